This design comes from an exercise in tuning for small area and few clock cycles per item on the open sky130 flow, not from production work.
RTL that was checked went through simulation tests only; none was proved equivalent to the original.
Order is by start time. A run may have started before the one above it ended, and the first run may already hold edits.
Some runs may be left out. An edit can pass the tests and still lose a function that they never use.
Only the layout flow was run in run 1; the RTL was not checked for function there.
Power is estimated from default activity; no workload was simulated.

`run.sh`:
```
#!/bin/bash
# synth_recipe.tcl (not shown) runs the flow's synth.tcl, then flattens the netlist and writes it again
# the make line also repeats each setting of config.mk as NAME=value (left out here)
make -C /OpenROAD-flow-scripts/flow DESIGN_CONFIG=/design/flow/config.mk WORK_HOME=/design/flow/orfs CLKGATE_MAP_FILE= SYNTH_SCRIPT=/design/flow/synth_recipe.tcl finish
```
`constraint.sdc`:
```
create_clock -name core_clock -period 12.0 [get_ports {clk}]
set_input_delay 2.4000 -clock core_clock [delete_from_list [all_inputs] [get_ports {clk}]]
set_output_delay 2.4000 -clock core_clock [all_outputs]
set_load 0.01 [all_outputs]
```
`config.mk`:
```
export PLATFORM = sky130hd
export DESIGN_NAME = bbe_getput
export DESIGN_NICKNAME = bbe_getput
export VERILOG_FILES = /design/flow/design.v
export SDC_FILE = /design/flow/constraint.sdc
export NUM_CORES = 4
export LEC_CHECK = 0
export CAP_MARGIN = 20
export CORE_MARGIN = 2
export CORE_UTILIZATION = 40
export SLEW_MARGIN = 20
```
`design.v`:
```
module bbe_getput (
    input  wire        clk,
    input  wire        rst,
    input  wire        in_valid,
    output wire        in_ready,
    input  wire        in_op,       
    input  wire [6:0]  in_n,        
    input  wire [63:0] in_base,
    input  wire [63:0] in_len,
    input  wire [63:0] in_cap,
    input  wire [63:0] in_pos,
    input  wire [71:0] in_win,      
    input  wire [63:0] in_val,
    output reg         out_valid,
    output reg  [1:0]  out_code,    
    output reg  [63:0] out_x,
    output reg  [63:0] out_base,
    output reg  [63:0] out_len,
    output reg  [63:0] out_cap,
    output reg  [63:0] out_pos,
    output reg  [71:0] out_wdata,
    output reg  [8:0]  out_wmask    
);
    localparam [1:0] C_OK      = 2'd0;
    localparam [1:0] C_ILLEGAL = 2'd1;
    localparam [1:0] C_DESC    = 2'd2;
    localparam [1:0] C_BOUNDS  = 2'd3;
    localparam [64:0] MEM_BYTES = 65'h1_0000_0000;
    assign in_ready = 1'b1;
    wire        illegal  = (in_n > 7'd64);
    wire [64:0] base_cap = {1'b0, in_base} + {1'b0, in_cap};
    wire        desc_bad = (in_len > in_cap) || (base_cap > MEM_BYTES);
    wire [64:0] end_pos  = {1'b0, in_pos} + {58'd0, in_n};
    wire [65:0] need_sum = {1'b0, end_pos} + 66'd7;
    wire [62:0] need     = need_sum[65:3];
    wire        bounds_bad = ({2'b00, need} > {1'b0, in_len});
    wire [1:0]  code = illegal  ? C_ILLEGAL :
                       desc_bad ? C_DESC    :
                       bounds_bad ? C_BOUNDS : C_OK;
    wire        ok = (code == C_OK);
    wire [63:0] q        = {2'b00, end_pos[64:3]};
    wire [63:0] norm_base = in_base + q;
    wire [63:0] norm_len  = in_len - q;
    wire [63:0] norm_cap  = in_cap - q;
    wire [63:0] norm_pos  = {61'd0, end_pos[2:0]};
    wire [2:0]  s  = in_pos[2:0];
    wire [6:0]  sn = {4'd0, s} + in_n;           
    wire [6:0]  sh = 7'd72 - sn;                  
    wire [63:0] mask = (in_n >= 7'd64) ? 64'hFFFF_FFFF_FFFF_FFFF
                                       : ((64'd1 << in_n) - 64'd1);
    wire [71:0] win_shr  = in_win >> sh;
    wire [63:0] get_x    = win_shr[63:0] & mask;
    wire [71:0] fmask    = {8'd0, mask} << sh;
    wire [71:0] fval     = {8'd0, in_val & mask} << sh;
    wire [71:0] put_data = (in_win & ~fmask) | fval;
    wire [7:0]  nbytes   = ({1'b0, sn} + 8'd7) >> 3;
    reg  [8:0]  put_mask;
    integer j;
    always @(*) begin
        for (j = 0; j < 9; j = j + 1)
            put_mask[8 - j] = (in_n != 7'd0) && (j < nbytes);
    end
    always @(posedge clk) begin
        if (rst)
            out_valid <= 1'b0;
        else
            out_valid <= in_valid;
    end
    always @(posedge clk) begin
        if (in_valid) begin
            out_code <= code;
            if (ok) begin
                out_x     <= in_op ? 64'd0 : get_x;
                out_base  <= norm_base;
                out_len   <= norm_len;
                out_cap   <= norm_cap;
                out_pos   <= norm_pos;
                out_wdata <= in_op ? put_data : in_win;
                out_wmask <= in_op ? put_mask : 9'd0;
            end else begin
                out_x     <= 64'd0;
                out_base  <= in_base;
                out_len   <= in_len;
                out_cap   <= in_cap;
                out_pos   <= in_pos;
                out_wdata <= in_win;
                out_wmask <= 9'd0;
            end
        end
    end
endmodule
```
==> impl_results.md, run 1 <==
- Share of cells above drive strength 1: 5.68%
- Syn Inst Count: ~6500
- Kind of cell with the highest combined delay on the critical path: simple AND/OR/NAND/NOR gates
- Via density per instance: about 6.4
- Worst Hold Path Cells: 1
- Nets: 7905
- Switch Pwr: between 3 and 4 mW
- First-pass GRT wire length: 378 mm
- Reg area: roughly 0.012 mm²
- GRT Residual Overflow: 0
- Clock share of power: roughly a fifth
- CTS Root Buffer Type: clkbuf_16
- DRT Wirelength: about 270 mm
- Worst hold endpoint: out_pos[8]
- Num CTS Buffers: 50
- Slew @ Worst Pin: around 1.2 ns
- Clock-pin slew on the worst setup and hold paths: roughly 0.060 ns
- Critical hold path startpoint: in_valid
- Switching portion of total power: roughly 50%
- Combinational share of power: between 50% and 60%
- Post-DRT Antenna Nets: 0
- Die Ht: 361 µm
- Core Region: 0.126 mm²
- Post-layout util: 49.4%
- Die area: between 0.1 and 0.15 mm²
- Total power: roughly 8 mW
- Setup violators final: 0
- Initial Util: 40.4%
- Max-cap violations: 0
- Hold Path Class: in2reg
- Status: timing/DRC/antenna clean
- H-tree levels: 2
- Fmax: approximately 88 MHz
- Commonest non-fill, non-tap cell in the layout: nand2_1
- Antenna violations before repair: 17
- Sequential share of power: around 22%
- Mean Syn Cell Area: slightly below 8 µm²
- Synth cell types: about 110
- Most frequent cells in the layout: 841 x nand2_1, 803 x clkdlybuf4s50_1, 557 x a21oi_1, 510 x nor2_1, 508 x o21ai_0
- Pwr/cell area: approximately 130 mW/mm²
- Syn nets: approximately 7300
- Pleak: 24.9 nW
- Crit-path slowest cell: nor4_4
- Drt first pass iters: 7
- WP data arrival: 11.83 ns
- Post-DP HPWL: approximately 220 mm
- # rows: 130
- Int Power: approximately 4 mW
- Worst VDD drop: approximately 150 µV
- WP buf/inv: 5
- CTS tree: built
- CP Capture Type: flip-flop
- Post-synth EDFFs: ~400
- Final Cycle Share: roughly 95%
- Initial DRC Count: between 7000 and 8000
- Ys async rst share: 0%
- FILL cells: 12500
- Crit path kind: in2reg
- Routed WL per cell: slightly above 30 µm
- Post-DP Area: 0.0606 mm²
- Cell Area, Synth: slightly above 0.05 mm²
- RSZ-0062 raised after global routing: no
- Area of the multi-input gates: 0.0361 mm²
- Final number of max-transition violations: 0
- Die span in x: between 300 and 400 µm
- Clock Sink Count: a little over 400
- Number of synthesized register bits: between 400 and 500
- Area Growth Syn to Fin: 22.3%
- Final Instance Area: 0.0622 mm²
- Startpoint Class: input port
- Req. time, crit path: ~12 ns
- Vias in the first global route: 52600
- Fin crit period: 11.35 ns
- Final hold violations: 0
- Longest Clk Path Bufs: 3
- Max incr delay on CP: between 0.6 and 0.7 ns
- Ys Warns: 1
- Most used DFF post-synth: edfxtp_1
- PortBufs: about 800
- Vias: approximately 57000
- Worst setup path startpoint: in_n[1]
- Slew HR: between 15 and 20%
- Global Route Usage Sum: 39.4%
- Register area share after synthesis: a little under a quarter
- Largest net degree at the start of global routing: 180
- DRC violations left: 0
- Final GP Congestion: ~1.1
- Crit-path max FO: 31
- I/O Pins: between 800 and 900
- CTS hold repair buffers: 0
## final cells by class
| type | instances | area share, % |
|---|---|---|
| antenna | 11 | 0.0443 |
| multi-input combinational | 5424 | 58.1 |
| inverter | 300 | 1.82 |
| tap | 1650 | 3.32 |
| timing repair buffer | 931 | 14.7 |
| sequential | 404 | 19.5 |
| clock inverter | 27 | 0.388 |
| clock buffer | 60 | 2.11 |
## Yosys cell counts, types with 19 or more instances
library cell	instances	area share [%]
a22o_1	26	0.45
nand2_1	843	6.2
nor4_1	43	0.53
a211oi_1	75	1.1
o211ai_1	67	0.99
o21ai_1	123	1.2
nor2b_1	45	0.55
xnor2_1	214	3.7
o21ai_0	512	5.0
buf_1	67	0.49
clkbuf_1	270	2.0
nand2b_1	52	0.64
nor2_1	512	3.8
a221oi_1	27	0.47
and3_1	90	1.1
edfxtp_1	403	24
mux2_2	49	1.1
buf_2	59	0.58
nand4_1	100	1.2
a31oi_1	90	1.1
mux2i_1	195	3.8
o21bai_1	38	0.56
mux4_2	70	3.1
xor2_1	107	1.8
a311oi_1	30	0.52
or3_1	30	0.37
nor3_1	142	1.4
a21o_1	181	2.7
ha_1	386	9.5
o31ai_1	45	0.66
and2_1	90	1.1
o21a_1	44	0.65
o31a_1	19	0.33
nand3_1	208	2.0
o22ai_1	41	0.50
inv_1	298	2.2
a21oi_1	557	5.5
a211o_1	21	0.36
## stage by stage
| stage | hold WS [ns] | setup TNS [ns] | setup slack (ns) | instances |
|---|---|---|---|---|
| floorplan | 2.47 | 0 | 2.34 | 6536 |
| global placement | 2.84 | -0.00370 | -0.00191 | 8708 |
| detailed placement | 2.84 | -0.918 | -0.124 | 8708 |
| CTS | 2.16 | 0 | 0.494 | 8795 |
| global route | 2.16 | 0 | 0.191 | 8803 |
| finish | 2.17 | 0 | 0.648 | 8807 |
## metal layers
| layer | global-route usage [%] | wire length [µm] | vias up |
|---|---|---|---|
| met2 | 62.3 | 119000 | 3361 |
| met4 | 21.1 | 17100 | 8 |
| li1 | - | - | 25400 |
| met5 | 0 | 50 | - |
| met3 | 7.42 | 24400 | 692 |
| met1 | 50.7 | 108000 | 27300 |
## state kept, by name (all words and copies together), names as in the netlist
| name | flops |
|---|---|
| out_wmask | 9 |
| out_valid | 1 |
| out_x | 64 |
| out_code | 2 |
| out_cap | 64 |
| out_len | 64 |
| out_base | 64 |
| out_wdata | 72 |
| out_pos | 64 |
## repair_timing
item	CTS	global route
resized for setup	0	2
setup buffers	0	1
endpoints found under the setup margin	0	8
## worst max-delay path by stage
stage | to | cells after the start
global placement | out_x[61] | 34
global route | out_x[62] | 31
detailed placement | out_x[59] | 34
floorplan | out_base[0] | 36
CTS | out_x[62] | 34
finish | out_x[62] | 31
## power by group through the flow
stage	sequential (mW)	clock, mW	combinational, mW
final	1.72	1.53	4.71
after global routing	1.73	1.59	4.90
after CTS	1.72	1.54	4.50
after detailed placement	1.75	0	4.48
after global placement	1.75	0	4.50
after floorplan	1.78	0	2.58
## cell families (layout without fill, tap and decap cells)
family	count (synthesis)	after routing	share of synthesized area [%]
buffers and inverters	708	1318	5.49
xor gates and xnor gates	325	325	5.68
adders and majority gates	391	391	9.69
AOI/OAI and AO/OA	2101	2101	25.8
muxes	328	328	8.33
and+or+nand+nor	2277	2277	21.2
other	2	13	0.0148
DFF	404	404	23.8
==> run 2: changes to the inputs <==
==> design.v (replaced) <==
module bbe_getput (
    input  wire        clk,
    input  wire        rst,
    input  wire        in_valid,
    output wire        in_ready,
    input  wire        in_op,       
    input  wire [6:0]  in_n,        
    input  wire [63:0] in_base,
    input  wire [63:0] in_len,
    input  wire [63:0] in_cap,
    input  wire [63:0] in_pos,
    input  wire [71:0] in_win,      
    input  wire [63:0] in_val,
    output wire        out_valid,
    output wire [1:0]  out_code,    
    output wire [63:0] out_x,
    output wire [63:0] out_base,
    output wire [63:0] out_len,
    output wire [63:0] out_cap,
    output wire [63:0] out_pos,
    output wire [71:0] out_wdata,
    output wire [8:0]  out_wmask    
);
    localparam [1:0] C_OK      = 2'd0;
    localparam [1:0] C_ILLEGAL = 2'd1;
    localparam [1:0] C_DESC    = 2'd2;
    localparam [1:0] C_BOUNDS  = 2'd3;
    assign in_ready = 1'b1;
    wire        illegal  = in_n[6] & (|in_n[5:0]);             
    wire [33:0] bc_lo    = {1'b0, in_base[32:0]} + {1'b0, in_cap[32:0]};
    wire        bc_big   = (|in_base[63:33]) | (|in_cap[63:33]) | bc_lo[33] |
                           (bc_lo[32] & (|bc_lo[31:0]));
    wire        desc_bad = (in_len > in_cap) | bc_big;
    wire [6:0]  i_sn     = {4'd0, in_pos[2:0]} + in_n;
    wire [3:0]  i_c2     = (i_sn + 7'd7) >> 3;
    wire [33:0] need     = {1'b0, in_pos[35:3]} + {30'd0, i_c2};
    wire        bounds_bad = (|in_pos[63:36]) | (need > {1'b0, in_len[32:0]});
    wire [1:0]  code = illegal  ? C_ILLEGAL :
                       desc_bad ? C_DESC    :
                       bounds_bad ? C_BOUNDS : C_OK;
    reg         r_valid;
    reg  [1:0]  r_code;
    reg         r_op;
    reg  [6:0]  r_n;
    reg  [63:0] r_base, r_len, r_cap, r_pos, r_val;
    reg  [71:0] r_win;
    always @(posedge clk) begin
        if (rst)
            r_valid <= 1'b0;
        else
            r_valid <= in_valid;
    end
    always @(posedge clk) begin
        r_code <= code;
        r_op   <= in_op;
        r_n    <= in_n;
        r_base <= in_base;
        r_len  <= in_len;
        r_cap  <= in_cap;
        r_pos  <= in_pos;
        r_win  <= in_win;
        r_val  <= in_val;
    end
    wire ok = (r_code == C_OK);
    wire [2:0]  s  = r_pos[2:0];
    wire [6:0]  sn = {4'd0, s} + r_n;            
    wire [32:0] q  = (r_pos[35:3] + {29'd0, sn[6:3]}) & {33{ok}};
    assign out_valid = r_valid;
    assign out_code  = r_code;
    assign out_base  = {r_base[63:33], r_base[32:0] + q};
    assign out_len   = {r_len[63:33],  r_len[32:0]  - q};
    assign out_cap   = {r_cap[63:33],  r_cap[32:0]  - q};
    assign out_pos   = {r_pos[63:36], r_pos[35:3] & {33{~ok}},
                        ok ? sn[2:0] : s};
    wire [6:0]  sh = 7'd72 - sn;                  
    wire        get_ok = ok & ~r_op;
    wire        put_ok = ok & r_op & (r_n != 7'd0);
    reg  [71:0] win_m;
    integer i;
    always @(*) begin
        win_m = r_win;
        for (i = 0; i < 7; i = i + 1)
            if (i < s) win_m[71 - i] = 1'b0;
    end
    reg  [71:0] rev_val;
    always @(*) begin
        for (i = 0; i < 72; i = i + 1)
            rev_val[i] = (i >= 8) ? r_val[71 - i] : 1'b0;
    end
    wire [71:0] sh_in  = r_op ? rev_val : win_m;
    wire [71:0] sh_out = sh_in >> sh;
    assign out_x = sh_out[63:0] & {64{get_ok}};
    wire [6:0]  sn_g = sn & {7{put_ok}};
    reg  [71:0] put_data;
    reg  [8:0]  put_mask;
    always @(*) begin
        for (i = 0; i < 72; i = i + 1)
            put_data[71 - i] = ((i < sn_g) && (i >= s)) ? sh_out[i] : r_win[71 - i];
        for (i = 0; i < 9; i = i + 1)
            put_mask[8 - i] = (8 * i < sn_g);
    end
    assign out_wdata = put_data;
    assign out_wmask = put_mask;
endmodule
==> run 2 against run 1 <==
Combinational power shrank 53%. Clock power shrank 3%. Sequential share of layout area grew 2.4 points. Final cell count shrank 46%. Setup slack gained 0.81 ns. Total power shrank 35%. Global-route usage shrank 5.3 points. Sequential cell count shrank 1. Synthesized cell count shrank 52%. Wire length shrank 54%. Critical path depth shrank 5. Via count shrank 53%. Critical endpoint is now out_len[31].
==> impl_results.md, run 2 <==
- Status: timing/DRC/antenna clean (unchanged)
- Max reg flops: 72 (unchanged)
- Fin crit period: 10.54 ns (was 11.35 ns)
- Max incr delay on CP: 0.60 ns (was 0.69 ns)
- Share of cells above drive strength 1: 7.06% (was 5.68%)
- Clock Sink Count: 403 (was 404)
- Clock-pin slew on the worst setup and hold paths: 0.06 ns (about the same)
- CP Capture Type: primary output (was flip-flop)
- Crit-path slowest cell: nor3_1 (was nor4_4)
- Slew @ Worst Pin: 1.22 ns (was 1.24 ns)
- GRT Residual Overflow: 0 (unchanged)
- Synth cell types: 86 (was 108)
- Req. time, crit path: 9.60 ns (was 12.48 ns)
- Post-synth top area share: 29.6% (was 23.8%)
- Top-count cell post-synth: dfxtp_1 (was nand2_1)
- Num CTS Buffers: 48 (was 50)
- Die span in x: 265 µm (was 361 µm)
- Drt first pass iters: 6 (was 7)
- Pleak: 15.8 nW (was 24.9 nW)
- Final hold violations: 0 (unchanged)
- Initial Util: 40.5% (was 40.4%)
- Final GP Congestion: 0.999 (was 1.06)
- PortBufs: 806 (unchanged)
- Slew HR: 18.0% (was 17.1%)
- Final number of max-transition violations: 0 (unchanged)
- Setup TNS: 0 ns (unchanged)
- Fmax: 94.9 MHz (was 88.1 MHz)
- Switch Pwr: 1.96 mW (was 3.89 mW)
- FILL cells: 6234 (was 12500)
- Routed WL per cell: 26.4 µm (was 30.5 µm)
- Worst setup path startpoint: r_pos[0] (was in_n[1])
- Top reg by flops: r_win (was out_wdata)
- Setup bufs post-CTS: 0 (unchanged)
- Largest net degree at the start of global routing: 58 (was 180)
- CTS hold repair buffers: 0 (unchanged)
- Antenna violations before repair: 15 (was 17)
- Max-cap violations: 0 (unchanged)
- Ys async rst share: 0% (unchanged)
- Area Growth Syn to Fin: 35.6% (was 22.3%)
- I/O Pins: 808 (unchanged)
- Post-layout util: 54.9% (was 49.4%)
- H-tree levels: 2 (unchanged)
- Die area: 0.0702 mm² (was 0.130 mm²)
- Number of synthesized register bits: 403 (was 404)
- Clock share of power: 28.7% (was 19.3%)
- DRT Wirelength: 125 mm (was 269 mm)
- Synth cell count leaders: 403 x dfxtp_1, 271 x nor2_1, 244 x nand2_1 (was 843 x nand2_1, 557 x a21oi_1, 512 x nor2_1, 512 x o21ai_0, 403 x edfxtp_1)
- Length of routed met3 wiring: 11.6 mm (was 24.4 mm)
- CP Capture Point: out_len[31] (was out_x[62])
- Sequential share of power: 28.4% (was 21.6%)
- Longest Clk Path Bufs: 3 (unchanged)
- Startpoint Class: flip-flop (was input port)
- Cell Area, Synth: 0.0272 mm² (was 0.0509 mm²)
- Global Route Usage Sum: 34.1% (was 39.4%)
- Setup violators final: 0 (unchanged)
- Area leader, netlist: dfxtp_1 (was edfxtp_1)
- Register area share after synthesis: 29.6% (was 23.8%)
- # rows: 95 (was 130)
- RSZ-0062 raised after global routing: no (unchanged)
- Post-DRT Antenna Nets: 0 (unchanged)
- Ys Warns: 1 (unchanged)
- Final Cycle Share: 87.8% (was 94.6%)
- Combinational share of power: 42.9% (was 59.1%)
- Core Region: 0.0673 mm² (was 0.126 mm²)
- CTS Root Buffer Type: clkbuf_16 (unchanged)
- Most frequent cells in the layout: 806 x clkdlybuf4s50_1, 402 x dfxtp_1, 270 x nor2_1, 244 x nand2_1, 241 x ha_1 (was 841 x nand2_1, 803 x clkdlybuf4s50_1, 557 x a21oi_1, 510 x nor2_1, 508 x o21ai_0)
- Wl on met1: 50.6 mm (was 108 mm)
- Most used DFF post-synth: dfxtp_1 (was edfxtp_1)
- Die Ht: 265 µm (was 361 µm)
- Crit path kind: reg2out (was in2reg)
- Switching portion of total power: 38.2% (was 48.8%)
- Vias in the first global route: 25200 (was 52600)
- Syn Inst Count: 3162 (was 6536)
- CTS tree: built (unchanged)
- Synth area leaders: dfxtp_1 30%, ha_1 11%, mux4_2 4.9% (was edfxtp_1 24%, ha_1 9.5%, nand2_1 6.2%)
- Post-CTS sizing: 0 (unchanged)
- Max Used Layer: met5 (unchanged)
- WP data arrival: 8.14 ns (was 11.83 ns)
- Vias: 26600 (was 56800)
- Post-synth EDFFs: 0 (was 403)
- Initial DRC Count: 2531 (was 7577)
- DRC violations left: 0 (unchanged)
- Nets: 4456 (was 7905)
- Worst VDD drop: 113 µV (was 147 µV)
- WL met2: 57.0 mm (was 119 mm)
- Syn nets: 3815 (was 7330)
- Most common cell on crit path: a21o_1
- Post-DP HPWL: 105 mm (was 217 mm)
- Mean Syn Cell Area: 8.61 µm² (was 7.78 µm²)
- Pwr/cell area: 139 mW/mm² (was 128 mW/mm²)
- First-pass GRT wire length: 176 mm (was 378 mm)
- Hold Path Class: in2reg (unchanged)
- Commonest non-fill, non-tap cell in the layout: clkdlybuf4s50_1 (was nand2_1)
- Int Power: 3.18 mW (was 4.07 mW)
- Via density per instance: 5.63 (was 6.45)
- Crit-path max FO: 9 (was 31)
run 2: cell types whose count changed in the layout (fill, tap and decap cells not counted), moves of 143 or more:
cell / delta
edfxtp_1: -403
o21ai_0: -327
nor2_1: -240
ha_1: -143
dfxtp_1: +401
nand2_1: -597
a21oi_1: -374
run 2: per-stage QoR:
stage / area, µm² / cells / hold WS (ns) / worst slack [ns] / power [mW]
detailed placement: 35300 / 4625 / 2.85 / 2.26 / 3.63
finish: 36900 / 4714 / 2.22 / 1.46 / 5.15
floorplan: 27200 / 3162 / 2.43 / 3.93 / 2.70
global route: 36900 / 4712 / 2.19 / 0.983 / 5.36
CTS: 36900 / 4710 / 2.18 / 1.57 / 5.12
global placement: 35300 / 4625 / 2.85 / 2.39 / 3.63
run 2: per-layer routing:
metal,track usage [%],vias up
met4,12.4,22
li1,-,12400
met2,55.4,1354
met3,8.89,241
met5,0.970,-
met1,43.5,12500
run 2: logic make-up (layout without fill, tap and decap cells):
| kind of cell | Yosys count | count (layout) | synth area share (%) |
|---|---|---|---|
| xor gates and xnor gates | 179 | 179 | 5.92 |
| AOI/OAI and AO/OA | 710 | 710 | 16.7 |
| DFF | 403 | 403 | 29.6 |
| and+or+nand+nor | 945 | 945 | 16.4 |
| adders and majority gates | 250 | 250 | 11.7 |
| other | 1 | 4 | 0.0138 |
| buffers and inverters | 434 | 1110 | 7.79 |
| muxes | 240 | 240 | 11.8 |
run 2: power by group through the flow:
stage / Clock [mW] / Sequential [mW] / Combinational, mW
2_1_floorplan: 0 / 1.46 / 1.23
3_3_place_gp: 0 / 1.49 / 2.15
3_5_place_dp: 0 / 1.49 / 2.14
4_1_cts: 1.51 / 1.46 / 2.15
5_1_grt: 1.56 / 1.47 / 2.33
6_report: 1.48 / 1.46 / 2.21
run 2: how the worst min path moves through the flow:
stage	start	end	slack, ns	depth (start not counted)
floorplan	in_base[0]	r_base[0]	2.43	0
global placement	in_op	r_op	2.85	1
detailed placement	in_val[55]	r_val[55]	2.85	1
CTS	in_win[46]	r_win[46]	2.18	1
global route	in_win[46]	r_win[46]	2.19	1
finish	in_val[20]	r_val[20]	2.22	1
run 2: layout make-up:
type / count / area (µm²) / share of cell area, %
multi-input combinational: 2325 / 17200 / 46.5
timing repair buffer: 825 / 8230 / 22.3
sequential: 403 / 8070 / 21.9
clock buffer: 70 / 1400 / 3.80
tap: 873 / 1090 / 2.96
inverter: 200 / 751 / 2.03
clock inverter: 15 / 204 / 0.552
antenna: 3 / 7.51 / 0.0203
run 2: worst max-delay path, delay by kind of cell (launching register included):
family / cells / cell delay (ns)
and+or+nand+nor: 8 / 1.93
adders and majority gates: 4 / 1.36
xor gates and xnor gates: 3 / 0.90
AOI/OAI and AO/OA: 9 / 2.09
DFF: 1 / 0.39
buffers and inverters: 2 / 0.84
Testbench counts for the RTL of run 2, summed over its fixed seeds: cycles 24,000, items 24,000.
==> run 3: changes to the inputs <==
==> flow/run.sh (new file) <==
#!/bin/bash
# The standard layout (standard.sh: ORFS synthesis to final layout),
# with the port buffers that ORFS's global placement inserts made from the
# smallest buffer cell, sky130_fd_sc_hd__buf_1, in place of the default
# clkdlybuf4s50_1. Every input and output port still gets its own buffer.
set -euo pipefail
export BUFFER_PORTS_ARGS="-buffer_cell sky130_fd_sc_hd__buf_1"
bash standard.sh > standard_make.log 2>&1
==> standard.sh (new file) <==
#!/bin/bash
# synth_recipe.tcl (not shown) runs the flow's synth.tcl, then flattens the netlist and writes it again
# the make line also repeats each setting of config.mk as NAME=value (left out here)
make -C /OpenROAD-flow-scripts/flow DESIGN_CONFIG=/design/flow/config.mk WORK_HOME=/design/flow/orfs CLKGATE_MAP_FILE= SYNTH_SCRIPT=/design/flow/synth_recipe.tcl "${@:-finish}"
--- a/config.mk
+++ b/config.mk
@@ -8,4 +8,5 @@
 export CAP_MARGIN = 20
 export CORE_MARGIN = 2
 export CORE_UTILIZATION = 40
+export CTS_BUF_LIST = sky130_fd_sc_hd__clkbuf_4
 export SLEW_MARGIN = 20
removed: run.sh
==> run 3 against run 2 <==
Critical path depth down 1. Sequential share of layout area rose by 3.6 points. Sequential cell count unchanged. First-iteration DRC count grew 26%. Total power is 8.9% lower. Hold slack got worse by 0.71 ns. Combinational power is 12% lower. Synthesized area unchanged. Setup slack better by 0.17 ns. Global-route usage down 1.1 points. Die area unchanged. Utilization down 7.8 points. Critical endpoint unchanged.
==> impl_results.md, run 3 <==
- Status: timing/DRC/antenna clean (unchanged)
- Clock-pin slew on the worst setup and hold paths: 0.08 ns (was 0.06 ns)
- Setup violators final: 0 (unchanged)
- Ys async rst share: 0% (unchanged)
- Vias in the first global route: 25400 (was 25200)
- Switch Pwr: 1.99 mW (was 1.96 mW)
- Die span in x: 265 µm (unchanged)
- Switching portion of total power: 42.5% (was 38.2%)
- Slew HR: 18.1% (was 18.0%)
- Fmax: 96.4 MHz (was 94.9 MHz)
- Post-route setup slack: 1.63 ns (was 1.46 ns)
- Length of routed met3 wiring: 12.5 mm (was 11.6 mm)
- # rows: 95 (unchanged)
- Combinational share of power: 41.7% (was 42.9%)
- Setup TNS: 0 ns (unchanged)
- Via density per instance: 5.65 (was 5.63)
- Mean Syn Cell Area: 8.61 µm² (unchanged)
- DRT Wirelength: 121 mm (was 125 mm)
- Final Instance Area: 0.0317 mm² (was 0.0369 mm²)
- Most frequent cells in the layout: 806 x buf_1, 402 x dfxtp_1, 270 x nor2_1, 244 x nand2_1, 241 x ha_1 (was 806 x clkdlybuf4s50_1, 402 x dfxtp_1, 270 x nor2_1, 244 x nand2_1, 241 x ha_1)
- Area Growth Syn to Fin: 16.3% (was 35.6%)
- Syn Inst Count: 3162 (unchanged)
- Largest net degree at the start of global routing: 61 (was 58)
- Initial Util: 40.5% (unchanged)
- Area share of fa/ha/maj cells after synthesis: 11.7% (unchanged)
- CP Capture Type: primary output (unchanged)
- GRT Residual Overflow: 0 (unchanged)
- Area leader, netlist: dfxtp_1 (unchanged)
- Post-synth EDFFs: 0 (unchanged)
- XOR/XNOR share of the synthesized area: 5.92% (unchanged)
- Max Used Layer: met5 (unchanged)
- WP data arrival: 7.97 ns (was 8.14 ns)
- H-tree levels: 3 (was 2)
- CP Capture Point: out_len[31] (unchanged)
- Die Ht: 265 µm (unchanged)
- RSZ-0062 raised after global routing: no (unchanged)
- Startpoint Class: flip-flop (unchanged)
- Register area share after synthesis: 29.6% (unchanged)
- Sequential share of power: 31.2% (was 28.4%)
- Vias: 27300 (was 26600)
- I/O Pins: 808 (unchanged)
- Slew @ Worst Pin: 1.22 ns (about the same)
- Synth cell types: 86 (unchanged)
- WL met2: 54.2 mm (was 57.0 mm)
- DRC violations left: 0 (unchanged)
- Syn nets: 3815 (unchanged)
- Share of cells above drive strength 1: 9.19% (was 7.06%)
- Synth area leaders: dfxtp_1 30%, ha_1 11%, mux4_2 4.9% (unchanged)
- Pleak: 13.7 nW (was 15.8 nW)
- First-pass GRT wire length: 170 mm (was 176 mm)
- Nets: 4520 (was 4456)
- Ys Warns: 1 (unchanged)
- Synth cell count leaders: 403 x dfxtp_1, 271 x nor2_1, 244 x nand2_1 (unchanged)
- Crit-path max FO: 12 (was 9)
- Drt first pass iters: 9 (was 6)
- Initial DRC Count: 3182 (was 2531)
- Worst setup path startpoint: r_pos[1] (was r_pos[0])
- CTS Root Buffer Type: clkbuf_4 (was clkbuf_16)
- Max-cap violations: 0 (unchanged)
- Mux share of post-synthesis cell area: 11.8% (unchanged)
- Post-synthesis simple-gate area fraction: 16.4% (unchanged)
- Final Cycle Share: 86.4% (was 87.8%)
- Main combinational cell family by area after synthesis: compound AO/OA/AOI/OAI gates (unchanged)
- Crit path kind: reg2out (unchanged)
- Antenna violations before repair: 25 (was 15)
- Clock Sink Count: 403 (unchanged)
- Pwr/cell area: 148 mW/mm² (was 139 mW/mm²)
- Number of synthesized register bits: 403 (unchanged)
- Pre-CTS setup slack: 2.65 ns (was 2.26 ns)
- Post-layout util: 47.1% (was 54.9%)
- Hold Path Class: in2reg (unchanged)
- Commonest non-fill, non-tap cell in the layout: buf_1 (was clkdlybuf4s50_1)
- Setup bufs post-CTS: 0 (unchanged)
- PortBufs: 806 (unchanged)
- Cell Area, Synth: 0.0272 mm² (unchanged)
- Core Region: 0.0673 mm² (unchanged)
- Final hold violations: 0 (unchanged)
- Global Route Usage Sum: 33.0% (was 34.1%)
- Top-count cell post-synth: dfxtp_1 (unchanged)
- CTS hold repair buffers: 0 (unchanged)
- Post-synthesis compound-gate area fraction: 16.7% (unchanged)
- Post-CTS sizing: 0 (unchanged)
- CTS tree: built (unchanged)
- Final number of max-transition violations: 0 (unchanged)
- Req. time, crit path: 9.60 ns (about the same)
- Worst VDD drop: 97.9 µV (was 113 µV)
- Final GP Congestion: 1.01 (was 0.999)
- Post-DP Area: 0.0302 mm² (was 0.0353 mm²)
- Most used DFF post-synth: dfxtp_1 (unchanged)
- Routed WL per cell: 25.2 µm (was 26.4 µm)
- Post-DRT Antenna Nets: 0 (unchanged)
- Num CTS Buffers: 111 (was 48)
- Longest Clk Path Bufs: 3 (unchanged)
- Top reg by flops: r_win (unchanged)
- Max reg flops: 72 (unchanged)
- Post-DP HPWL: 101 mm (was 105 mm)
- Post-synth top area share: 29.6% (unchanged)
- Die area: 0.0702 mm² (unchanged)
- Clock share of power: 27.1% (was 28.7%)
- Fin crit period: 10.37 ns (was 10.54 ns)
- Wl on met1: 49.0 mm (was 50.6 mm)
- Int Power: 2.70 mW (was 3.18 mW)
-- run 3: cell counts after synthesis --
No cell type changed its count.
-- run 3: cells by family after synthesis --
group	Yosys count
XOR/XNOR	179
other	1
multiplexers	240
AND/OR/NAND/NOR	945
adder cells (fa/ha/maj)	250
AO/OA/AOI/OAI	710
flip-flops	403
buffers and inverters	434
-- run 3: metrics by stage --
step	total power, mW	hold WS (ns)	cells
final	4.69	1.51	4830
after global routing	4.90	1.46	4828
after CTS	4.66	1.42	4823
after detailed placement	3.37	2.49	4627
after global placement	3.38	2.49	4627
after floorplan	2.70	2.43	3162
-- run 3: layer usage --
metal,global-route usage [%],up-vias
met5,0,-
met4,14.2,30
met3,9.27,291
met2,51.6,1583
met1,42.5,12800
li1,-,12600
-- run 3: layout make-up --
type	instances	area [µm²]
fill	6873	35600
multi-input combinational	2325	17200
sequential	403	8070
timing repair buffer	826	3180
clock buffer	147	1100
tap	873	1090
inverter	200	751
clock inverter	49	300
antenna	7	17.5
-- run 3: worst min-delay path by stage --
stage,start,endpoint,slack [ns],depth (start not counted)
CTS,in_win[31],r_win[31],1.42,1
global placement,in_win[36],r_win[36],2.49,1
floorplan,in_base[0],r_base[0],2.43,0
detailed placement,in_win[67],r_win[67],2.49,1
global route,in_val[34],r_val[34],1.46,1
finish,in_win[11],r_win[11],1.51,1
-- run 3: power groups by stage --
stage | clock network (mW) | logic [mW] | registers [mW]
after floorplan | 0 | 1.23 | 1.46
after global placement | 0 | 1.89 | 1.49
after detailed placement | 0 | 1.89 | 1.49
after CTS | 1.31 | 1.90 | 1.46
after global routing | 1.37 | 2.07 | 1.47
final | 1.27 | 1.95 | 1.46
-- run 3: worst max-delay path, stage by stage, from the launching register on --
cell       delay (ns)
dfxtp_1          0.55
ha_1             0.31
a21o_1           0.17
a21oi_2          0.20
xor2_2           0.48
inv_2            0.26
ha_1             0.28
fa_1             0.40
a21o_1           0.19
a21oi_1          0.28
nor2_1           0.19
nand2_1          0.12
xor2_1           0.06
nand2b_1         0.21
ha_1             0.39
and2_1           0.21
nand4_1          0.10
a2111oi_0        0.55
nor3_1           0.21
nor3_1           0.58
a211oi_1         0.27
a21oi_1          0.43
a21o_1           0.18
a21oi_1          0.07
xnor2_1          0.19
buf_1            0.18
==> run 4: changes to the inputs <==
==> design.v (replaced) <==
module bbe_getput (
    input  wire        clk,
    input  wire        rst,
    input  wire        in_valid,
    output wire        in_ready,
    input  wire        in_op,       
    input  wire [6:0]  in_n,        
    input  wire [63:0] in_base,
    input  wire [63:0] in_len,
    input  wire [63:0] in_cap,
    input  wire [63:0] in_pos,
    input  wire [71:0] in_win,      
    input  wire [63:0] in_val,
    output wire        out_valid,
    output wire [1:0]  out_code,    
    output wire [63:0] out_x,
    output wire [63:0] out_base,
    output wire [63:0] out_len,
    output wire [63:0] out_cap,
    output wire [63:0] out_pos,
    output wire [71:0] out_wdata,
    output wire [8:0]  out_wmask    
);
    localparam [1:0] C_OK      = 2'd0;
    localparam [1:0] C_ILLEGAL = 2'd1;
    localparam [1:0] C_DESC    = 2'd2;
    localparam [1:0] C_BOUNDS  = 2'd3;
    localparam integer LO = 14;     
    localparam integer HI = 33 - LO;
    assign in_ready = 1'b1;
    function [33:0] rca;
        input [32:0] a, b;
        input        ci;
        input integer w;
        reg   [33:0] c;
        integer      k;
        begin
            rca = 34'd0;
            c = 34'd0;
            c[0] = ci;
            for (k = 0; k < 33; k = k + 1)
                if (k < w) begin
                    rca[k] = a[k] ^ b[k] ^ c[k];
                    c[k+1] = (a[k] & b[k]) | (a[k] & c[k]) | (b[k] & c[k]);
                end
            rca[33] = c[w];
        end
    endfunction
    function carry;
        input [63:0] g0, p0;
        input integer w;
        reg   [63:0] g, p;
        integer      i, k;
        begin
            g = g0;
            p = p0;
            for (k = 1; k < 64; k = k * 2)
                for (i = 0; i + k < 64; i = i + 2 * k)
                    if (i + k < w) begin
                        g[i] = g[i + k] | (p[i + k] & g[i]);
                        p[i] = p[i + k] & p[i];
                    end
            carry = g[0];
        end
    endfunction
    wire [2:0]  s        = in_pos[2:0];
    wire [6:0]  sn       = {4'd0, s} + in_n;       
    wire        illegal  = in_n[6] & (|in_n[5:0]);             
    wire        len_gt   = (|in_len[63:33]) |
                           carry({31'd0, in_len[32:0] & ~in_cap[32:0]},
                                 {31'd0, in_len[32:0] | ~in_cap[32:0]}, 33);
    wire [32:0] da       = in_base[32:0];
    wire [32:0] db       = in_cap[32:0];
    wire [33:0] dS       = {1'b1, da[32] ^ db[32], ~(da[31:0] ^ db[31:0])};
    wire [33:0] dC       = {da[32] & db[32], da[31:0] | db[31:0], 1'b0};
    wire        bc_big   = (|in_base[63:33]) | (|in_cap[63:33]) | dC[33] |
                           carry({31'd0, dS[32:0] & dC[32:0]},
                                 {31'd0, dS[32:0] | dC[32:0]}, 33);
    wire        desc_bad = len_gt | bc_big;
    wire [33:0] q_full   = {1'b0, in_pos[35:3]} + {30'd0, sn[6:3]};
    wire [32:0] q        = q_full[32:0];
    wire [34:0] bq       = {q_full, |sn[2:0]};
    wire [34:0] bl       = ~{1'b0, in_len[32:0], 1'b0};
    wire        bounds_bad = (|in_pos[63:36]) |
                             carry({29'd0, bq & bl}, {29'd0, bq | bl}, 35);
    wire [1:0]  code = illegal  ? C_ILLEGAL :
                       desc_bad ? C_DESC    :
                       bounds_bad ? C_BOUNDS : C_OK;
    wire        ok   = ~illegal & ~desc_bad & ~bounds_bad;
    wire [33:0] b_lo = rca(in_base[32:0], q, 1'b0, LO);
    wire [33:0] l_lo = rca(in_len[32:0], ~q, 1'b1, LO);
    wire [33:0] c_lo = rca(in_cap[32:0], ~q, 1'b1, LO);
    reg         r_valid;
    reg  [1:0]  r_code;
    reg         r_op;
    reg  [6:0]  r_sn;           
    reg  [63:0] r_base, r_len, r_cap, r_val;
    reg  [63:0] r_pos;          
    reg  [71:0] r_win;
    reg         r_bc, r_lc, r_cc;          
    always @(posedge clk) begin
        if (rst)
            r_valid <= 1'b0;
        else
            r_valid <= in_valid;
    end
    always @(posedge clk) begin
        r_code <= code;
        r_op   <= in_op;
        r_sn   <= ok ? sn : {4'd0, s};
        r_base <= {in_base[63:LO], ok ? b_lo[LO-1:0] : in_base[LO-1:0]};
        r_len  <= {in_len[63:LO],  ok ? l_lo[LO-1:0] : in_len[LO-1:0]};
        r_cap  <= {in_cap[63:LO],  ok ? c_lo[LO-1:0] : in_cap[LO-1:0]};
        r_pos  <= {in_pos[63:36], ok ? q[32:LO] : in_pos[35:3+LO], in_pos[2+LO:0]};
        r_win  <= in_win;
        r_val  <= in_val;
        r_bc   <= ok & b_lo[33];
        r_lc   <= ~ok | l_lo[33];
        r_cc   <= ~ok | c_lo[33];
    end
    wire        r_ok = (r_code == C_OK);
    wire [32:0] qg   = {{LO{1'b0}}, r_pos[35:3+LO] & {HI{r_ok}}};
    wire [33:0] b_hi = rca({{LO{1'b0}}, r_base[32:LO]}, qg, r_bc, HI);
    wire [33:0] l_hi = rca({{LO{1'b0}}, r_len[32:LO]}, ~qg, r_lc, HI);
    wire [33:0] c_hi = rca({{LO{1'b0}}, r_cap[32:LO]}, ~qg, r_cc, HI);
    assign out_valid = r_valid;
    assign out_code  = r_code;
    assign out_base  = {r_base[63:33], b_hi[HI-1:0], r_base[LO-1:0]};
    assign out_len   = {r_len[63:33],  l_hi[HI-1:0], r_len[LO-1:0]};
    assign out_cap   = {r_cap[63:33],  c_hi[HI-1:0], r_cap[LO-1:0]};
    assign out_pos   = {r_pos[63:36], r_pos[35:3] & {33{~r_ok}}, r_sn[2:0]};
    wire [2:0]  rs = r_pos[2:0];
    wire [6:0]  sh = 7'd72 - r_sn;                
    reg  [71:0] win_m;
    integer i;
    always @(*) begin
        win_m = r_win;
        for (i = 0; i < 7; i = i + 1)
            if (i < rs) win_m[71 - i] = 1'b0;
    end
    reg  [71:0] rev_val;
    always @(*) begin
        for (i = 0; i < 72; i = i + 1)
            rev_val[i] = (i >= 8) ? r_val[71 - i] : 1'b0;
    end
    wire [71:0] sh_in  = r_op ? rev_val : win_m;
    wire [71:0] sh_out = sh_in >> sh;
    assign out_x = sh_out[63:0] & {64{~r_op}};
    reg  [71:0] put_data;
    reg  [8:0]  put_mask;
    always @(*) begin
        for (i = 0; i < 72; i = i + 1)
            put_data[71 - i] = (r_op && (i < r_sn) && (i >= rs)) ? sh_out[i] : r_win[71 - i];
        put_mask[8] = r_op && (r_sn > {4'd0, rs});
        for (i = 1; i < 9; i = i + 1)
            put_mask[8 - i] = r_op && (8 * i < r_sn);
    end
    assign out_wdata = put_data;
    assign out_wmask = put_mask;
endmodule
==> flow/run.sh (replaced) <==
#!/bin/bash
# The standard layout (standard.sh: ORFS synthesis to final layout)
# with two changes:
#  - the port buffers that ORFS's global placement inserts are made from the
#    smallest buffer cell, sky130_fd_sc_hd__buf_1, in place of the default
#    clkdlybuf4s50_1; every input and output port still gets its own buffer;
#  - clock tree synthesis clusters up to 24 sinks per leaf buffer and inserts
#    no dummy loads.
set -euo pipefail
export BUFFER_PORTS_ARGS="-buffer_cell sky130_fd_sc_hd__buf_1"
export CTS_ARGS="-sink_clustering_enable -repair_clock_nets -dont_use_dummy_load -sink_clustering_size 24 -sink_clustering_max_diameter 60 -buf_list sky130_fd_sc_hd__clkbuf_16"
bash standard.sh > standard_make.log 2>&1
--- a/config.mk
+++ b/config.mk
@@ -8,5 +8,4 @@
 export CAP_MARGIN = 20
 export CORE_MARGIN = 2
 export CORE_UTILIZATION = 40
-export CTS_BUF_LIST = sky130_fd_sc_hd__clkbuf_4
 export SLEW_MARGIN = 20
==> run 4 against run 3 <==
Still clean. Critical path depth down 1. Combinational power is 53% lower. Clock power down 16%. Maximum frequency down 7.5%. Utilization is 0.62 points lower. Die area fell by 12%. Final cell count decreased by 17%. Sequential power barely moved. Synthesized cell count down 17%. Via count is 19% lower. Largest power group is now sequential cells. Highest routed layer unchanged.
==> impl_results.md, run 4 <==
- Drt first pass iters: 6 (was 9)
- Top reg by flops: r_win (unchanged)
- Total power: 3.44 mW (was 4.69 mW)
- I/O Pins: 808 (unchanged)
- Setup violators final: 0 (unchanged)
- Max reg flops: 72 (unchanged)
- Final Cycle Share: 93.4% (was 86.4%)
- Post-DRT Antenna Nets: 0 (unchanged)
- Post-DP Area: 0.0264 mm² (was 0.0302 mm²)
- Clock Sink Count: 406 (was 403)
- Req. time, crit path: 9.60 ns (about the same)
- Startpoint Class: flip-flop (unchanged)
- # rows: 89 (was 95)
- Crit-path max FO: 8 (was 12)
- Number of synthesized register bits: 406 (was 403)
- Vias: 22200 (was 27300)
- Hold Path Class: in2reg (unchanged)
- Most used DFF post-synth: dfxtp_1 (unchanged)
- CP Capture Type: primary output (unchanged)
- GRT Residual Overflow: 0 (unchanged)
- Worst VDD drop: 130 µV (was 97.9 µV)
- Pwr/cell area: 126 mW/mm² (was 148 mW/mm²)
- DRT Wirelength: 98.5 mm (was 121 mm)
- Antenna violations before repair: 19 (was 25)
- Routed WL per cell: 24.6 µm (was 25.2 µm)
- Syn nets: 3212 (was 3815)
- CTS Root Buffer Type: clkbuf_16 (was clkbuf_4)
- Ys Warns: 1 (unchanged)
- Final Instance Area: 0.0274 mm² (was 0.0317 mm²)
- Pleak: 11.2 nW (was 13.7 nW)
- Register area share after synthesis: 34.2% (was 29.6%)
- Die Ht: 248 µm (was 265 µm)
- DRC violations left: 0 (unchanged)
- Fmax: 89.2 MHz (was 96.4 MHz)
- Initial DRC Count: 1859 (was 3182)
- Final GP Congestion: 1.03 (was 1.01)
- Main combinational cell family by area after synthesis: simple AND/OR/NAND/NOR gates (was compound AO/OA/AOI/OAI gates)
- Nets: 3793 (was 4520)
- Global Route Usage Sum: 30.6% (was 33.0%)
- Final number of max-transition violations: 0 (unchanged)
- Commonest non-fill, non-tap cell in the layout: buf_1 (unchanged)
- Synth area leaders: dfxtp_1 34%, fa_1 8.0%, mux4_2 5.4% (was dfxtp_1 30%, ha_1 11%, mux4_2 4.9%)
- Post-DP HPWL: 80.4 mm (was 101 mm)
- Largest net degree at the start of global routing: 70 (was 61)
- Cell Area, Synth: 0.0238 mm² (was 0.0272 mm²)
- Initial Util: 40.4% (was 40.5%)
- Pre-CTS setup slack: 1.43 ns (was 2.65 ns)
- Ys async rst share: 0% (unchanged)
- Top-count cell post-synth: dfxtp_1 (unchanged)
- Mux share of post-synthesis cell area: 11.7% (was 11.8%)
- H-tree levels: 2 (was 3)
- Setup bufs post-CTS: 0 (unchanged)
- Longest Clk Path Bufs: 3 (unchanged)
- Mean Syn Cell Area: 9.01 µm² (was 8.61 µm²)
- Via density per instance: 5.55 (was 5.65)
- Post-synth top area share: 34.2% (was 29.6%)
- PortBufs: 806 (unchanged)
- Synth cell count leaders: 406 x dfxtp_1, 277 x nand2_1, 218 x inv_1, 218 x nor2_1, 168 x buf_4 (was 403 x dfxtp_1, 271 x nor2_1, 244 x nand2_1)
- Slew @ Worst Pin: 1.21 ns (was 1.22 ns)
- Post-synthesis compound-gate area fraction: 12.7% (was 16.7%)
- Crit path kind: reg2out (unchanged)
- Worst Hold Path Cells: 1 (unchanged)
- CTS tree: built (unchanged)
- Fin crit period: 11.21 ns (was 10.37 ns)
- WP data arrival: 8.81 ns (was 7.97 ns)
- Clock-pin slew on the worst setup and hold paths: 0.08 ns (about the same)
- CTS hold repair buffers: 0 (unchanged)
- Most frequent cells in the layout: 806 x buf_1, 404 x dfxtp_1, 277 x nand2_1, 217 x inv_1, 217 x nor2_1 (was 806 x buf_1, 402 x dfxtp_1, 270 x nor2_1, 244 x nand2_1, 241 x ha_1)
- Die area: 0.0614 mm² (was 0.0702 mm²)
- RSZ-0062 raised after global routing: no (unchanged)
- Slew HR: 18.2% (was 18.1%)
- Post-CTS sizing: 0 (unchanged)
- Final hold violations: 0 (unchanged)
- Die span in x: 248 µm (was 265 µm)
- Post-route setup slack: 0.789 ns (was 1.63 ns)
- Status: timing/DRC/antenna clean (unchanged)
- Post-synthesis simple-gate area fraction: 15.4% (was 16.4%)
- Post-layout util: 46.5% (was 47.1%)
- Max-cap violations: 0 (unchanged)
- Syn Inst Count: 2640 (was 3162)
- Post-synth EDFFs: 0 (unchanged)
- Area share of fa/ha/maj cells after synthesis: 12.7% (was 11.7%)
- Synth cell types: 79 (was 86)
- Share of cells above drive strength 1: 6.12% (was 9.19%)
- XOR/XNOR share of the synthesized area: 2.36% (was 5.92%)
- Vias in the first global route: 20800 (was 25400)
- Setup TNS: 0 ns (unchanged)
- Core Region: 0.0589 mm² (was 0.0673 mm²)
- Area leader, netlist: dfxtp_1 (unchanged)
- Num CTS Buffers: 39 (was 111)
- Area Growth Syn to Fin: 15.1% (was 16.3%)
- First-pass GRT wire length: 138 mm (was 170 mm)
-- run 4: cells by family (layout without fill, tap and decap cells) --
logic type / Yosys count / in the layout
other cells: 1 / 8
mux: 200 / 200
xor+xnor: 64 / 64
flops: 406 / 406
buf+inv: 517 / 1096
fa+ha+maj: 188 / 188
simple gates: 787 / 787
compound gates: 477 / 477
-- run 4: layout make-up --
class	instances	area (µm²)
Antenna cell	7	17.5
Tap cell	773	967
Inverter	220	826
Timing Repair Buffer	837	3260
Sequential cell	406	8140
Multi-Input combinational cell	1717	13200
Fill cell	5947	31500
Clock buffer	39	976
-- run 4: critical path, stage by stage (launching register included) --
cell     delay, ns
dfxtp_1       0.39
nor2_4        0.08
nand2_1       0.16
fa_1          0.20
inv_1         0.06
fa_1          0.38
fa_1          0.39
fa_1          0.39
fa_1          0.39
fa_1          0.39
fa_1          0.45
fa_1          0.43
fa_1          0.46
fa_1          0.41
fa_1          0.44
fa_1          0.41
fa_1          0.39
fa_1          0.39
fa_1          0.39
fa_1          0.40
fa_1          0.39
fa_1          0.38
xor2_1        0.18
xnor2_1       0.13
buf_1         0.16
-- run 4: final timing paths --
| check | startpoint | endpoint |
|---|---|---|
| worst max-delay path | r_code[1] | out_cap[32] |
| worst min-delay path | in_val[7] | r_val[7] |
-- run 4: power breakdown --
part / total [mW] / leakage (nW) / switching, mW / internal [mW]
clock: 1.07 / 0.481 / 0.504 / 0.570
combinational: 0.907 / 7.29 / 0.591 / 0.316
sequential: 1.46 / 3.42 / 0.0424 / 1.42
-- run 4: through the flow --
stage,hold WS (ns),cells
3_5_place_dp,2.49,3953
5_1_grt,1.86,3996
4_1_cts,1.85,3992
2_1_floorplan,2.43,2640
6_report,1.89,3999
3_3_place_gp,2.49,3953
-- run 4: routing by layer --
metal  wire, µm  GRT usage [%]  up-vias
met5        130              0        -
met4       3540           11.0       22
met3      10200           7.95      211
met2      44600           48.5     1279
met1      40000           40.3    10600
li1           -              -    10000
Testbench counts for the RTL of run 4, summed over its fixed seeds: cycles 24,000, items 24,000.
==> run 5: changes to the inputs <==
--- a/flow/run.sh
+++ b/flow/run.sh
@@ -8,5 +8,5 @@
 #    no dummy loads.
 set -euo pipefail
 export BUFFER_PORTS_ARGS="-buffer_cell sky130_fd_sc_hd__buf_1"
-export CTS_ARGS="-sink_clustering_enable -repair_clock_nets -dont_use_dummy_load -sink_clustering_size 24 -sink_clustering_max_diameter 60 -buf_list sky130_fd_sc_hd__clkbuf_16"
+export CTS_ARGS="-sink_clustering_enable -repair_clock_nets -dont_use_dummy_load -sink_clustering_size 30 -sink_clustering_max_diameter 120 -buf_list sky130_fd_sc_hd__clkbuf_16"
 bash standard.sh > standard_make.log 2>&1
==> run 5 against run 4 <==
Still clean. Maximum frequency decreased by 0.26%. Final cell count is 0.55% lower. Total power is 10% lower. Combinational power hardly changed. Global-route usage down 0.21 points. Wire length decreased by 0.52%. Via count shrank 1.6%. First-iteration DRC count up 1.7%. Synthesized cell count stayed put. Largest cell class unchanged.
==> impl_results.md, run 5 <==
- Status: timing/DRC/antenna clean (unchanged)
- Startpoint Class: flip-flop (unchanged)
- PortBufs: 806 (unchanged)
- Clock-pin slew on the worst setup and hold paths: 0.13 ns (was 0.08 ns)
- Clock Sink Count: 406 (unchanged)
- Die span in x: 248 µm (unchanged)
- Kind of cell with the highest combined delay on the critical path: adder cells (unchanged)
- Post-DP HPWL: 80.4 mm (unchanged)
- Worst VDD drop: 146 µV (was 130 µV)
- Post-CTS sizing: 0 (unchanged)
- Initial DRC Count: 1891 (was 1859)
- Post-route setup slack: 0.760 ns (was 0.789 ns)
- Final Cycle Share: 93.7% (was 93.4%)
- Top-count cell post-synth: dfxtp_1 (unchanged)
- DRT Wirelength: 98.0 mm (was 98.5 mm)
- Slew @ Worst Pin: 1.18 ns (was 1.21 ns)
- Critical-path cell list: nor2_4 -> nand2_1 -> fa_1 -> inv_1 -> fa_1 -> fa_1 -> fa_1 -> fa_1 -> fa_1 -> fa_1 -> fa_1 -> fa_1 -> fa_1 -> fa_1 -> fa_1 -> fa_1 -> fa_1 -> fa_1 -> fa_1 -> fa_1 -> fa_1 -> xor2_1 -> xnor2_1 -> buf_1 (unchanged)
- Area leader, netlist: dfxtp_1 (unchanged)
- Final number of max-transition violations: 0 (unchanged)
- H-tree levels: 1 (was 2)
- Syn Inst Count: 2640 (unchanged)
- Int Power: 2.01 mW (was 2.31 mW)
- I/O Pins: 808 (unchanged)
- Fin crit period: 11.24 ns (was 11.21 ns)
- Routed WL per cell: 24.6 µm (about the same)
- Ys async rst share: 0% (unchanged)
- Post-synth EDFFs: 0 (unchanged)
- Req. time, crit path: 9.60 ns (about the same)
- Ys Warns: 1 (unchanged)
- Post-DRT Antenna Nets: 0 (unchanged)
- Commonest non-fill, non-tap cell in the layout: buf_1 (unchanged)
- Mean Syn Cell Area: 9.01 µm² (unchanged)
- Longest Clk Path Bufs: 3 (unchanged)
- Setup bufs post-CTS: 0 (unchanged)
- Area Growth Syn to Fin: 12.8% (was 15.1%)
- Nets: 3772 (was 3793)
- Number of synthesized register bits: 406 (unchanged)
- Most common cell on crit path: fa_1 (unchanged)
- Post-layout util: 45.6% (was 46.5%)
- CTS hold repair buffers: 0 (unchanged)
- Synth area leaders: dfxtp_1 34%, fa_1 8.0%, mux4_2 5.4% (unchanged)
- Total power: 3.09 mW (was 3.44 mW)
- Hold Path Class: in2reg (unchanged)
- RSZ-0062 raised after global routing: no (unchanged)
- Clock share of power: 23.4% (was 31.2%)
- Final hold slack: 1.90 ns (was 1.89 ns)
- Met3 GRT Util: 7.59% (was 7.95%)
- GR Layer Usage met1: 40.3% (about the same)
- Pre-CTS setup slack: 1.43 ns (unchanged)
- Vias in the first global route: 20600 (was 20800)
- Core Region: 0.0589 mm² (unchanged)
- Final hold violations: 0 (unchanged)
- WP data arrival: 8.84 ns (was 8.81 ns)
- Post-synth top area share: 34.2% (unchanged)
- CTS Root Buffer Type: clkbuf_16 (unchanged)
- CP Capture Type: primary output (unchanged)
- Largest net degree at the start of global routing: 70 (unchanged)
- Max reg flops: 72 (unchanged)
- Fmax: 89.0 MHz (was 89.2 MHz)
- Post-route insts no fill: 3977 (was 3999)
- Global Route Usage Sum: 30.4% (was 30.6%)
- Placed Instances: 3953 (unchanged)
- Switch Pwr: 1.08 mW (was 1.14 mW)
- First-pass GRT wire length: 137 mm (was 138 mm)
- Die area: 0.0614 mm² (unchanged)
- Most frequent cells in the layout: 806 x buf_1, 404 x dfxtp_1, 277 x nand2_1, 217 x inv_1, 217 x nor2_1 (unchanged)
- Sequential share of power: 47.3% (was 42.5%)
- Top reg by flops: r_win (unchanged)
- Syn nets: 3212 (unchanged)
- Slew HR: 20.4% (was 18.2%)
- GR Util met2: 48.8% (was 48.5%)
- FILL cells: 5997 (was 5947)
- Crit-path slowest cell: fa_1 (unchanged)
- Vias: 21800 (was 22200)
- Final Instance Area: 0.0268 mm² (was 0.0274 mm²)
- Antenna violations before repair: 19 (unchanged)
- Register area share after synthesis: 34.2% (unchanged)
- Pleak: 10.9 nW (was 11.2 nW)
- Via density per instance: 5.49 (was 5.55)
- Combinational share of power: 29.3% (was 26.3%)
- WP buf/inv: 2 (unchanged)
- Top Usage Layer GRT: met2 (unchanged)
- Cell Area, Synth: 0.0238 mm² (unchanged)
- Post-DP Area: 0.0264 mm² (unchanged)
- CTS tree: built (unchanged)
- Synth cell types: 79 (unchanged)
- Drt first pass iters: 6 (unchanged)
- Share of cells above drive strength 1: 5.50% (was 6.12%)
- Most used DFF post-synth: dfxtp_1 (unchanged)
- Switching portion of total power: 35.1% (was 33.0%)
- Crit-path max FO: 8 (unchanged)
- Crit path kind: reg2out (unchanged)
- Max incr delay on CP: 0.46 ns (about the same)
- Setup violators final: 0 (unchanged)
- # rows: 89 (unchanged)
- Max-cap violations: 0 (unchanged)
- Pwr/cell area: 115 mW/mm² (was 126 mW/mm²)
- Die Ht: 248 µm (unchanged)
- Num CTS Buffers: 18 (was 39)
- Setup TNS: 0 ns (unchanged)
- Synth cell count leaders: 406 x dfxtp_1, 277 x nand2_1, 218 x inv_1, 218 x nor2_1, 168 x buf_4 (unchanged)
- Initial Util: 40.4% (unchanged)
- Final GP Congestion: 1.03 (unchanged)
- GRT Residual Overflow: 0 (unchanged)
- DRC violations left: 0 (unchanged)
-- run 5: cell counts after synthesis --
Identical to the previous run, type by type.
-- run 5: area by class of cell --
type | count | area, µm² | share of cell area, %
Antenna cell | 6 | 15.0 | 0.0559
Clock buffer | 18 | 450 | 1.68
Inverter | 220 | 826 | 3.08
Multi-Input combinational cell | 1717 | 13200 | 49.1
Sequential cell | 406 | 8140 | 30.3
Tap cell | 773 | 967 | 3.60
Timing Repair Buffer | 837 | 3260 | 12.2
-- run 5: path summary, 6_finish.rpt --
check | from | cells after the start | to | slack [ns]
worst max-delay path | r_code[1] | 24 | out_cap[32] | 0.76
worst min-delay path | in_win[68] | 1 | r_win[68] | 1.90
-- run 5: metal layers --
metal	wire length (µm)	vias to the layer above
li1	-	9951
met1	40100	10500
met2	44900	1191
met3	9780	166
met4	3050	26
met5	159	-
-- run 5: cells by family after synthesis --
kind of cell	count (synthesis)	share of synthesized area [%]
compound gates	477	12.7
xor+xnor	64	2.36
fa+ha+maj	188	12.7
buf+inv	517	11.0
flops	406	34.2
mux	200	11.7
other cells	1	0.0158
simple gates	787	15.4
-- run 5: power by group through the flow --
stage	clock network, mW	registers, mW	logic, mW
6_report	0.722	1.46	0.906
5_1_grt	0.778	1.47	0.973
4_1_cts	0.744	1.46	0.887
3_5_place_dp	0	1.49	0.879
3_3_place_gp	0	1.49	0.886
2_1_floorplan	0	1.47	0.557
==> run 6: changes to the inputs <==
--- a/flow/run.sh
+++ b/flow/run.sh
@@ -8,5 +8,5 @@
 #    no dummy loads.
 set -euo pipefail
 export BUFFER_PORTS_ARGS="-buffer_cell sky130_fd_sc_hd__buf_1"
-export CTS_ARGS="-sink_clustering_enable -repair_clock_nets -dont_use_dummy_load -sink_clustering_size 30 -sink_clustering_max_diameter 120 -buf_list sky130_fd_sc_hd__clkbuf_16"
+export CTS_ARGS="-sink_clustering_enable -repair_clock_nets -dont_use_dummy_load -sink_clustering_size 16 -sink_clustering_max_diameter 100 -buf_list sky130_fd_sc_hd__clkbuf_8"
 bash standard.sh > standard_make.log 2>&1
--- a/config.mk
+++ b/config.mk
@@ -7,5 +7,5 @@
 export LEC_CHECK = 0
 export CAP_MARGIN = 20
 export CORE_MARGIN = 2
-export CORE_UTILIZATION = 40
+export CORE_UTILIZATION = 55
 export SLEW_MARGIN = 20
==> run 6 against run 5 <==
The run now fails in I/O pin placement (3_2_place_iop). Synthesized cell count is the same. Synthesized area unchanged.
==> impl_results.md, run 6 <==
- Syn Inst Count: 2640 (unchanged)
- Synth cell count leaders: 406 x dfxtp_1, 277 x nand2_1, 218 x inv_1, 218 x nor2_1, 168 x buf_4 (unchanged)
- Stopped at: I/O pin placement (3_2_place_iop)
- Die span in x: 212 µm (was 248 µm)
- Post-synth top area share: 34.2% (unchanged)
- Area leader, netlist: dfxtp_1 (unchanged)
- Ys Warns: 1 (unchanged)
- # rows: 76 (was 89)
- Mean Syn Cell Area: 9.01 µm² (unchanged)
- Most used DFF post-synth: dfxtp_1 (unchanged)
- Synth area leaders: dfxtp_1 34%, fa_1 8.0%, mux4_2 5.4% (unchanged)
- Ys async rst share: 0% (unchanged)
- Synth cell types: 79 (unchanged)
- Syn nets: 3212 (unchanged)
- Post-synth EDFFs: 0 (unchanged)
- Cell Area, Synth: 0.0238 mm² (unchanged)
- Initial Util: 55.5% (was 40.4%)
- Die Ht: 212 µm (was 248 µm)
- Number of synthesized register bits: 406 (unchanged)
- Error msg: [ERROR PPL-0024] Number of IO pins (808) exceeds maximum number of available positions (762). Increase the die perimeter from 847.78um to 1098.88um.
- Register area share after synthesis: 34.2% (unchanged)
- Status: stopped before the end (was timing/DRC/antenna clean)
- Top-count cell post-synth: dfxtp_1 (unchanged)
## run 6: cell counts after synthesis
No cell type changed its count.
## run 6: cell families after synthesis
family / Yosys count / share of synthesized area, %
simple gates: 787 / 15.4
buf+inv: 517 / 11.0
compound gates: 477 / 12.7
flops: 406 / 34.2
mux: 200 / 11.7
fa+ha+maj: 188 / 12.7
xor+xnor: 64 / 2.36
other cells: 1 / 0.0158
==> run 7: changes to the inputs <==
==> flow/run.sh (replaced) <==
#!/bin/bash
# The standard layout (standard.sh: ORFS synthesis to final layout) with
# three changes, all in how the layout is made:
#  1. Synthesis is ORFS's synthesis exactly as synth_recipe.tcl runs it, except
#     that the ABC technology-mapping step uses flow/abc_area.script, an
#     area-oriented mapping script (delay relaxed, more area-recovery rounds),
#     in place of ORFS's abc_speed.script. Registers are mapped before ABC
#     runs, so they are the standard synthesis's registers.
#  2. The port buffers that ORFS's global placement inserts are made from the
#     smallest buffer cell, sky130_fd_sc_hd__buf_1, in place of the default
#     clkdlybuf4s50_1; every input and output port still gets its own buffer.
#  3. Clock tree synthesis clusters up to 26 sinks per leaf buffer and
#     inserts no dummy loads.
# Each tool's output goes to a log in this folder (and ORFS's own logs under
# orfs/logs).
set -euo pipefail
here=$(pwd)

# synthesis script: ORFS's synth.tcl with the ABC script replaced
sed 's|^  log_cmd abc {\*}\$abc_args$|  log_cmd abc {*}[lreplace $abc_args 1 1 '"$here"'/flow/abc_area.script]|' \
    "$FLOW_HOME/scripts/synth.tcl" > "$here/synth_area.tcl"
grep -q 'flow/abc_area.script' "$here/synth_area.tcl"
sed 's|\$::env(SCRIPTS_DIR)/synth.tcl|'"$here"'/synth_area.tcl|' \
    "$here/synth_recipe.tcl" > "$here/synth_recipe_area.tcl"
grep -q 'synth_area.tcl' "$here/synth_recipe_area.tcl"
sed 's|SYNTH_SCRIPT=[^ ]*synth_recipe.tcl|SYNTH_SCRIPT='"$here"'/synth_recipe_area.tcl|' \
    "$here/standard.sh" > "$here/standard_area.sh"
grep -q 'synth_recipe_area.tcl' "$here/standard_area.sh"

export BUFFER_PORTS_ARGS="-buffer_cell sky130_fd_sc_hd__buf_1"
export CTS_ARGS="-sink_clustering_enable -repair_clock_nets -dont_use_dummy_load -sink_clustering_size 26 -sink_clustering_max_diameter 100 -buf_list sky130_fd_sc_hd__clkbuf_16"
bash "$here/standard_area.sh" > "$here/standard_make.log" 2>&1
==> flow/abc_area.script (new file) <==
&get -n
&st
&dc2
&syn2
&dch -f
&nf -R 1000 -C 32 -F 8 -A 4
&put
topo
stime -c
--- a/config.mk
+++ b/config.mk
@@ -7,5 +7,5 @@
 export LEC_CHECK = 0
 export CAP_MARGIN = 20
 export CORE_MARGIN = 2
-export CORE_UTILIZATION = 55
+export CORE_UTILIZATION = 40
 export SLEW_MARGIN = 20
==> run 7 against run 6 <==
The run now finishes clean. Synthesized area shrank 8.4%. Synthesized cell count fell by 5.2%.
==> impl_results.md, run 7 <==
- Setup TNS: 0 ns
- Post-synth top area share: 37.3% (was 34.2%)
- Final number of max-transition violations: 0
- Commonest non-fill, non-tap cell in the layout: buf_1
- Setup bufs post-CTS: 0
- Top-count cell post-synth: dfxtp_1 (unchanged)
- Crit-path max FO: 18
- Max-cap violations: 0
- Top reg by flops: r_win
- Nets: between 3000 and 4000
- Ys Warns: 1 (unchanged)
- Share of cells above drive strength 1: about 2.3%
- Routed WL per cell: ~28 µm
- Startpoint Class: flip-flop
- Worst setup path startpoint: r_code[0]
- Syn Inst Count: 2504 (was 2640)
- DRC violations left: 0
- Antenna violations before repair: 18
- DRT Wirelength: between 100 and 150 mm
- Num CTS Buffers: 21
- Synth cell types: 59 (was 79)
- Synth area leaders: dfxtp_1 37%, fa_1 8.7%, a21oi_1 5.9% (was dfxtp_1 34%, fa_1 8.0%, mux4_2 5.4%)
- Post-DRT Antenna Nets: 0
- Post-synth EDFFs: 0 (unchanged)
- Mean Syn Cell Area: 8.70 µm² (was 9.01 µm²)
- Crit path kind: reg2out
- PortBufs: roughly 810
- Final Cycle Share: a little over nine tenths
- Post-DP Area: ~0.025 mm²
- Fmax: 87.5 MHz
- CP Capture Point: out_len[32]
- Most common cell on crit path: fa_1
- Area of the multi-input gates: 0.0117 mm²
- Register area share after synthesis: 37.3% (was 34.2%)
- Largest net degree at the start of global routing: slightly above 70
- Fin crit period: about 11 ns
- Crit-path slowest cell: fa_1
- RSZ-0062 raised after global routing: no
- Reg area: between 0.008 and 0.009 mm²
- CTS tree: built
- Initial DRC Count: about 2200
- Die span in x: 237 µm (was 212 µm)
- CTS Root Buffer Type: clkbuf_16
- Int Power: around 2.0 mW
- Cell Area, Synth: 0.0218 mm² (was 0.0238 mm²)
- Syn nets: 3076 (was 3212)
- GRT Residual Overflow: 0
- Vias: between 20000 and 25000
- Clock-pin slew on the worst setup and hold paths: 0.11 ns
- Clock share of power: about a quarter
- Synth cell count leaders: 406 x dfxtp_1, 337 x nor2_1, 258 x a21oi_1 (was 406 x dfxtp_1, 277 x nand2_1, 218 x inv_1, 218 x nor2_1, 168 x buf_4)
- Drt first pass iters: 8
- Hold Path Class: in2reg
- Core Region: around 0.054 mm²
- Switch Pwr: roughly 1.1 mW
- Sequential share of power: a little under half
- WP data arrival: 9.03 ns
- Final GP Congestion: around 1.1
- Ys async rst share: 0% (unchanged)
- Vias in the first global route: approximately 21000
- Max incr delay on CP: approximately 0.53 ns
- Pleak: between 9 and 10 nW
- Area Growth Syn to Fin: 16.4%
- Longest Clk Path Bufs: 3
- Worst VDD drop: 118 µV
- Most frequent cells in the layout: 806 x buf_1, 404 x dfxtp_1, 334 x nor2_1, 257 x a21oi_1, 227 x nand2_1
- Setup violators final: 0
- Post-CTS sizing: 0
- Most used DFF post-synth: dfxtp_1 (unchanged)
- First-pass GRT wire length: approximately 150 mm
- Slew HR: a little under a quarter
- Area leader, netlist: dfxtp_1 (unchanged)
- Combinational share of power: between 20% and 30%
- I/O Pins: 808
- Switching portion of total power: 35.2%
- Max reg flops: between 70 and 80
- Die Ht: 237 µm (was 212 µm)
- Req. time, crit path: between 9 and 10 ns
- Post-DP HPWL: 92.8 mm
- Via density per instance: approximately 5.5
- Final hold violations: 0
- CP Capture Type: primary output
- Global Route Usage Sum: 37.4%
- Status: timing/DRC/antenna clean (was stopped before the end)
- # rows: 85 (was 76)
- FILL cells: roughly 5500
- Clock Sink Count: approximately 400
- Worst Hold Path Cells: 1
- H-tree levels: 1
- Final Instance Area: 0.0254 mm²
- Die area: between 0.05 and 0.06 mm²
- Critical-path cell list: nor2_4 -> nand2_1 -> fa_1 -> clkinv_1 -> fa_1 -> fa_1 -> fa_1 -> fa_1 -> fa_1 -> fa_1 -> fa_1 -> fa_1 -> fa_1 -> fa_1 -> fa_1 -> fa_1 -> fa_1 -> fa_1 -> fa_1 -> fa_1 -> fa_1 -> xor2_1 -> xnor2_1 -> buf_1
- Slew @ Worst Pin: ~1.1 ns
- Number of synthesized register bits: 406 (unchanged)
- CTS hold repair buffers: 0
- Initial Util: 40.5% (was 55.5%)
- Critical hold path startpoint: in_win[58]
- Pwr/cell area: between 100 and 150 mW/mm²
==> run 7: logic make-up after synthesis <==
| group | synth area share, % |
|---|---|
| xor gates and xnor gates | 2.09 |
| other | 0.0172 |
| AOI/OAI and AO/OA | 16.7 |
| muxes | 6.49 |
| buffers and inverters | 9.31 |
| adders and majority gates | 13.1 |
| DFF | 37.3 |
| and+or+nand+nor | 15.0 |
==> run 7: how the worst min path moves through the flow <==
| stage | slack [ns] | endpoint |
|---|---|---|
| finish | 1.90 | r_win[58] |
| global route | 1.89 | r_val[50] |
| CTS | 1.88 | r_win[63] |
| detailed placement | 2.49 | r_win[26] |
| global placement | 2.50 | r_win[61] |
| floorplan | 2.43 | r_base[14] |
==> run 7: worst max-delay path: cells and delay by family, from the launching register on <==
kind                     cells  cell delay (ns)
adder cells (fa/ha/maj)     18             7.16
flip-flops                   1             0.39
XOR/XNOR                     2             0.33
AND/OR/NAND/NOR              2             0.31
buffers and inverters        2             0.26
==> run 7: cell type report <==
cell class | count | share of cell area, %
diodes | 7 | 0.0691
clock buffers | 21 | 2.07
inverters | 206 | 3.05
multi-input cells | 1725 | 46.3
flip-flops and latches | 406 | 32.1
well taps | 696 | 3.43
repair buffers | 843 | 13.0
==> run 7: metrics by stage <==
step / setup slack, ns / util (%) / hold WS, ns / power [mW] / instances
final: 0.571 / 47.1 / 1.90 / 3.10 / 3904
after global routing: 0.259 / 47.1 / 1.89 / 3.23 / 3902
after CTS: 0.573 / 47.1 / 1.88 / 3.10 / 3897
after detailed placement: 1.21 / 46.1 / 2.49 / 2.35 / 3876
after global placement: 1.30 / 46.1 / 2.50 / 2.35 / 3876
after floorplan: 0.961 / - / 2.43 / 1.97 / 2504
==> run 7: power groups by stage <==
stage / combinational [mW] / clock [mW] / sequential (mW)
after floorplan: 0.499 / 0 / 1.48
after global placement: 0.855 / 0 / 1.50
after detailed placement: 0.855 / 0 / 1.50
after CTS: 0.861 / 0.774 / 1.47
after global routing: 0.936 / 0.822 / 1.47
final: 0.872 / 0.762 / 1.47
==> run 7: layer usage <==
| metal | track usage [%] | routed length [µm] | part of all wire, % |
|---|---|---|---|
| met5 | 0 | 99 | 0.090 |
| met4 | 15.7 | 5340 | 4.9 |
| met3 | 9.35 | 9630 | 8.8 |
| met2 | 61.5 | 50700 | 46 |
| met1 | 46.8 | 43800 | 40 |
==> run 8: changes to the inputs <==
--- a/design.v
+++ b/design.v
@@ -71,11 +71,21 @@
                                  {31'd0, in_len[32:0] | ~in_cap[32:0]}, 33);
     wire [32:0] da       = in_base[32:0];
     wire [32:0] db       = in_cap[32:0];
-    wire [33:0] dS       = {1'b1, da[32] ^ db[32], ~(da[31:0] ^ db[31:0])};
     wire [33:0] dC       = {da[32] & db[32], da[31:0] | db[31:0], 1'b0};
+    reg  [32:0] dg, dp;
+    integer     b;
+    always @(*) begin
+        for (b = 0; b < 33; b = b + 1)
+            if (b < 32) begin
+                dg[b] = (da[b] & db[b] & dC[b]) | (~da[b] & ~db[b] & dC[b]);
+                dp[b] = ((da[b] & db[b]) | dC[b]) | (~da[b] & ~db[b]);
+            end else begin
+                dg[b] = (da[b] & ~db[b] & dC[b]) | (~da[b] & db[b] & dC[b]);
+                dp[b] = ((da[b] & ~db[b]) | dC[b]) | (~da[b] & db[b]);
+            end
+    end
     wire        bc_big   = (|in_base[63:33]) | (|in_cap[63:33]) | dC[33] |
-                           carry({31'd0, dS[32:0] & dC[32:0]},
-                                 {31'd0, dS[32:0] | dC[32:0]}, 33);
+                           carry({31'd0, dg}, {31'd0, dp}, 33);
     wire        desc_bad = len_gt | bc_big;
     wire [33:0] q_full   = {1'b0, in_pos[35:3]} + {30'd0, sn[6:3]};
     wire [32:0] q        = q_full[32:0];
==> run 8 against run 7 <==
Still clean on timing, DRC and antenna. Non-clock buffer count rose by 2. Synthesized area fell by 0.21%. Via count rose by 2.3%. Critical path depth did not move. Synthesized cell count rose by 0.32%. Final cell count rose by 0.26%. Sequential share of layout area rose by 0.065 points. Combinational power fell by 1%. Cell area fell by 0.20%. Hold slack got worse by 0.013 ns. Critical endpoint is now out_base[32]. Highest routed layer unchanged.
==> impl_results.md, run 8 <==
- Slew @ Worst Pin: 1.24 ns (was 1.15 ns)
- Post-DP HPWL: 93.0 mm (was 92.8 mm)
- Initial DRC Count: 1951 (was 2160)
- Final number of max-transition violations: 0 (unchanged)
- Post-synth EDFFs: 0 (unchanged)
- WP data arrival: 8.88 ns (was 9.03 ns)
- Pre-CTS setup slack: 1.34 ns (was 1.21 ns)
- Die area: 0.0562 mm² (was 0.0563 mm²)
- WL met2: 51.1 mm (was 50.7 mm)
- Routed WL per cell: 28.1 µm (about the same)
- Synth area leaders: dfxtp_1 37%, fa_1 8.7%, buf_4 5.8% (was dfxtp_1 37%, fa_1 8.7%, a21oi_1 5.9%)
- Setup bufs post-CTS: 0 (unchanged)
- Startpoint Class: flip-flop (unchanged)
- Drt first pass iters: 8 (unchanged)
- Final hold slack: 1.89 ns (was 1.90 ns)
- CTS tree: built (unchanged)
- CP Capture Type: primary output (unchanged)
- Ys async rst share: 0% (unchanged)
- Die span in x: 237 µm (about the same)
- Total power: 3.09 mW (was 3.10 mW)
- Most used DFF post-synth: dfxtp_1 (unchanged)
- Clock Sink Count: 406 (unchanged)
- Max Used Layer: met5 (unchanged)
- Final hold violations: 0 (unchanged)
- Max reg flops: 72 (unchanged)
- Req. time, crit path: 9.60 ns (about the same)
- Num CTS Buffers: 21 (unchanged)
- Core Region: 0.0538 mm² (unchanged)
- Fmax: 88.6 MHz (was 87.5 MHz)
- Share of cells above drive strength 1: 2.21% (was 2.28%)
- RSZ-0062 raised after global routing: no (unchanged)
- Synth cell count leaders: 406 x dfxtp_1, 326 x nor2_1, 251 x nand2_1 (was 406 x dfxtp_1, 337 x nor2_1, 258 x a21oi_1)
- Setup violators final: 0 (unchanged)
- Slew HR: 16.8% (was 23.0%)
- Post-CTS sizing: 0 (unchanged)
- CTS Root Buffer Type: clkbuf_16 (unchanged)
- Vias: 22100 (was 21600)
- Status: timing/DRC/antenna clean (unchanged)
- DRT Wirelength: 110 mm (about the same)
- CTS hold repair buffers: 0 (unchanged)
- Via density per instance: 5.64 (was 5.53)
- Syn nets: 3052 (was 3076)
- Post-DP Area: 0.0248 mm² (about the same)
- Ys Warns: 1 (unchanged)
- Critical hold path startpoint: in_val[60] (was in_win[58])
- FILL cells: 5430 (was 5521)
- GRT Residual Overflow: 0 (unchanged)
- H-tree levels: 1 (unchanged)
- Fin crit period: 11.28 ns (was 11.43 ns)
- Clock-pin slew on the worst setup and hold paths: 0.11 ns (about the same)
- Final GP Congestion: 1.09 (was 1.08)
- I/O Pins: 808 (unchanged)
- PortBufs: 806 (unchanged)
- Pleak: 9.69 nW (was 9.84 nW)
- Final Instance Area: 0.0253 mm² (was 0.0254 mm²)
- Area leader, netlist: dfxtp_1 (unchanged)
- Top-count cell post-synth: dfxtp_1 (unchanged)
- Worst setup path startpoint: r_code[0] (unchanged)
- Post-synth top area share: 37.4% (was 37.3%)
- First-pass GRT wire length: 152 mm (was 151 mm)
- Worst VDD drop: 125 µV (was 118 µV)
- Area Growth Syn to Fin: 16.4% (about the same)
- Placed Instances: 3886 (was 3876)
- Register area share after synthesis: 37.4% (was 37.3%)
- Crit-path max FO: 17 (was 18)
- Nets: 3753 (was 3775)
- Number of synthesized register bits: 406 (unchanged)
- Vias in the first global route: 21200 (was 21300)
- DRC violations left: 0 (unchanged)
- Die Ht: 237 µm (about the same)
- Top reg by flops: r_win (unchanged)
- Cell Area, Synth: 0.0217 mm² (was 0.0218 mm²)
- Setup TNS: 0 ns (unchanged)
- Commonest non-fill, non-tap cell in the layout: buf_1 (unchanged)
- Pwr/cell area: 122 mW/mm² (about the same)
- Longest Clk Path Bufs: 3 (unchanged)
- Max-cap violations: 0 (unchanged)
- Wl on met1: 44.2 mm (was 43.8 mm)
- Largest net degree at the start of global routing: 92 (was 71)
- # rows: 85 (unchanged)
- Synth cell types: 59 (unchanged)
- Post-layout util: 47.0% (was 47.1%)
- Post-route setup slack: 0.719 ns (was 0.571 ns)
- Crit path kind: reg2out (unchanged)
- Length of routed met3 wiring: 9.76 mm (was 9.63 mm)
- Post-route insts no fill: 3914 (was 3904)
- Antenna violations before repair: 15 (was 18)
- Hold Path Class: in2reg (unchanged)
- Mean Syn Cell Area: 8.65 µm² (was 8.70 µm²)
- Post-DRT Antenna Nets: 0 (unchanged)
- Initial Util: 40.4% (was 40.5%)
- Final Cycle Share: 94.0% (was 95.2%)
- Global Route Usage Sum: 37.6% (was 37.4%)
- Most frequent cells in the layout: 806 x buf_1, 404 x dfxtp_1, 325 x nor2_1, 251 x nand2_1, 238 x a21oi_1 (was 806 x buf_1, 404 x dfxtp_1, 334 x nor2_1, 257 x a21oi_1, 227 x nand2_1)
- Syn Inst Count: 2512 (was 2504)
run 8: critical path: stages, from the launching register on:
cell      delay, ns
dfxtp_1        0.39
nor2_4         0.11
nand2_1        0.16
fa_1           0.22
clkinv_1       0.08
fa_1           0.40
fa_1           0.42
fa_1           0.42
fa_1           0.41
fa_1           0.41
fa_1           0.39
fa_1           0.40
fa_1           0.42
fa_1           0.40
fa_1           0.39
fa_1           0.39
fa_1           0.39
fa_1           0.39
fa_1           0.39
fa_1           0.39
fa_1           0.42
fa_1           0.40
xor2_1         0.19
xnor2_1        0.14
buf_1          0.17
run 8: routing by layer:
layer / vias to the layer above / GRT usage, %
li1: 9914 / -
met2: 1289 / 62.3
met4: 6 / 14.2
met5: - / 0
met1: 10600 / 48.4
met3: 223 / 7.71
run 8: final cells by class:
type,count,area (µm²),area share (%)
tap,696,871,3.44
inverter,177,664,2.62
timing repair buffer,845,3320,13.1
clock buffer,21,526,2.08
antenna,7,17.5,0.0692
multi-input combinational,1762,11800,46.5
sequential,406,8130,32.1
run 8: logic make-up (layout without fill, tap and decap cells):
kind of cell             count (synthesis)  in the layout  share of synthesized area (%)
AND/OR/NAND/NOR                        763            763                           15.2
AO/OA/AOI/OAI                          643            643                           17.5
flip-flops                             406            406                           37.4
buffers and inverters                  344           1043                           8.82
adder cells (fa/ha/maj)                142            142                           11.4
multiplexers                           136            136                           6.57
XOR/XNOR                                77             77                           3.10
other                                    1              8                         0.0173
run 8: path summary, 6_finish.rpt:
check                 endpoint  slack, ns  depth (start not counted)
hold / removal       r_val[60]       1.89                          1
setup / recovery  out_base[32]       0.72                         24
run 8: power breakdown:
part	switching [mW]	internal, mW	total, mW
Clock	0.454	0.313	0.767
Sequential	0.0442	1.42	1.46
Combinational	0.589	0.272	0.860
Testbench counts for the RTL of run 8, summed over its fixed seeds: cycles 24,000, items 24,000.
==> run 9: changes to the inputs <==
--- a/flow/run.sh
+++ b/flow/run.sh
@@ -28,5 +28,5 @@
 grep -q 'synth_recipe_area.tcl' "$here/standard_area.sh"
 
 export BUFFER_PORTS_ARGS="-buffer_cell sky130_fd_sc_hd__buf_1"
-export CTS_ARGS="-sink_clustering_enable -repair_clock_nets -dont_use_dummy_load -sink_clustering_size 26 -sink_clustering_max_diameter 100 -buf_list sky130_fd_sc_hd__clkbuf_16"
+export CTS_ARGS="-sink_clustering_enable -repair_clock_nets -dont_use_dummy_load -sink_clustering_size 14 -sink_clustering_max_diameter 60 -buf_list {sky130_fd_sc_hd__clkbuf_8 sky130_fd_sc_hd__clkbuf_16}"
 bash "$here/standard_area.sh" > "$here/standard_make.log" 2>&1
==> run 9 against run 8 <==
Still clean on timing, DRC and antenna. Utilization rose by 0.93 points. Synthesized area did not move. First-iteration DRC count rose by 8.7%. Non-clock buffer count unchanged. Die area did not move. Clock power increased by 45%. Sequential cell count stayed put. Sequential share of layout area decreased by 0.63 points. Largest cell class unchanged. Highest routed layer unchanged.
==> impl_results.md, run 9 <==
- Area leader, netlist: dfxtp_1 (unchanged)
- Synth cell count leaders: 406 x dfxtp_1, 326 x nor2_1, 251 x nand2_1 (unchanged)
- Die Ht: 237 µm (unchanged)
- Setup bufs post-CTS: 0 (unchanged)
- Number of synthesized register bits: 406 (unchanged)
- Core Region: 0.0538 mm² (unchanged)
- Initial DRC Count: 2120 (was 1951)
- # rows: 85 (unchanged)
- Wl on met1: 43.8 mm (was 44.2 mm)
- Longest Clk Path Bufs: 3 (unchanged)
- Setup violators final: 0 (unchanged)
- Antenna violations before repair: 17 (was 15)
- Setup TNS: 0 ns (unchanged)
- Hold Path Class: in2reg (unchanged)
- Pre-CTS setup slack: 1.34 ns (unchanged)
- Slew @ Worst Pin: 1.16 ns (was 1.24 ns)
- CTS hold repair buffers: 0 (unchanged)
- Register area share after synthesis: 37.4% (unchanged)
- Ys async rst share: 0% (unchanged)
- Mean Syn Cell Area: 8.65 µm² (unchanged)
- Status: timing/DRC/antenna clean (unchanged)
- Post-DRT Antenna Nets: 0 (unchanged)
- Slew HR: 21.9% (was 16.8%)
- H-tree levels: 2 (was 1)
- Clock Sink Count: 406 (unchanged)
- Length of routed met3 wiring: 10.3 mm (was 9.76 mm)
- I/O Pins: 808 (unchanged)
- PortBufs: 806 (unchanged)
- CTS Root Buffer Type: clkbuf_16 (unchanged)
- Largest net degree at the start of global routing: 92 (unchanged)
- RSZ-0062 raised after global routing: no (unchanged)
- Area of the multi-input gates: 0.0118 mm² (unchanged)
- Cell Area, Synth: 0.0217 mm² (unchanged)
- Vias in the first global route: 21400 (was 21200)
- WL met2: 51.5 mm (was 51.1 mm)
- Total power: 3.44 mW (was 3.09 mW)
- Max Used Layer: met5 (unchanged)
- Share of cells above drive strength 1: 2.82% (was 2.21%)
- Synth area leaders: dfxtp_1 37%, fa_1 8.7%, buf_4 5.8% (unchanged)
- Final hold violations: 0 (unchanged)
- Post-CTS sizing: 0 (unchanged)
- Die area: 0.0562 mm² (unchanged)
- Final GP Congestion: 1.09 (unchanged)
- Main combinational cell family by area after synthesis: compound AO/OA/AOI/OAI gates (unchanged)
- Post-synth top area share: 37.4% (unchanged)
- Pwr/cell area: 133 mW/mm² (was 122 mW/mm²)
- Via density per instance: 5.64 (about the same)
- CTS tree: built (unchanged)
- Post-synthesis compound-gate area fraction: 17.5% (unchanged)
- Most used DFF post-synth: dfxtp_1 (unchanged)
- Num CTS Buffers: 41 (was 21)
- Top-count cell post-synth: dfxtp_1 (unchanged)
- Die span in x: 237 µm (unchanged)
- Synth cell types: 59 (unchanged)
- Mux share of post-synthesis cell area: 6.57% (unchanged)
- Vias: 22200 (was 22100)
- Startpoint Class: flip-flop (unchanged)
- Area Growth Syn to Fin: 18.8% (was 16.4%)
- Commonest non-fill, non-tap cell in the layout: buf_1 (unchanged)
- Fmax: 88.9 MHz (was 88.6 MHz)
- Final number of max-transition violations: 0 (unchanged)
- Clock-pin slew on the worst setup and hold paths: 0.06 ns (was 0.11 ns)
- XOR/XNOR share of the synthesized area: 3.10% (unchanged)
- FILL cells: 5380 (was 5430)
- Fin crit period: 11.25 ns (was 11.28 ns)
- Initial Util: 40.4% (unchanged)
- CP Capture Type: primary output (unchanged)
- Post-synth EDFFs: 0 (unchanged)
- Max reg flops: 72 (unchanged)
- Post-synthesis simple-gate area fraction: 15.2% (unchanged)
- Reg area: 0.00813 mm² (unchanged)
- First-pass GRT wire length: 152 mm (about the same)
- Crit-path max FO: 17 (unchanged)
- Top reg by flops: r_win (unchanged)
- Final Cycle Share: 93.8% (was 94.0%)
- Drt first pass iters: 7 (was 8)
- Req. time, crit path: 9.60 ns (about the same)
- Ys Warns: 1 (unchanged)
- Max-cap violations: 0 (unchanged)
- DRC violations left: 0 (unchanged)
- Pleak: 9.93 nW (was 9.69 nW)
- Post-DP HPWL: 93.0 mm (unchanged)
- WP data arrival: 8.85 ns (was 8.88 ns)
- Worst VDD drop: 99.4 µV (was 125 µV)
- Syn nets: 3052 (unchanged)
- Most frequent cells in the layout: 806 x buf_1, 404 x dfxtp_1, 325 x nor2_1, 251 x nand2_1, 238 x a21oi_1 (unchanged)
- Routed WL per cell: 28.1 µm (about the same)
- Syn Inst Count: 2512 (unchanged)
- Post-route setup slack: 0.748 ns (was 0.719 ns)
- Area share of fa/ha/maj cells after synthesis: 11.4% (unchanged)
- GRT Residual Overflow: 0 (unchanged)
- Crit path kind: reg2out (unchanged)
- Global Route Usage Sum: 37.9% (was 37.6%)
- Nets: 3773 (was 3753)
- DRT Wirelength: 110 mm (about the same)
- Worst Hold Path Cells: 1 (unchanged)
[run 9: cell types whose count changed in the layout (fill, tap and decap cells not counted), sizes merged]
cell	previous run	this run
clkbuf	21	41
diode	7	8
[run 9: per-layer routing]
metal	vias up	GRT usage, %
met3	216	8.72
met5	-	0
met4	10	15.4
li1	9963	-
met1	10700	47.9
met2	1285	62.6
[run 9: critical path, stage by stage (launching register included)]
cell      delay [ns]
dfxtp_1         0.38
nor2_4          0.11
nand2_1         0.16
fa_1            0.22
clkinv_1        0.09
fa_1            0.40
fa_1            0.42
fa_1            0.42
fa_1            0.41
fa_1            0.41
fa_1            0.39
fa_1            0.40
fa_1            0.41
fa_1            0.40
fa_1            0.39
fa_1            0.39
fa_1            0.39
fa_1            0.39
fa_1            0.39
fa_1            0.39
fa_1            0.43
fa_1            0.40
xor2_1          0.19
xnor2_1         0.13
buf_1           0.17
[run 9: kinds of logic (layout without fill, tap and decap cells)]
group,Yosys count,count (layout)
compound gates,643,643
xor+xnor,77,77
fa+ha+maj,142,142
buf+inv,344,1063
flops,406,406
mux,136,136
other cells,1,9
simple gates,763,763
[run 9: layout make-up]
cell class | instances | area share (%)
antenna | 8 | 0.0776
clock buffer | 41 | 3.97
inverter | 177 | 2.57
multi-input combinational | 1762 | 45.6
sequential | 406 | 31.5
tap | 696 | 3.37
timing repair buffer | 845 | 12.9
[run 9: through the flow]
step / instance area, µm² / instances / hold slack, ns / util, %
after detailed placement: 24800 / 3886 / 2.49 / 46.0
after global routing: 25800 / 3931 / 1.89 / 47.9
after CTS: 25800 / 3927 / 1.88 / 47.9
after global placement: 24800 / 3886 / 2.49 / 46.0
after floorplan: 21700 / 2512 / 2.43 / -
final: 25800 / 3935 / 1.90 / 48.0
[run 9: power by group]
group	internal (mW)	switching (mW)
clock network	0.598	0.513
registers	1.42	0.0443
logic	0.272	0.589
total	2.29	1.15
[run 9: final timing paths]
kind | start | end | slack, ns
worst min-delay path | in_win[67] | r_win[67] | 1.90
worst max-delay path | r_code[0] | out_base[32] | 0.75
==> run 10: changes to the inputs <==
--- a/flow/run.sh
+++ b/flow/run.sh
@@ -28,5 +28,5 @@
 grep -q 'synth_recipe_area.tcl' "$here/standard_area.sh"
 
 export BUFFER_PORTS_ARGS="-buffer_cell sky130_fd_sc_hd__buf_1"
-export CTS_ARGS="-sink_clustering_enable -repair_clock_nets -dont_use_dummy_load -sink_clustering_size 14 -sink_clustering_max_diameter 60 -buf_list {sky130_fd_sc_hd__clkbuf_8 sky130_fd_sc_hd__clkbuf_16}"
+export CTS_ARGS="-sink_clustering_enable -repair_clock_nets -dont_use_dummy_load -sink_clustering_size 29 -sink_clustering_max_diameter 90 -buf_list sky130_fd_sc_hd__clkbuf_16"
 bash "$here/standard_area.sh" > "$here/standard_make.log" 2>&1
==> run 10 against run 9 <==
Synthesized cell count unchanged. First-iteration DRC count up 2.3%. Cell area down 1.6%. Total power down 8.8%. Sequential share of layout area up 0.52 points. Via count down 0.71%. Critical endpoint unchanged. Global-route usage down 0.33 points.
==> impl_results.md, run 10 <==
- Status: timing/DRC/antenna clean (unchanged)
- Area of the multi-input gates: 0.0118 mm² (unchanged)
- Max-cap violations: 0 (unchanged)
- Placed Instances: 3886 (unchanged)
- Slew HR: 16.7% (was 21.9%)
- PortBufs: 806 (unchanged)
- Die area: 0.0562 mm² (unchanged)
- DRT Wirelength: 110 mm (about the same)
- Die span in x: 237 µm (unchanged)
- First-pass GRT wire length: 152 mm (about the same)
- Area Growth Syn to Fin: 16.8% (was 18.8%)
- Post-synth EDFFs: 0 (unchanged)
- RSZ-0062 raised after global routing: no (unchanged)
- Critical hold path startpoint: in_win[67] (unchanged)
- Post-DRT Antenna Nets: 0 (unchanged)
- Syn nets: 3052 (unchanged)
- Setup bufs post-CTS: 0 (unchanged)
- Routed WL per cell: 28.1 µm (about the same)
- Final Instance Area: 0.0254 mm² (was 0.0258 mm²)
- Largest net degree at the start of global routing: 92 (unchanged)
- Initial DRC Count: 2168 (was 2120)
- Most used DFF post-synth: dfxtp_1 (unchanged)
- Via density per instance: 5.62 (was 5.64)
- Post-route insts no fill: 3919 (was 3935)
- Final hold violations: 0 (unchanged)
- Crit path kind: reg2out (unchanged)
- Req. time, crit path: 9.60 ns (about the same)
- Max reg flops: 72 (unchanged)
- Vias in the first global route: 21200 (was 21400)
- Fmax: 88.5 MHz (was 88.9 MHz)
- Core Region: 0.0538 mm² (unchanged)
- CTS hold repair buffers: 0 (unchanged)
- Num CTS Buffers: 24 (was 41)
- Pwr/cell area: 123 mW/mm² (was 133 mW/mm²)
- Reg area: 0.00813 mm² (unchanged)
- Worst VDD drop: 124 µV (was 99.4 µV)
- Ys async rst share: 0% (unchanged)
- I/O Pins: 808 (unchanged)
- CTS Root Buffer Type: clkbuf_16 (unchanged)
- Startpoint Class: flip-flop (unchanged)
- # rows: 85 (unchanged)
- Synth cell count leaders: 406 x dfxtp_1, 326 x nor2_1, 251 x nand2_1 (unchanged)
- Clock-pin slew on the worst setup and hold paths: 0.10 ns (was 0.06 ns)
- GRT Residual Overflow: 0 (unchanged)
- FILL cells: 5431 (was 5380)
- Post-synth top area share: 37.4% (unchanged)
- Nets: 3756 (was 3773)
- Area leader, netlist: dfxtp_1 (unchanged)
- Longest Clk Path Bufs: 3 (unchanged)
- Die Ht: 237 µm (unchanged)
- Post-CTS sizing: 0 (unchanged)
- Top reg by flops: r_win (unchanged)
- Setup TNS: 0 ns (unchanged)
- Final GP Congestion: 1.09 (unchanged)
- Global Route Usage Sum: 37.6% (was 37.9%)
- Worst Hold Path Cells: 1 (unchanged)
- Number of synthesized register bits: 406 (unchanged)
- Worst hold endpoint: r_win[67] (unchanged)
- Commonest non-fill, non-tap cell in the layout: buf_1 (unchanged)
- Top-count cell post-synth: dfxtp_1 (unchanged)
- Slew @ Worst Pin: 1.24 ns (was 1.16 ns)
- Register area share after synthesis: 37.4% (unchanged)
- H-tree levels: 1 (was 2)
- CTS tree: built (unchanged)
- Mean Syn Cell Area: 8.65 µm² (unchanged)
- Most frequent cells in the layout: 806 x buf_1, 404 x dfxtp_1, 325 x nor2_1, 251 x nand2_1, 238 x a21oi_1 (unchanged)
- WP data arrival: 8.90 ns (was 8.85 ns)
- Crit-path max FO: 17 (unchanged)
- Synth area leaders: dfxtp_1 37%, fa_1 8.7%, buf_4 5.8% (unchanged)
- Vias: 22000 (was 22200)
- Antenna violations before repair: 16 (was 17)
- Post-DP Area: 0.0248 mm² (unchanged)
- Initial Util: 40.4% (unchanged)
- Fin crit period: 11.30 ns (was 11.25 ns)
- CP Capture Type: primary output (unchanged)
- Setup violators final: 0 (unchanged)
- Share of cells above drive strength 1: 2.30% (was 2.82%)
- Syn Inst Count: 2512 (unchanged)
- Final number of max-transition violations: 0 (unchanged)
- Ys Warns: 1 (unchanged)
- DRC violations left: 0 (unchanged)
- Final Cycle Share: 94.1% (was 93.8%)
- Cell Area, Synth: 0.0217 mm² (unchanged)
- Drt first pass iters: 9 (was 7)
- Pleak: 9.73 nW (was 9.93 nW)
- Hold Path Class: in2reg (unchanged)
- Clock Sink Count: 406 (unchanged)
- Synth cell types: 59 (unchanged)
- Post-DP HPWL: 93.0 mm (unchanged)
run 10: cell counts after synthesis:
No cell type changed its count.
run 10: power breakdown:
part	switching [mW]	leakage (nW)	total (mW)	internal, mW
combinational	0.589	6.01	0.861	0.272
clock	0.456	0.296	0.810	0.354
sequential	0.0442	3.42	1.46	1.42
total	1.09	9.73	3.13	2.05
run 10: worst max-delay path by stage:
| stage | end | slack [ns] | cells past startpoint | from |
|---|---|---|---|---|
| 2_1_floorplan | out_wdata[63] | 1.25 | 10 | r_sn[0] |
| 3_3_place_gp | out_base[32] | 1.44 | 24 | r_code[0] |
| 3_5_place_dp | out_base[32] | 1.34 | 24 | r_code[1] |
| 4_1_cts | out_base[32] | 0.67 | 24 | r_code[1] |
| 5_1_grt | out_cap[32] | 0.42 | 24 | r_code[1] |
| 6_report | out_base[32] | 0.70 | 24 | r_code[0] |
run 10: kinds of logic (layout without fill, tap and decap cells):
family	after synthesis	after routing	synth area share [%]
XOR/XNOR	77	77	3.10
flip-flops	406	406	37.4
multiplexers	136	136	6.57
AO/OA/AOI/OAI	643	643	17.5
AND/OR/NAND/NOR	763	763	15.2
adder cells (fa/ha/maj)	142	142	11.4
buffers and inverters	344	1046	8.82
other	1	10	0.0173
run 10: stage by stage:
stage,power (mW),hold WS (ns),setup slack [ns],utilization [%]
floorplan,1.97,2.43,1.25,-
global placement,2.33,2.49,1.44,46.0
detailed placement,2.33,2.49,1.34,46.0
CTS,3.13,1.86,0.670,47.1
global route,3.25,1.87,0.419,47.2
finish,3.13,1.89,0.703,47.2
run 10: critical path: stages, from the launching register on:
cell,delay (ns)
dfxtp_1,0.39
nor2_4,0.11
nand2_1,0.16
fa_1,0.22
clkinv_1,0.08
fa_1,0.40
fa_1,0.42
fa_1,0.43
fa_1,0.41
fa_1,0.40
fa_1,0.39
fa_1,0.40
fa_1,0.42
fa_1,0.40
fa_1,0.39
fa_1,0.39
fa_1,0.39
fa_1,0.39
fa_1,0.39
fa_1,0.39
fa_1,0.42
fa_1,0.39
xor2_1,0.19
xnor2_1,0.14
buf_1,0.17
run 10: final cells by class:
type	count	area share [%]
multi-input combinational	1762	46.4
inverter	177	2.62
timing repair buffer	845	13.1
clock buffer	24	2.37
antenna	9	0.0887
tap	696	3.43
sequential	406	32.0
run 10: per-layer routing:
layer  wire [µm]  share of wire (%)  GRT usage, %
met5          51              0.046         0.173
met4        4810                4.4          14.7
met3        9610                8.7          7.65
met2       51300                 47          62.2
met1       44300                 40          48.2
==> run 11: changes to the inputs <==
--- a/flow/run.sh
+++ b/flow/run.sh
@@ -28,5 +28,5 @@
 grep -q 'synth_recipe_area.tcl' "$here/standard_area.sh"
 
 export BUFFER_PORTS_ARGS="-buffer_cell sky130_fd_sc_hd__buf_1"
-export CTS_ARGS="-sink_clustering_enable -repair_clock_nets -dont_use_dummy_load -sink_clustering_size 29 -sink_clustering_max_diameter 90 -buf_list sky130_fd_sc_hd__clkbuf_16"
+export CTS_ARGS="-sink_clustering_enable -repair_clock_nets -dont_use_dummy_load -sink_clustering_size 26 -sink_clustering_max_diameter 100 -buf_list sky130_fd_sc_hd__clkbuf_16"
 bash "$here/standard_area.sh" > "$here/standard_make.log" 2>&1
--- a/config.mk
+++ b/config.mk
@@ -8,4 +8,6 @@
 export CAP_MARGIN = 20
 export CORE_MARGIN = 2
 export CORE_UTILIZATION = 40
+export GPL_ROUTABILITY_DRIVEN = 0
+export GPL_TIMING_DRIVEN = 0
 export SLEW_MARGIN = 20
==> run 11 against run 10 <==
Hold slack gained 0.0044 ns. Maximum frequency shrank 3.2%. Non-clock buffer count grew 150. Highest routed layer unchanged. Total power grew 1.3%. Wire length shrank 8.1%. Sequential share of layout area shrank 1.7 points. Synthesized cell count is the same. Critical endpoint unchanged. Critical path type unchanged.
==> impl_results.md, run 11 <==
- Status: timing/DRC/antenna clean (unchanged)
- Vias in the first global route: 21600 (was 21200)
- Top reg by flops: r_win (unchanged)
- Switch Pwr: 1.08 mW (was 1.09 mW)
- Max incr delay on CP: 0.51 ns (was 0.43 ns)
- Vias: 22500 (was 22000)
- Final number of max-transition violations: 0 (unchanged)
- Sequential share of power: 46.0% (was 46.7%)
- Post-synth top area share: 37.4% (unchanged)
- Pwr/cell area: 118 mW/mm² (was 123 mW/mm²)
- Combinational share of power: 27.8% (was 27.5%)
- Clock-pin slew on the worst setup and hold paths: 0.10 ns (about the same)
- Post-DP HPWL: 85.1 mm (was 93.0 mm)
- Mean Syn Cell Area: 8.65 µm² (unchanged)
- Global Route Usage Sum: 34.4% (was 37.6%)
- Ys Warns: 1 (unchanged)
- Core Region: 0.0538 mm² (unchanged)
- H-tree levels: 1 (unchanged)
- Post-synth EDFFs: 0 (unchanged)
- Worst Hold Path Cells: 1 (unchanged)
- Post-DP Area: 0.0261 mm² (was 0.0248 mm²)
- Crit-path slowest cell: fa_1 (unchanged)
- Hold Path Class: in2reg (unchanged)
- Critical-path cell list: nor2_4 -> buf_12 -> and2_0 -> fa_1 -> fa_1 -> fa_1 -> fa_1 -> fa_1 -> fa_1 -> fa_1 -> fa_1 -> fa_1 -> fa_1 -> fa_1 -> fa_1 -> fa_1 -> fa_1 -> fa_1 -> fa_1 -> fa_1 -> xor2_1 -> xnor2_1 -> buf_1 (was nor2_4 -> nand2_1 -> fa_1 -> clkinv_1 -> fa_1 -> fa_1 -> fa_1 -> fa_1 -> fa_1 -> fa_1 -> fa_1 -> fa_1 -> fa_1 -> fa_1 -> fa_1 -> fa_1 -> fa_1 -> fa_1 -> fa_1 -> fa_1 -> fa_1 -> xor2_1 -> xnor2_1 -> buf_1)
- Max-cap violations: 0 (unchanged)
- WP data arrival: 9.27 ns (was 8.90 ns)
- Most frequent cells in the layout: 806 x buf_1, 404 x dfxtp_1, 324 x nor2_1, 250 x nand2_1, 238 x a21oi_1 (was 806 x buf_1, 404 x dfxtp_1, 325 x nor2_1, 251 x nand2_1, 238 x a21oi_1)
- Worst hold endpoint: r_win[64] (was r_win[67])
- Final hold violations: 0 (unchanged)
- Synth area leaders: dfxtp_1 37%, fa_1 8.7%, buf_4 5.8% (unchanged)
- Synth cell count leaders: 406 x dfxtp_1, 326 x nor2_1, 251 x nand2_1 (unchanged)
- Post-route setup slack: 0.327 ns (was 0.703 ns)
- Area leader, netlist: dfxtp_1 (unchanged)
- Syn nets: 3052 (unchanged)
- Req. time, crit path: 9.60 ns (about the same)
- DRC violations left: 0 (unchanged)
- Wl on met1: 37.1 mm (was 44.3 mm)
- Length of routed met3 wiring: 11.1 mm (was 9.61 mm)
- Die Ht: 237 µm (unchanged)
- Largest net degree at the start of global routing: 87 (was 92)
- Final Cycle Share: 97.3% (was 94.1%)
- Most common cell on crit path: fa_1 (unchanged)
- Most used DFF post-synth: dfxtp_1 (unchanged)
- Clock Sink Count: 406 (unchanged)
- Area of the multi-input gates: 0.0118 mm² (about the same)
- CP Capture Type: primary output (unchanged)
- Startpoint Class: flip-flop (unchanged)
- RSZ-0062 raised after global routing: no (unchanged)
- Setup bufs post-CTS: 0 (unchanged)
- Initial Util: 40.4% (unchanged)
- Setup violators final: 0 (unchanged)
- Total power: 3.17 mW (was 3.13 mW)
- Max reg flops: 72 (unchanged)
- Register area share after synthesis: 37.4% (unchanged)
- Drt first pass iters: 7 (was 9)
- Die span in x: 237 µm (unchanged)
- Area Growth Syn to Fin: 23.3% (was 16.8%)
- Antenna violations before repair: 25 (was 16)
- Die area: 0.0562 mm² (unchanged)
- Num CTS Buffers: 25 (was 24)
- Via density per instance: 5.53 (was 5.62)
- Fmax: 85.7 MHz (was 88.5 MHz)
- Number of synthesized register bits: 406 (unchanged)
- Initial DRC Count: 2543 (was 2168)
- Pleak: 10.5 nW (was 9.73 nW)
- Fin crit period: 11.67 ns (was 11.30 ns)
- CTS Root Buffer Type: clkbuf_16 (unchanged)
- I/O Pins: 808 (unchanged)
- # rows: 85 (unchanged)
- Max Used Layer: met5 (unchanged)
- Post-CTS sizing: 0 (unchanged)
- CTS tree: built (unchanged)
- Crit-path max FO: 38 (was 17)
- Commonest non-fill, non-tap cell in the layout: buf_1 (unchanged)
- Pre-CTS setup slack: 0.864 ns (was 1.34 ns)
- Synth cell types: 59 (unchanged)
- Final hold slack: 1.89 ns (about the same)
- Crit path kind: reg2out (unchanged)
- Slew @ Worst Pin: 1.28 ns (was 1.24 ns)
- Longest Clk Path Bufs: 3 (unchanged)
- Slew HR: 15.0% (was 16.7%)
- Switching portion of total power: 33.9% (was 34.7%)
- Ys async rst share: 0% (unchanged)
- DRT Wirelength: 101 mm (was 110 mm)
- Cell Area, Synth: 0.0217 mm² (unchanged)
- Post-DRT Antenna Nets: 0 (unchanged)
- FILL cells: 5363 (was 5431)
- Top-count cell post-synth: dfxtp_1 (unchanged)
- Nets: 3907 (was 3756)
- PortBufs: 806 (unchanged)
- Clock share of power: 26.2% (was 25.8%)
- Reg area: 0.00814 mm² (was 0.00813 mm²)
- CTS hold repair buffers: 0 (unchanged)
- First-pass GRT wire length: 142 mm (was 152 mm)
- Critical hold path startpoint: in_win[64] (was in_win[67])
- Syn Inst Count: 2512 (unchanged)
- GRT Residual Overflow: 0 (unchanged)
- WL met2: 46.1 mm (was 51.3 mm)
- Routed WL per cell: 24.9 µm (was 28.1 µm)
- Share of cells above drive strength 1: 6.95% (was 2.30%)
- Final Instance Area: 0.0268 mm² (was 0.0254 mm²)
- Setup TNS: 0 ns (unchanged)
- Int Power: 2.10 mW (was 2.05 mW)
- Worst VDD drop: 108 µV (was 124 µV)
run 11: per-stage QoR:
stage | cells | util [%]
6_report | 4072 | 49.8
5_1_grt | 4068 | 49.8
2_1_floorplan | 2512 | -
3_3_place_gp | 4014 | 47.6
3_5_place_dp | 4035 | 48.5
4_1_cts | 4060 | 49.7
run 11: power groups by stage:
stage	Clock (mW)	Sequential (mW)	Combinational (mW)
after CTS	0.850	1.46	0.860
after global routing	0.895	1.47	0.943
after global placement	0	1.50	0.831
after detailed placement	0	1.49	0.853
after floorplan	0	1.48	0.495
final	0.832	1.46	0.882
run 11: worst max path at each step:
stage / depth (start not counted) / start / to
floorplan: 10 / r_sn[0] / out_wdata[63]
global placement: 10 / r_sn[0] / out_wdata[56]
detailed placement: 25 / r_code[0] / out_base[32]
CTS: 25 / r_code[0] / out_base[32]
global route: 23 / r_code[1] / out_base[32]
finish: 23 / r_code[0] / out_base[32]
run 11: cells by family (layout without fill, tap and decap cells):
family                     after synthesis  after routing  share of synthesized area [%]
other                                    1             12                         0.0173
AOI/OAI and AO/OA                      643            643                           17.5
adders and majority gates              142            142                           11.4
and+or+nand+nor                        763            763                           15.2
muxes                                  136            136                           6.57
buffers and inverters                  344           1197                           8.82
xor gates and xnor gates                77             77                           3.10
DFF                                    406            406                           37.4
run 11: metal layers:
layer | vias up | global-route usage [%]
met3 | 327 | 10.9
met5 | - | 0
met1 | 10600 | 40.2
met2 | 1359 | 56.2
met4 | 24 | 19.0
li1 | 10200 | -
run 11: final cells by class:
type	instances	area share, %
Inverter	177	2.48
Multi-Input combinational cell	1762	44.1
Timing Repair Buffer	828	12.7
Clock buffer	25	2.33
Sequential cell	406	30.4
Tap cell	696	3.25
Buffer	167	4.68
Antenna cell	11	0.103
run 11: worst max-delay path, delay by kind of cell (launching register included):
family,cells,cell delay (ns)
xor+xnor,2,0.35
flops,1,0.39
simple gates,2,0.42
buf+inv,2,0.36
fa+ha+maj,17,7.11
==> run 12: changes to the inputs <==
--- a/flow/run.sh
+++ b/flow/run.sh
@@ -3,7 +3,8 @@
 # three changes, all in how the layout is made:
 #  1. Synthesis is ORFS's synthesis exactly as synth_recipe.tcl runs it, except
 #     that the ABC technology-mapping step uses flow/abc_area.script, an
-#     area-oriented mapping script (delay relaxed, more area-recovery rounds),
+#     area-oriented mapping script (delay relaxed, two rounds of choice
+#     computation and mapping with more area-recovery rounds),
 #     in place of ORFS's abc_speed.script. Registers are mapped before ABC
 #     runs, so they are the standard synthesis's registers.
 #  2. The port buffers that ORFS's global placement inserts are made from the
==> flow/abc_area.script (replaced) <==
&get -n
&st
&dc2
&syn2
&dch -f
&nf -R 1000 -C 32 -F 8 -A 4
&st
&dch -f
&nf -R 1000 -C 32 -F 8 -A 4
&put
topo
stime -c
--- a/config.mk
+++ b/config.mk
@@ -8,6 +8,4 @@
 export CAP_MARGIN = 20
 export CORE_MARGIN = 2
 export CORE_UTILIZATION = 40
-export GPL_ROUTABILITY_DRIVEN = 0
-export GPL_TIMING_DRIVEN = 0
 export SLEW_MARGIN = 20
==> run 12 against run 11 <==
Die area fell by 0.38%. First-iteration DRC count fell by 19%. Via count fell by 2.3%. Maximum frequency rose by 3.9%. Count of clock-buffer cells in the layout fell by 5. Synthesized cell count rose by 0.48%. Still clean on timing, DRC and antenna. Sequential cell count did not move.
==> impl_results.md, run 12 <==
- Ys Warns: 1 (unchanged)
- Clock-pin slew on the worst setup and hold paths: 0.10 ns (about the same)
- WL met2: 54.1 mm (was 46.1 mm)
- First-pass GRT wire length: 156 mm (was 142 mm)
- Vias in the first global route: 21400 (was 21600)
- Syn Inst Count: 2524 (was 2512)
- Post-synth EDFFs: 0 (unchanged)
- Post-synth top area share: 37.5% (was 37.4%)
- GRT Residual Overflow: 0 (unchanged)
- Total power: 3.08 mW (was 3.17 mW)
- Final Cycle Share: 93.6% (was 97.3%)
- FILL cells: 5450 (was 5363)
- Top-count cell post-synth: dfxtp_1 (unchanged)
- Crit-path slowest cell: fa_1 (unchanged)
- Post-synthesis compound-gate area fraction: 16.7% (was 17.5%)
- Setup violators final: 0 (unchanged)
- Die span in x: 237 µm (about the same)
- Most common cell on crit path: fa_1 (unchanged)
- CP Capture Type: primary output (unchanged)
- H-tree levels: 1 (unchanged)
- Crit-path max FO: 12 (was 38)
- Vias: 22000 (was 22500)
- WP data arrival: 8.84 ns (was 9.27 ns)
- Final GP Congestion: 1.07
- Post-DP HPWL: 96.6 mm (was 85.1 mm)
- Register area share after synthesis: 37.5% (was 37.4%)
- RSZ-0062 raised after global routing: no (unchanged)
- Post-CTS sizing: 0 (unchanged)
- Final hold violations: 0 (unchanged)
- Worst VDD drop: 141 µV (was 108 µV)
- DRC violations left: 0 (unchanged)
- Pwr/cell area: 122 mW/mm² (was 118 mW/mm²)
- Pre-CTS setup slack: 1.32 ns (was 0.864 ns)
- Area Growth Syn to Fin: 16.3% (was 23.3%)
- Max reg flops: 72 (unchanged)
- Post-DRT Antenna Nets: 0 (unchanged)
- Most frequent cells in the layout: 806 x buf_1, 404 x dfxtp_1, 310 x nor2_1, 302 x nand2_1, 227 x o21ai_0 (was 806 x buf_1, 404 x dfxtp_1, 324 x nor2_1, 250 x nand2_1, 238 x a21oi_1)
- Nets: 3758 (was 3907)
- Kind of cell with the highest combined delay on the critical path: adder cells (unchanged)
- Syn nets: 3064 (was 3052)
- Initial DRC Count: 2049 (was 2543)
- Longest Clk Path Bufs: 3 (unchanged)
- Synth cell count leaders: 406 x dfxtp_1, 311 x nor2_1, 303 x nand2_1 (was 406 x dfxtp_1, 326 x nor2_1, 251 x nand2_1)
- Setup bufs post-CTS: 0 (unchanged)
- Core Region: 0.0537 mm² (was 0.0538 mm²)
- Share of cells above drive strength 1: 2.11% (was 6.95%)
- Critical-path cell list: nor2_4 -> nand2_1 -> fa_1 -> clkinv_1 -> fa_1 -> fa_1 -> fa_1 -> fa_1 -> fa_1 -> fa_1 -> fa_1 -> fa_1 -> fa_1 -> fa_1 -> fa_1 -> fa_1 -> fa_1 -> fa_1 -> fa_1 -> fa_1 -> fa_1 -> xor2_1 -> xnor2_1 -> buf_1 (was nor2_4 -> buf_12 -> and2_0 -> fa_1 -> fa_1 -> fa_1 -> fa_1 -> fa_1 -> fa_1 -> fa_1 -> fa_1 -> fa_1 -> fa_1 -> fa_1 -> fa_1 -> fa_1 -> fa_1 -> fa_1 -> fa_1 -> fa_1 -> xor2_1 -> xnor2_1 -> buf_1)
- Most used DFF post-synth: dfxtp_1 (unchanged)
- Final Instance Area: 0.0252 mm² (was 0.0268 mm²)
- Req. time, crit path: 9.60 ns (about the same)
- Synth area leaders: dfxtp_1 38%, fa_1 8.8%, buf_4 5.8% (was dfxtp_1 37%, fa_1 8.7%, buf_4 5.8%)
- Setup TNS: 0 ns (unchanged)
- Final number of max-transition violations: 0 (unchanged)
- Die area: 0.0560 mm² (was 0.0562 mm²)
- Post-synthesis simple-gate area fraction: 16.3% (was 15.2%)
- Via density per instance: 5.62 (was 5.53)
- Antenna violations before repair: 18 (was 25)
- Cell Area, Synth: 0.0217 mm² (about the same)
- Slew @ Worst Pin: 1.16 ns (was 1.28 ns)
- Initial Util: 40.3% (was 40.4%)
- Fmax: 89.0 MHz (was 85.7 MHz)
- CTS hold repair buffers: 0 (unchanged)
- Clock Sink Count: 406 (unchanged)
- Fin crit period: 11.24 ns (was 11.67 ns)
- Post-layout util: 46.9% (was 49.8%)
- Global Route Usage Sum: 38.8% (was 34.4%)
- # rows: 85 (unchanged)
- Status: timing/DRC/antenna clean (unchanged)
- Commonest non-fill, non-tap cell in the layout: buf_1 (unchanged)
- Max incr delay on CP: 0.42 ns (was 0.51 ns)
- PortBufs: 806 (unchanged)
- Largest net degree at the start of global routing: 72 (was 87)
- Final hold slack: 1.88 ns (was 1.89 ns)
- CTS Root Buffer Type: clkbuf_16 (unchanged)
- Number of synthesized register bits: 406 (unchanged)
- Wl on met1: 46.0 mm (was 37.1 mm)
- Max Used Layer: met5 (unchanged)
- Startpoint Class: flip-flop (unchanged)
- Hold Path Class: in2reg (unchanged)
- Die Ht: 237 µm (about the same)
- Post-route setup slack: 0.762 ns (was 0.327 ns)
- Top reg by flops: r_win (unchanged)
- Mux share of post-synthesis cell area: 6.23% (was 6.57%)
- DRT Wirelength: 113 mm (was 101 mm)
- Area share of fa/ha/maj cells after synthesis: 11.3% (was 11.4%)
- Main combinational cell family by area after synthesis: compound AO/OA/AOI/OAI gates (unchanged)
- Worst hold endpoint: r_win[68] (was r_win[64])
- Max-cap violations: 0 (unchanged)
- Slew HR: 21.7% (was 15.0%)
- WP buf/inv: 2 (unchanged)
- Length of routed met3 wiring: 7.89 mm (was 11.1 mm)
- Worst Hold Path Cells: 1 (unchanged)
- CTS tree: built (unchanged)
- Placed Instances: 3892 (was 4035)
- Crit path kind: reg2out (unchanged)
- Pleak: 9.78 nW (was 10.5 nW)
- Num CTS Buffers: 20 (was 25)
- Drt first pass iters: 6 (was 7)
- Mean Syn Cell Area: 8.58 µm² (was 8.65 µm²)
- Area leader, netlist: dfxtp_1 (unchanged)
- Synth cell types: 64 (was 59)
- Ys async rst share: 0% (unchanged)
- Post-route insts no fill: 3916 (was 4072)
- XOR/XNOR share of the synthesized area: 2.95% (was 3.10%)
- I/O Pins: 808 (unchanged)
- Critical hold path startpoint: in_win[68] (was in_win[64])
- Post-DP Area: 0.0247 mm² (was 0.0261 mm²)
- Routed WL per cell: 28.9 µm (was 24.9 µm)
[run 12: cell count changes after synthesis, moves of 6 or more]
cell      previous run  this run
mux2i_1             82        92
nand3_1             22        32
o22ai_1             32        20
nand2_1            251       303
xor2_1              41        34
mux2_1              54        38
a21oi_1            238       187
a22oi_1             12        25
nor2_1             326       311
nor3_1              15        28
a211oi_1            13         6
a31oi_1             19        13
o221ai_1             8        15
o21ai_0            195       228
[run 12: power by group]
part	switching [mW]	internal (mW)
sequential	0.0446	1.42
combinational	0.606	0.269
clock	0.446	0.299
total	1.10	1.99
[run 12: cell type report]
type                            count  area [µm²]  share of cell area, %
Multi-Input combinational cell   1773       11700                   46.6
Timing Repair Buffer              839        3270                   13.0
Antenna cell                        4        10.0                 0.0398
Sequential cell                   406        8130                   32.3
Clock buffer                       20         500                   1.99
Inverter                          178         668                   2.65
Tap cell                          696         871                   3.46
[run 12: cells by family (layout without fill, tap and decap cells)]
group,after synthesis,after routing
simple gates,820,820
compound gates,610,610
flops,406,406
buf+inv,345,1037
fa+ha+maj,139,139
mux,130,130
xor+xnor,73,73
other cells,1,5
[run 12: how the worst max path moves through the flow]
stage	start	to	depth (start not counted)
detailed placement	r_code[0]	out_base[32]	24
CTS	r_code[0]	out_cap[32]	24
finish	r_code[0]	out_base[32]	24
global route	r_code[0]	out_base[32]	24
global placement	r_code[1]	out_cap[32]	24
floorplan	r_sn[0]	out_wdata[61]	9
[run 12: per-layer routing]
layer	GRT usage, %	up-vias
met5	0	-
met4	14.3	20
met3	7.15	194
met2	66.7	1072
met1	48.5	10800
li1	-	9876
==> run 13: changes to the inputs <==
--- a/config.mk
+++ b/config.mk
@@ -8,4 +8,5 @@
 export CAP_MARGIN = 20
 export CORE_MARGIN = 2
 export CORE_UTILIZATION = 40
+export PLACE_DENSITY = 0.75
 export SLEW_MARGIN = 20
==> run 13 against run 12 <==
Utilization is 0.25 points higher. Clock power grew 6.3%. Maximum frequency is 1.5% lower. Setup slack worse by 0.17 ns. Global-route usage shrank 2.6 points. Die area is the same. Critical path depth stayed put. Critical path type unchanged. Largest cell class unchanged.
==> impl_results.md, run 13 <==
- Most common cell on crit path: fa_1 (unchanged)
- CP Capture Type: primary output (unchanged)
- Num CTS Buffers: 23 (was 20)
- RSZ-0062 raised after global routing: no (unchanged)
- Die Ht: 237 µm (unchanged)
- Kind of cell with the highest combined delay on the critical path: adder cells (unchanged)
- Setup TNS: 0 ns (unchanged)
- Number of synthesized register bits: 406 (unchanged)
- Area Growth Syn to Fin: 16.9% (was 16.3%)
- Most frequent cells in the layout: 806 x buf_1, 404 x dfxtp_1, 310 x nor2_1, 302 x nand2_1, 227 x o21ai_0 (unchanged)
- Post-CTS sizing: 0 (unchanged)
- Main combinational cell family by area after synthesis: compound AO/OA/AOI/OAI gates (unchanged)
- Pleak: 9.85 nW (was 9.78 nW)
- Share of cells above drive strength 1: 2.39% (was 2.11%)
- Via density per instance: 5.50 (was 5.62)
- Startpoint Class: flip-flop (unchanged)
- Fmax: 87.7 MHz (was 89.0 MHz)
- Post-DP Area: 0.0247 mm² (about the same)
- Syn Inst Count: 2524 (unchanged)
- CTS tree: built (unchanged)
- Crit-path max FO: 12 (unchanged)
- Top-count cell post-synth: dfxtp_1 (unchanged)
- Final GP Congestion: 1.05 (was 1.07)
- Vias: 21600 (was 22000)
- Routed WL per cell: 26.9 µm (was 28.9 µm)
- XOR/XNOR share of the synthesized area: 2.95% (unchanged)
- Ys Warns: 1 (unchanged)
- Slew HR: 18.6% (was 21.7%)
- Crit path kind: reg2out (unchanged)
- Core Region: 0.0537 mm² (unchanged)
- CTS hold repair buffers: 0 (unchanged)
- Critical-path cell list: nor2_4 -> nand2_1 -> fa_1 -> clkinv_1 -> fa_1 -> fa_1 -> fa_1 -> fa_1 -> fa_1 -> fa_1 -> fa_1 -> fa_1 -> fa_1 -> fa_1 -> fa_1 -> fa_1 -> fa_1 -> fa_1 -> fa_1 -> fa_1 -> fa_1 -> xor2_1 -> xnor2_1 -> buf_1 (unchanged)
- WP buf/inv: 2 (unchanged)
- Antenna violations before repair: 24 (was 18)
- Longest Clk Path Bufs: 3 (unchanged)
- Initial DRC Count: 1908 (was 2049)
- Area share of fa/ha/maj cells after synthesis: 11.3% (unchanged)
- Final number of max-transition violations: 0 (unchanged)
- Synth cell count leaders: 406 x dfxtp_1, 311 x nor2_1, 303 x nand2_1 (unchanged)
- Wl on met1: 40.6 mm (was 46.0 mm)
- Fin crit period: 11.41 ns (was 11.24 ns)
- PortBufs: 806 (unchanged)
- Setup violators final: 0 (unchanged)
- DRT Wirelength: 106 mm (was 113 mm)
- Post-layout util: 47.1% (was 46.9%)
- WL met2: 49.0 mm (was 54.1 mm)
- Max-cap violations: 0 (unchanged)
- H-tree levels: 1 (unchanged)
- Mean Syn Cell Area: 8.58 µm² (unchanged)
- Synth cell types: 64 (unchanged)
- Nets: 3768 (was 3758)
- CTS Root Buffer Type: clkbuf_16 (unchanged)
- Vias in the first global route: 20500 (was 21400)
- Final Cycle Share: 95.0% (was 93.6%)
- Die span in x: 237 µm (unchanged)
- Post-synth top area share: 37.5% (unchanged)
- Largest net degree at the start of global routing: 85 (was 72)
- Synth area leaders: dfxtp_1 38%, fa_1 8.8%, buf_4 5.8% (unchanged)
- Mux share of post-synthesis cell area: 6.23% (unchanged)
- Most used DFF post-synth: dfxtp_1 (unchanged)
- Die area: 0.0560 mm² (unchanged)
- Ys async rst share: 0% (unchanged)
- DRC violations left: 0 (unchanged)
- Req. time, crit path: 9.60 ns (about the same)
- Length of routed met3 wiring: 9.74 mm (was 7.89 mm)
- I/O Pins: 808 (unchanged)
- Global Route Usage Sum: 36.2% (was 38.8%)
- Worst VDD drop: 141 µV (about the same)
- Top reg by flops: r_win (unchanged)
- Setup bufs post-CTS: 0 (unchanged)
- Status: timing/DRC/antenna clean (unchanged)
- First-pass GRT wire length: 146 mm (was 156 mm)
- # rows: 85 (unchanged)
- GRT Residual Overflow: 0 (unchanged)
- Final Instance Area: 0.0253 mm² (was 0.0252 mm²)
- Cell Area, Synth: 0.0217 mm² (unchanged)
- Initial Util: 40.3% (unchanged)
- Commonest non-fill, non-tap cell in the layout: buf_1 (unchanged)
- Crit-path slowest cell: fa_1 (unchanged)
- Post-DRT Antenna Nets: 0 (unchanged)
- Max reg flops: 72 (unchanged)
- Area leader, netlist: dfxtp_1 (unchanged)
- Hold Path Class: in2reg (unchanged)
- Pwr/cell area: 123 mW/mm² (was 122 mW/mm²)
- Syn nets: 3064 (unchanged)
- Clock Sink Count: 406 (unchanged)
- Post-synthesis simple-gate area fraction: 16.3% (unchanged)
- Final hold violations: 0 (unchanged)
- Post-synthesis compound-gate area fraction: 16.7% (unchanged)
- Final hold slack: 1.88 ns (about the same)
- Clock-pin slew on the worst setup and hold paths: 0.10 ns (about the same)
- Slew @ Worst Pin: 1.21 ns (was 1.16 ns)
- WP data arrival: 9.01 ns (was 8.84 ns)
- Register area share after synthesis: 37.5% (unchanged)
- Drt first pass iters: 9 (was 6)
- Post-DP HPWL: 89.1 mm (was 96.6 mm)
- Max incr delay on CP: 0.43 ns (was 0.42 ns)
- Max Used Layer: met5 (unchanged)
- Post-synth EDFFs: 0 (unchanged)
## run 13: cell counts after synthesis
No cell type changed its count.
## run 13: through the flow
stage	worst slack [ns]	cells	total power, mW
floorplan	1.34	2524	1.97
global route	0.347	3927	3.23
global placement	1.39	3897	2.32
finish	0.595	3930	3.11
CTS	0.582	3922	3.11
detailed placement	1.23	3899	2.32
## run 13: logic make-up (layout without fill, tap and decap cells)
family | Yosys count | in the layout
AO/OA/AOI/OAI | 610 | 610
XOR/XNOR | 73 | 73
adder cells (fa/ha/maj) | 139 | 139
buffers and inverters | 345 | 1047
flip-flops | 406 | 406
multiplexers | 130 | 130
other | 1 | 9
AND/OR/NAND/NOR | 820 | 820
## run 13: power by group
part           internal [mW]  switching (mW)  total [mW]
registers               1.42          0.0364        1.46
clock network          0.341           0.452       0.793
logic                  0.271           0.590       0.861
## run 13: final timing paths
path | cells after the start | slack (ns) | end | from
worst max-delay path | 24 | 0.59 | out_base[32] | r_code[1]
worst min-delay path | 1 | 1.88 | r_win[67] | in_win[67]
## run 13: metal layers
metal,up-vias,global-route usage (%)
li1,9913,-
met2,1190,60.3
met3,249,8.93
met4,30,17.9
met5,-,0
met1,10200,43.8
## run 13: layout make-up
| type | count | area [µm²] |
|---|---|---|
| flip-flops and latches | 406 | 8130 |
| well taps | 696 | 871 |
| multi-input cells | 1773 | 11700 |
| inverters | 178 | 668 |
| fillers | 5527 | 28400 |
| repair buffers | 846 | 3330 |
| diodes | 8 | 20.0 |
| clock buffers | 23 | 576 |
==> run 14: changes to the inputs <==
--- a/config.mk
+++ b/config.mk
@@ -7,6 +7,5 @@
 export LEC_CHECK = 0
 export CAP_MARGIN = 20
 export CORE_MARGIN = 2
-export CORE_UTILIZATION = 40
-export PLACE_DENSITY = 0.75
+export CORE_UTILIZATION = 46
 export SLEW_MARGIN = 20
==> run 14 against run 13 <==
The flow now stops in I/O pin placement (3_2_place_iop). Synthesized area stayed put. Synthesized cell count stayed put.
==> impl_results.md, run 14 <==
- Synth area leaders: dfxtp_1 38%, fa_1 8.8%, buf_4 5.8% (unchanged)
- Status: stopped before the end (was timing/DRC/antenna clean)
- Error msg: [ERROR PPL-0024] Number of IO pins (808) exceeds maximum number of available positions (794). Increase the die perimeter from 883.84um to 1098.88um.
- Ys async rst share: 0% (unchanged)
- Stopped at: I/O pin placement (3_2_place_iop)
- Die span in x: 221 µm (was 237 µm)
- Die Ht: 221 µm (was 237 µm)
- Ys Warns: 1 (unchanged)
- Most used DFF post-synth: dfxtp_1 (unchanged)
- Syn Inst Count: 2524 (unchanged)
- Synth cell types: 64 (unchanged)
- Register area share after synthesis: 37.5% (unchanged)
- Post-synth EDFFs: 0 (unchanged)
- Top-count cell post-synth: dfxtp_1 (unchanged)
- Cell Area, Synth: 0.0217 mm² (unchanged)
- # rows: 79 (was 85)
- Syn nets: 3064 (unchanged)
- Area leader, netlist: dfxtp_1 (unchanged)
- Synth cell count leaders: 406 x dfxtp_1, 311 x nor2_1, 303 x nand2_1 (unchanged)
- Mean Syn Cell Area: 8.58 µm² (unchanged)
- Initial Util: 46.5% (was 40.3%)
- Number of synthesized register bits: 406 (unchanged)
- Post-synth top area share: 37.5% (unchanged)
-- run 14: cell counts after synthesis --
No cell type changed its count.
-- run 14: cells by family after synthesis --
family          after synthesis  share of synthesized area, %
mux                         130                          6.23
simple gates                820                          16.3
fa+ha+maj                   139                          11.3
other cells                   1                        0.0173
flops                       406                          37.5
compound gates              610                          16.7
xor+xnor                     73                          2.95
buf+inv                     345                          8.88
==> run 15: changes to the inputs <==
--- a/flow/run.sh
+++ b/flow/run.sh
@@ -2,11 +2,13 @@
 # The standard layout (standard.sh: ORFS synthesis to final layout) with
 # three changes, all in how the layout is made:
 #  1. Synthesis is ORFS's synthesis exactly as synth_recipe.tcl runs it, except
-#     that the ABC technology-mapping step uses flow/abc_area.script, an
+#     that (a) the ABC technology-mapping step uses flow/abc_area.script, an
 #     area-oriented mapping script (delay relaxed, two rounds of choice
-#     computation and mapping with more area-recovery rounds),
-#     in place of ORFS's abc_speed.script. Registers are mapped before ABC
-#     runs, so they are the standard synthesis's registers.
+#     computation and mapping with more area-recovery rounds), in place of
+#     ORFS's abc_speed.script, and (b) only full adders are extracted into
+#     adder cells (extract_fa -fa), so half-adder logic is left to ABC.
+#     Registers are mapped before either step, so they are the standard
+#     synthesis's registers.
 #  2. The port buffers that ORFS's global placement inserts are made from the
 #     smallest buffer cell, sky130_fd_sc_hd__buf_1, in place of the default
 #     clkdlybuf4s50_1; every input and output port still gets its own buffer.
@@ -18,9 +20,11 @@
 here=$(pwd)
 
 # synthesis script: ORFS's synth.tcl with the ABC script replaced
-sed 's|^  log_cmd abc {\*}\$abc_args$|  log_cmd abc {*}[lreplace $abc_args 1 1 '"$here"'/flow/abc_area.script]|' \
+sed -e 's|^  log_cmd abc {\*}\$abc_args$|  log_cmd abc {*}[lreplace $abc_args 1 1 '"$here"'/flow/abc_area.script]|' \
+    -e 's|^  extract_fa {\*}\[dont_use_extract_fa_args\]$|  extract_fa -fa|' \
     "$FLOW_HOME/scripts/synth.tcl" > "$here/synth_area.tcl"
 grep -q 'flow/abc_area.script' "$here/synth_area.tcl"
+grep -q '^  extract_fa -fa$' "$here/synth_area.tcl"
 sed 's|\$::env(SCRIPTS_DIR)/synth.tcl|'"$here"'/synth_area.tcl|' \
     "$here/synth_recipe.tcl" > "$here/synth_recipe_area.tcl"
 grep -q 'synth_area.tcl' "$here/synth_recipe_area.tcl"
--- a/config.mk
+++ b/config.mk
@@ -7,5 +7,5 @@
 export LEC_CHECK = 0
 export CAP_MARGIN = 20
 export CORE_MARGIN = 2
-export CORE_UTILIZATION = 46
+export CORE_UTILIZATION = 40
 export SLEW_MARGIN = 20
==> run 15 against run 14 <==
Now clean on timing, DRC and antenna. Synthesized area is 2.2% lower. Synthesized cell count is 2.1% lower.
==> impl_results.md, run 15 <==
- CTS tree: built
- Register area share after synthesis: 38.4% (was 37.5%)
- Cell Area, Synth: 0.0212 mm² (was 0.0217 mm²)
- Slew @ Worst Pin: 1.16 ns
- Post-synth top area share: 38.4% (was 37.5%)
- Syn nets: 2970 (was 3064)
- Worst setup path startpoint: r_code[1]
- Drt first pass iters: 7
- Crit-path slowest cell: fa_1
- Top reg by flops: r_win
- Setup violators final: 0
- Largest net degree at the start of global routing: 78
- Syn Inst Count: 2472 (was 2524)
- Most common cell on crit path: fa_1
- Reg area: 0.00813 mm²
- Clock Sink Count: 406
- Final hold violations: 0
- Status: timing/DRC/antenna clean (was stopped before the end)
- Most frequent cells in the layout: 806 x buf_1, 404 x dfxtp_1, 315 x nor2_1, 255 x nand2_1, 236 x o21ai_0
- Final Cycle Share: about 96%
- Fin crit period: approximately 11 ns
- Sequential share of power: ~47%
- Final number of max-transition violations: 0
- Req. time, crit path: between 9 and 10 ns
- Max reg flops: ~70
- Num CTS Buffers: 23
- Area Growth Syn to Fin: 17.3%
- Pwr/cell area: 124 mW/mm²
- Global Route Usage Sum: a little under two fifths
- Area leader, netlist: dfxtp_1 (unchanged)
- Synth cell count leaders: 406 x dfxtp_1, 317 x nor2_1, 256 x nand2_1 (was 406 x dfxtp_1, 311 x nor2_1, 303 x nand2_1)
- Number of synthesized register bits: 406 (unchanged)
- H-tree levels: 1
- Routed WL per cell: roughly 28 µm
- Post-DRT Antenna Nets: 0
- Int Power: slightly above 2 mW
- Max-cap violations: 0
- Switching portion of total power: between 30% and 40%
- Post-CTS sizing: 0
- Post-route setup slack: about 0.53 ns
- Vias in the first global route: about 21000
- FILL cells: roughly 5400
- Setup bufs post-CTS: 0
- Longest Clk Path Bufs: 3
- Initial Util: 40.4% (was 46.5%)
- DRT Wirelength: around 110 mm
- CP Capture Point: out_len[32]
- Top-count cell post-synth: dfxtp_1 (unchanged)
- Core Region: 0.0524 mm²
- First-pass GRT wire length: between 100 and 150 mm
- Worst VDD drop: approximately 130 µV
- Synth cell types: 56 (was 64)
- Post-DP HPWL: between 90 and 100 mm
- Clock-pin slew on the worst setup and hold paths: around 0.11 ns
- Antenna violations before repair: 28
- Share of cells above drive strength 1: 2.36%
- Post-synth EDFFs: 0 (unchanged)
- Clock share of power: about a quarter
- Switch Pwr: 1.07 mW
- Crit path kind: reg2out
- Pleak: approximately 9.3 nW
- Combinational share of power: 26.9%
- Pre-CTS setup slack: between 1 and 1.5 ns
- Die area: ~0.055 mm²
- Nets: between 3000 and 4000
- RSZ-0062 raised after global routing: no
- Area of the multi-input gates: about 0.011 mm²
- Critical-path cell list: nor2_4 -> nand2_1 -> fa_1 -> clkinv_1 -> fa_1 -> fa_1 -> fa_1 -> fa_1 -> fa_1 -> fa_1 -> fa_1 -> fa_1 -> fa_1 -> fa_1 -> fa_1 -> fa_1 -> fa_1 -> fa_1 -> fa_1 -> fa_1 -> fa_1 -> xor2_1 -> xnor2_1 -> buf_1
- Setup TNS: 0 ns
- I/O Pins: slightly above 800
- Vias: between 20000 and 25000
- DRC violations left: 0
- Slew HR: 22.4%
- Fmax: about 87 MHz
- Via density per instance: 5.65
- # rows: 84 (was 79)
- GRT Residual Overflow: 0
- Initial DRC Count: approximately 2200
- Final GP Congestion: roughly 1.1
- Most used DFF post-synth: dfxtp_1 (unchanged)
- Die span in x: 234 µm (was 221 µm)
- CP Capture Type: primary output
- Startpoint Class: flip-flop
- Hold Path Class: in2reg
- PortBufs: slightly above 800
- Die Ht: 234 µm (was 221 µm)
- Ys async rst share: 0% (unchanged)
- Ys Warns: 1 (unchanged)
- Max incr delay on CP: ~0.6 ns
- CTS Root Buffer Type: clkbuf_16
- Crit-path max FO: 4
- Commonest non-fill, non-tap cell in the layout: buf_1
- CTS hold repair buffers: 0
- WP data arrival: about 9.1 ns
- Mean Syn Cell Area: 8.56 µm² (was 8.58 µm²)
- Synth area leaders: dfxtp_1 38%, fa_1 9.0%, buf_4 5.9% (was dfxtp_1 38%, fa_1 8.8%, buf_4 5.8%)
[run 15: logic make-up after synthesis]
logic type	after synthesis	synth area share (%)
simple gates	777	16.0
compound gates	662	18.1
flops	406	38.4
buf+inv	319	8.62
mux	130	6.48
fa+ha+maj	101	9.27
xor+xnor	76	3.14
other cells	1	0.0177
[run 15: critical path, delay by kind of cell, from the launching register on]
kind	cells	cell delay [ns]
buffers and inverters	2	0.25
DFF	1	0.39
xor gates and xnor gates	2	0.32
adders and majority gates	18	7.30
and+or+nand+nor	2	0.21
[run 15: power by group through the flow]
| stage | registers, mW | logic [mW] | clock network, mW |
|---|---|---|---|
| after global routing | 1.46 | 0.886 | 0.848 |
| after detailed placement | 1.49 | 0.805 | 0 |
| after floorplan | 1.48 | 0.463 | 0 |
| after CTS | 1.46 | 0.811 | 0.807 |
| after global placement | 1.49 | 0.806 | 0 |
| final | 1.46 | 0.830 | 0.801 |
[run 15: worst min path at each step]
stage	start	endpoint	cells past startpoint
6_report	in_win[49]	r_win[49]	1
2_1_floorplan	in_base[14]	r_base[14]	0
5_1_grt	in_win[50]	r_win[50]	1
4_1_cts	in_val[21]	r_val[21]	1
3_3_place_gp	in_val[35]	r_val[35]	1
3_5_place_dp	in_val[41]	r_val[41]	1
[run 15: final cells by class]
type	instances	share of cell area, %
well taps	688	3.47
diodes	17	0.171
repair buffers	844	13.4
flip-flops and latches	406	32.8
multi-input cells	1747	45.6
clock buffers	23	2.32
inverters	152	2.30
[run 15: metrics by stage]
stage | utilization [%] | instances | cell area, µm² | hold WS, ns | total power [mW]
6_report | 47.3 | 3877 | 24800 | 1.89 | 3.09
5_1_grt | 47.3 | 3873 | 24800 | 1.87 | 3.20
4_1_cts | 47.2 | 3858 | 24800 | 1.87 | 3.07
3_5_place_dp | 46.1 | 3835 | 24200 | 2.49 | 2.29
3_3_place_gp | 46.1 | 3835 | 24200 | 2.49 | 2.29
2_1_floorplan | - | 2472 | 21200 | 2.43 | 1.94
[run 15: metal layers]
metal	wire length, µm	track usage, %	vias to the layer above
met1	42800	48.1	10600
li1	-	-	9806
met5	138	0	-
met4	4940	16.1	18
met3	11700	11.4	241
met2	49300	59.8	1214

[static timing again, ports no longer ideal]
The results above use ideal ports. As a check the final layouts listed here were re-extracted and re-timed, cells and wires unchanged.
Step 1, drivers: a clkbuf_16 drives clk and a buf_2 each remaining input, both assumed.
Step 2, shift: input delay + t, output delay - t, t = (earliest + latest rising clock arrival at the registers) / 2. This alone moves slack from input paths to output paths.
a / b / c = ideal / step 1 / step 2; a / b = the first two.
run | t, ns | slack for setup (ns) | hold WS [ns] | worst setup path after step 2 | cell pins on the clock port's net
run 1 | 0.726 | 0.648 / 0.699 / -0.027 | 2.168 / 2.130 / 2.856 | input to register | 1
run 2 | 0.666 | 1.462 / 1.394 / 2.060 | 2.219 / 2.189 / 2.855 | register to output | 1
run 3 | 0.982 | 1.631 / 1.566 / 2.547 | 1.508 / 1.473 / 2.454 | register to output | 1
run 4 | 0.616 | 0.789 / 0.721 / 1.337 | 1.891 / 1.855 / 2.471 | register to output | 1
run 5 | 0.603 | 0.760 / 0.699 / 1.302 | 1.902 / 1.873 / 2.475 | register to output | 1
run 7 | 0.622 | 0.571 / 0.506 / 1.128 | 1.904 / 1.864 / 2.486 | register to output | 1
run 8 | 0.627 | 0.719 / 0.655 / 1.282 | 1.891 / 1.853 / 2.480 | register to output | 1
run 9 | 0.629 | 0.748 / 0.682 / 1.311 | 1.900 / 1.864 / 2.493 | register to output | 1
run 10 | 0.644 | 0.703 / 0.635 / 1.279 | 1.886 / 1.846 / 2.490 | register to output | 1
run 11 | 0.635 | 0.327 / 0.260 / 0.894 | 1.891 / 1.859 / 2.493 | register to output | 1
run 12 | 0.627 | 0.762 / 0.698 / 1.324 | 1.883 / 1.844 / 2.471 | register to output | 1
run 13 | 0.625 | 0.595 / 0.530 / 1.155 | 1.885 / 1.858 / 2.484 | register to output | 1
run 15 | 0.629 | 0.535 / 0.469 / 1.098 | 1.893 / 1.853 / 2.482 | register to output | 1
Met with ideal ports but missed after step 2: setup timing in run 1. For run 1, which loses most, drivers alone change the setup slack by +0.051 ns; drivers and shift together by -0.675 ns.
